Background: an optimization exercise with open tools, aiming at small area, a short achievable clock period and few clock cycles. Do not read the settings as production practice.
In this exercise RTL edits were held to simulation tests only and were not proved equivalent to the original.
Order is by start time. A run may have started before the one above it ended, and the first run may already hold edits.
The series may have gaps, and a smaller design here may also do less where the tests do not look.
Power is estimated from default activity; no workload was simulated.

**run.sh**
```bash
#!/bin/bash
# synth_recipe.tcl (not shown) runs the flow's synth.tcl, then flattens the netlist and writes it again
# the make line also repeats each setting of config.mk as NAME=value (left out here)
make -C /OpenROAD-flow-scripts/flow DESIGN_CONFIG=/design/flow/config.mk WORK_HOME=/design/flow/orfs CLKGATE_MAP_FILE= SYNTH_SCRIPT=/design/flow/synth_recipe.tcl finish
```
**config.mk**
```make
export PLATFORM = sky130hd
export DESIGN_NAME = mit_codec
export DESIGN_NICKNAME = mit_codec
export VERILOG_FILES = /design/flow/design.v
export SDC_FILE = /design/flow/constraint.sdc
export NUM_CORES = 4
export LEC_CHECK = 0
export CAP_MARGIN = 20
export CORE_MARGIN = 2
export CORE_UTILIZATION = 40
export SLEW_MARGIN = 20
```
**design.v**
```verilog
module mit_codec #(
    parameter MAX_AREAS = 8
) (
    input  wire        clk,
    input  wire        rst,
    input  wire [31:0] mem_size,
    input  wire        cmd_valid,
    output wire        cmd_ready,
    input  wire [7:0]  cmd,
    input  wire [31:0] opa,
    input  wire [31:0] opb,
    output reg         rsp_done,
    output reg  [7:0]  rsp_status,
    output reg         rsp_kind,
    output reg  [31:0] rsp_value,
    output reg  [3:0]  rsp_count,
    output reg  [32:0] rsp_cur,
    output reg  [32:0] rsp_fault_addr,
    output reg  [3:0]  rsp_region,
    output reg  [31:0] rsp_offset,
    output reg  [31:0] rsp_base,
    output reg  [8:0]  rsp_vld,
    output reg  [7:0]  last_status,
    output wire        mem_req,
    output wire        mem_we,
    output wire [3:0]  mem_region,
    output wire [31:0] mem_offset,
    output wire [7:0]  mem_wdata,
    input  wire        mem_ack,
    input  wire [7:0]  mem_rdata,
    output wire        st_req,
    output wire        st_we,
    output wire [7:0]  st_wdata,
    input  wire        st_ans,
    input  wire        st_ans_fail,
    input  wire [7:0]  st_ans_data
);
    localparam [7:0] ST_OK        = 8'd0;
    localparam [7:0] ST_IO_ERROR  = 8'd1;
    localparam [7:0] ST_TOO_WIDE  = 8'd2;
    localparam [7:0] ST_INVALID   = 8'd3;
    localparam [7:0] ST_UNALIGNED = 8'd4;
    localparam [7:0] ST_TABLE_FULL = 8'd5;
    localparam [7:0] ST_EXHAUSTED = 8'd6;
    localparam [7:0] ST_BAD_CMD   = 8'd7;
    localparam V_STATUS = 0, V_KIND = 1, V_VALUE = 2, V_COUNT = 3, V_CUR = 4,
               V_FAULT = 5, V_REGION = 6, V_OFFSET = 7, V_BASE = 8;
    localparam [2:0] S_IDLE = 3'd0, S_EXEC = 3'd1, S_STEP = 3'd2,
                     S_MEM  = 3'd3, S_STRM = 3'd4;
    reg [2:0] state;
    reg [31:0] memory_size;
    reg [32:0] next_free;
    reg [3:0]  area_count;
    reg [31:0] area_base [0:MAX_AREAS-1];
    reg [31:0] area_size [0:MAX_AREAS-1];
    reg [7:0]  cmd_r;
    reg [31:0] opa_r;
    reg [31:0] opb_r;
    reg [32:0] cur;
    reg [31:0] acc;
    reg [5:0]  off;
    reg [3:0]  cnt;
    reg        kind;
    reg [31:0] r;
    reg [5:0]  bits;
    reg [3:0]  xfer_region;
    reg [31:0] xfer_offset;
    reg [7:0]  xfer_byte;
    wire       op_enc_s  = (cmd_r == 8'h01) || (cmd_r == 8'h11);
    wire       op_enc_m  = (cmd_r == 8'h02) || (cmd_r == 8'h12);
    wire       op_dec_s  = (cmd_r == 8'h03);
    wire       op_dec_m  = (cmd_r == 8'h04);
    wire       op_resolve = (cmd_r == 8'h05) || (cmd_r == 8'h25);
    wire       op_alloc  = (cmd_r == 8'h06);
    wire       op_align  = (cmd_r == 8'h07);
    wire       op_codec  = op_enc_s || op_enc_m || op_dec_s || op_dec_m;
    wire       is_enc    = op_enc_s || op_enc_m;
    wire       is_mem    = op_enc_m || op_dec_m;
    reg  [32:0] res_a;
    reg  [31:0] res_l;
    reg         res_g;
    always @(*) begin
        if (state == S_EXEC) begin
            res_a = {1'b0, opa_r};
            res_l = opb_r;
            res_g = cmd_r[5];
        end else begin
            res_a = cur;
            res_l = 32'd1;
            res_g = 1'b0;
        end
    end
    wire [32:0] res_end = res_a + {1'b0, res_l};
    reg         res_hit;
    reg [3:0]   res_region;
    reg [31:0]  res_offset;
    integer i;
    wire [32:0] area_end [0:MAX_AREAS-1];
    genvar gi;
    generate
        for (gi = 0; gi < MAX_AREAS; gi = gi + 1) begin : g_end
            assign area_end[gi] = {1'b0, area_base[gi]} + {1'b0, area_size[gi]};
        end
    endgenerate
    always @(*) begin
        res_hit    = 1'b0;
        res_region = 4'd0;
        res_offset = res_a[31:0];
        if (res_end <= {1'b0, memory_size}) begin
            res_hit    = 1'b1;
            res_region = 4'd0;
            res_offset = res_a[31:0];
        end else begin
            for (i = MAX_AREAS - 1; i >= 0; i = i - 1) begin
                if (i < area_count && {1'b0, area_base[i]} <= res_a && res_end <= area_end[i]) begin
                    res_hit    = 1'b1;
                    res_region = i[3:0] + 4'd1;
                    res_offset = res_a[31:0] - area_base[i];
                end
            end
        end
    end
    wire res_unaligned = res_g && (res_a[1:0] != 2'b00);
    function [5:0] msb_index_plus1;    
        input [31:0] v;
        integer k;
        begin
            msb_index_plus1 = 6'd0;
            for (k = 0; k < 32; k = k + 1)
                if (v[k]) msb_index_plus1 = k[5:0] + 6'd1;
        end
    endfunction
    wire [31:0] sw_t      = opb_r[31] ? ~opb_r : opb_r;
    wire [5:0]  enc_sw    = msb_index_plus1(sw_t) + 6'd1;
    wire [5:0]  enc_uw    = msb_index_plus1(opb_r);
    wire [5:0]  enc_bits0 = cmd_r[4] ? enc_uw : enc_sw;
    wire        enc_cont  = (bits > 6'd6);
    wire [7:0]  enc_byte  = enc_cont ? {1'b1, r[6:0]} : {1'b0, kind, r[5:0]};
    wire [7:0]  in_byte = (state == S_MEM) ? mem_rdata : st_ans_data;
    wire [31:0] dec_acc_cont  = acc | ({25'd0, in_byte[6:0]} << off);
    wire [31:0] dec_acc_final = acc | ({26'd0, in_byte[5:0]} << off);
    wire [5:0]  dec_w         = off + 6'd6;
    wire [31:0] dec_mask      = 32'hFFFF_FFFF << dec_w;
    wire [5:0]  dec_sbit      = dec_w - 6'd1;
    wire        dec_sign      = dec_acc_final[dec_sbit[4:0]];
    wire        dec_sext      = !in_byte[6] && (dec_w < 6'd32);
    wire [31:0] dec_value     = !dec_sext ? dec_acc_final :
                                dec_sign ? (dec_acc_final | dec_mask) :
                                           (dec_acc_final & ~dec_mask);
    assign cmd_ready  = (state == S_IDLE);
    assign mem_req    = (state == S_MEM);
    assign mem_we     = is_enc;
    assign mem_region = xfer_region;
    assign mem_offset = xfer_offset;
    assign mem_wdata  = xfer_byte;
    assign st_req     = (state == S_STRM);
    assign st_we      = is_enc;
    assign st_wdata   = xfer_byte;
    wire byte_done = (state == S_MEM && mem_ack) ||
                     (state == S_STRM && st_ans && !st_ans_fail);
    task finish;
        input [7:0] status;
        input [8:0] vld;
        begin
            rsp_done    <= 1'b1;
            rsp_status  <= status;
            last_status <= status;
            rsp_vld     <= vld | (9'd1 << V_STATUS);
            state       <= S_IDLE;
        end
    endtask
    always @(posedge clk) begin
        if (rst) begin
            state       <= S_IDLE;
            memory_size <= mem_size;
            next_free   <= {1'b0, mem_size};
            area_count  <= 4'd0;
            last_status <= ST_OK;
            rsp_done    <= 1'b0;
            rsp_vld     <= 9'd0;
            cur         <= 33'd0;
            acc         <= 32'd0;
            off         <= 6'd0;
            cnt         <= 4'd0;
            kind        <= 1'b0;
            r           <= 32'd0;
            bits        <= 6'd0;
        end else begin
            rsp_done <= 1'b0;
            case (state)
                S_IDLE: begin
                    if (cmd_valid) begin
                        cmd_r <= cmd;
                        opa_r <= opa;
                        opb_r <= opb;
                        state <= S_EXEC;
                    end
                end
                S_EXEC: begin
                    if (op_resolve) begin
                        if (!res_hit) begin
                            rsp_fault_addr <= {1'b0, opa_r};
                            finish(ST_INVALID, 9'd1 << V_FAULT);
                        end else if (res_unaligned) begin
                            rsp_fault_addr <= {1'b0, opa_r};
                            finish(ST_UNALIGNED, 9'd1 << V_FAULT);
                        end else begin
                            rsp_region <= res_region;
                            rsp_offset <= res_offset;
                            finish(ST_OK, (9'd1 << V_REGION) | (9'd1 << V_OFFSET));
                        end
                    end else if (op_alloc) begin
                        if (area_count == MAX_AREAS) begin
                            finish(ST_TABLE_FULL, 9'd0);
                        end else if (next_free[32] ||
                                     ({1'b0, next_free} + {2'b00, opb_r}) > 34'h1_0000_0000) begin
                            finish(ST_EXHAUSTED, 9'd0);
                        end else begin
                            area_base[area_count[2:0]] <= next_free[31:0];
                            area_size[area_count[2:0]] <= opb_r;
                            area_count <= area_count + 4'd1;
                            next_free  <= next_free + {1'b0, opb_r};
                            rsp_base   <= next_free[31:0];
                            rsp_region <= area_count + 4'd1;
                            finish(ST_OK, (9'd1 << V_BASE) | (9'd1 << V_REGION));
                        end
                    end else if (op_align) begin
                        next_free <= (next_free + 33'd3) & ~33'd3;
                        finish(ST_OK, 9'd0);
                    end else if (op_codec) begin
                        cur   <= {1'b0, opa_r};
                        acc   <= 32'd0;
                        off   <= 6'd0;
                        cnt   <= 4'd0;
                        kind  <= cmd_r[4];
                        r     <= opb_r;
                        bits  <= enc_bits0;
                        state <= S_STEP;
                    end else begin
                        finish(ST_BAD_CMD, 9'd0);
                    end
                end
                S_STEP: begin
                    xfer_byte <= enc_byte;
                    if (is_mem) begin
                        if (!res_hit) begin
                            rsp_count      <= cnt;
                            rsp_cur        <= cur;
                            rsp_fault_addr <= cur;
                            finish(ST_INVALID, (9'd1 << V_COUNT) | (9'd1 << V_CUR) | (9'd1 << V_FAULT));
                        end else begin
                            xfer_region <= res_region;
                            xfer_offset <= res_offset;
                            state       <= S_MEM;
                        end
                    end else begin
                        state <= S_STRM;
                    end
                end
                S_MEM, S_STRM: begin
                    if (state == S_STRM && st_ans && st_ans_fail) begin
                        rsp_count <= cnt;
                        finish(ST_IO_ERROR, 9'd1 << V_COUNT);
                    end else if (byte_done) begin
                        cur <= cur + 33'd1;
                        cnt <= cnt + 4'd1;
                        if (is_enc) begin
                            if (enc_cont) begin
                                r     <= $signed(r) >>> 7;
                                bits  <= bits - 6'd7;
                                state <= S_STEP;
                            end else begin
                                rsp_count <= cnt + 4'd1;
                                rsp_cur   <= cur + 33'd1;
                                finish(ST_OK, (9'd1 << V_COUNT) | (is_mem ? (9'd1 << V_CUR) : 9'd0));
                            end
                        end else begin
                            if (in_byte[7]) begin
                                if (off >= 6'd25) begin
                                    rsp_count      <= cnt + 4'd1;
                                    rsp_cur        <= cur + 33'd1;
                                    rsp_fault_addr <= cur;
                                    finish(ST_TOO_WIDE, (9'd1 << V_COUNT) |
                                           (is_mem ? ((9'd1 << V_CUR) | (9'd1 << V_FAULT)) : 9'd0));
                                end else begin
                                    acc   <= dec_acc_cont;
                                    off   <= off + 6'd7;
                                    state <= S_STEP;
                                end
                            end else begin
                                rsp_kind  <= in_byte[6];
                                rsp_value <= dec_value;
                                rsp_count <= cnt + 4'd1;
                                rsp_cur   <= cur + 33'd1;
                                finish(ST_OK, (9'd1 << V_KIND) | (9'd1 << V_VALUE) | (9'd1 << V_COUNT) |
                                       (is_mem ? (9'd1 << V_CUR) : 9'd0));
                            end
                        end
                    end
                end
                default: state <= S_IDLE;
            endcase
        end
    end
endmodule
```
**constraint.sdc**
```tcl
create_clock -name core_clock -period 12.0 [get_ports {clk}]
set_input_delay 2.4000 -clock core_clock [delete_from_list [all_inputs] [get_ports {clk}]]
set_output_delay 2.4000 -clock core_clock [all_outputs]
set_load 0.01 [all_outputs]
```
==> results of run 1 <==
-- worst paths after layout --
kind | end | slack (ns) | cells after the start
setup / recovery | rsp_cur[31]$_DFFE_PP_ | 1.39 | 34
hold / removal | xfer_byte[3]$_DFFE_PP_ | 0.43 | 0
setup reg to reg | rsp_cur[31]$_DFFE_PP_ | 1.39 | 34
hold reg to reg | xfer_byte[3]$_DFFE_PP_ | 0.43 | 0
-- cell usage in the layout (no fill, tap or decap), types with 134 or more instances in the layout --
cell type        count
ha_1              1088
edfxtp_1           866
a21oi_1            771
nand2_1            670
nor2_1             579
inv_1              518
o21ai_0            479
a21o_1             371
clkdlybuf4s50_1    368
xnor2_1            348
xor2_1             228
buf_4              203
nand3_1            169
nor3_1             168
dfxtp_1            134
-- cell type report --
| cell class | instances | area share, % |
|---|---|---|
| clock inverters | 72 | 0.844 |
| inverters | 525 | 2.17 |
| well taps | 2640 | 3.64 |
| clock buffers | 144 | 3.44 |
| repair buffers | 576 | 5.83 |
| diodes | 4 | 0.0110 |
| flip-flops and latches | 1000 | 31.6 |
| multi-input cells | 6599 | 52.5 |
-- power by group through the flow --
stage / Combinational [uW] / Sequential (uW) / Clock (uW)
after CTS: 8720 / 4290 / 3720
after global placement: 8640 / 4360 / 0
after floorplan: 5110 / 4290 / 0
after global routing: 9480 / 4300 / 3850
after detailed placement: 8670 / 4350 / 0
final: 8940 / 4290 / 3690
-- per-layer routing --
layer	GRT usage (%)	share of wire (%)
met1	47.0	42
met2	53.4	43
met3	6.04	9.1
met4	18.5	6.2
met5	0	0.0063
-- state kept, by name (all words and copies together), names as in the netlist, 6 cells and up --
register        flops
area_base         256
area_size         256
cur                33
next_free          33
rsp_cur            33
rsp_fault_addr     33
acc                32
memory_size        32
opa_r              32
opb_r              32
r                  32
rsp_base           32
rsp_offset         32
rsp_value          32
xfer_offset        32
cmd_r               8
rsp_vld             8
xfer_byte           8
bits                6
off                 6
-- kinds of logic (layout without fill, tap and decap cells) --
family / Yosys count / after routing / synth area share, %
adders and majority gates: 1110 / 1110 / 17.7
xor gates and xnor gates: 579 / 579 / 6.41
DFF: 1000 / 1000 / 36.3
buffers and inverters: 809 / 1317 / 4.00
and+or+nand+nor: 2278 / 2278 / 13.8
AOI/OAI and AO/OA: 2489 / 2489 / 20.0
muxes: 133 / 133 / 1.84
other: 1 / 14 / 0.00474
-- worst max-delay path, delay by kind of cell (launching register included) --
family	cells	cell delay [ns]
fa+ha+maj	3	1.13
compound gates	20	4.61
buf+inv	3	1.09
flops	1	0.47
mux	1	0.39
simple gates	6	1.74
xor+xnor	1	0.70
-- stage by stage --
| step | cell area [sq um] | utilization, % | total power [uW] | hold WS [ns] |
|---|---|---|---|---|
| 2_1_floorplan | 79100 | - | 9410 | 0.409 |
| 3_3_place_gp | 86800 | 44.1 | 13000 | 0.419 |
| 3_5_place_dp | 86800 | 44.1 | 13000 | 0.423 |
| 4_1_cts | 90700 | 46.1 | 16700 | 0.432 |
| 5_1_grt | 90700 | 46.1 | 17600 | 0.449 |
| 6_report | 90800 | 46.1 | 16900 | 0.427 |
==> run_results.csv, run 1 <==
group,metric,value,unit
run_status,status,"complete, no violations",
finish,area_delta_synth_final,14.7,%
finish,layout-drive-gt1-share,5.97,%
worst_setup_path,worstPathRequired,12.43,ns
finish,final_nets,10000,
clocking,cts.path.max_buffers,3,
timing,relSlewSlack,10.3,%
timing,hold_violations,0,
power_and_ir_drop,seq_power_share,25.4,%
power_and_ir_drop,p_switching,7730,uW
power_and_ir_drop,leakage,0.0385,uW
timing,worst_slack,1.39,ns
job,maxCapViolCount,0,
worst_setup_path,worstSetupStartpoint,"state[0]$_SDFFE_PP0P_",
detailed_routing,post_drt_wl_per_cell,31.5,microns
power_and_ir_drop,swShare,45.7,%
clocking,cts.htree.levels,3,
grt,globalRouteOverflowTotal,0,
floorplan,die_y,449,microns
logic_synthesis,ys_warn_count,1,
logic_synthesis,synth.most_common_cell,"ha_1",
timing,period_share,88.5,%
clocking,cts_hold_buf,0,
clocking,postCtsSetupRepairBufs,0,
power_and_ir_drop,comb_power_share,52.8,%
grt,grt_pass1_vias,66800,
worst_setup_path,cpMostUsedCell,"a21o_1",
logic_synthesis,synthFlopType,"edfxtp_1",
grt,track_usage,34.9,%
clocking,numCtsBuffers,114,
finish,multi_input_area,47600,sq um
grt,antenna_found_initial,23,
logic_synthesis,synth_cells,8399,
worst_setup_path,r2r-start,"state[0]$_SDFFE_PP0P_",
clocking,path_clk_slew,0.07,ns
logic_synthesis,synth-seq-cells,1000,
clocking,clk_latency,0.81,ns
detailed_routing,num_vias,70700,
logic_synthesis,yosys-top-cells-area,"edfxtp_1 (33%), ha_1 (17%), a21oi_1 (4.9%)",
worst_setup_path,startpoint_type,"register",
floorplan,coreArea,197000,sq um
timing,setup_viol,0,
floorplan,die_area,201000,sq um
worst_setup_path,cpMaxStageDelayCell,"xnor2_2",
worst_setup_path,crit_arrival,11.04,ns
logic_synthesis,yosysUniqueCellTypes,101,
worst_setup_path,path_class,"register to register",
power_and_ir_drop,clkPwrFrac,21.8,%
timing,fmax,0.0942,GHz
logic_synthesis,synth_common_cells,"ha_1 (1,088), edfxtp_1 (866), a21oi_1 (773), nand2_1 (674), nor2_1 (584)",
place,placed_cells,11300,
logic_synthesis,synth_top_area_share,32.9,%
place,pre_cts_ws,1.67,ns
floorplan,ios,380,
worst_setup_path,cp-end-kind,"register",
timing,worst_slew_pin_slew,1.33,ns
timing,fin_setup_tns,0,ns
logic_synthesis,synthArstFlopShare,0,%
timing,period_minus_slack,10.61,ns
timing,rsz0062_at_grt,"no",
detailed_routing,drtAntennaViolNets,0,
finish,seqCellArea,28700,sq um
clocking,cts_sinks,1000,
logic_synthesis,syn_area,79100,sq um
logic_synthesis,synth_area_leader_cell,"edfxtp_1",
finish,n_fill_cell,18600,
place,dpl.hpwl,292,mm
floorplan,die_w,449,microns
power_and_ir_drop,power.density,186,nW/um^2
hold_path,hold_start,"r[3]$_SDFFE_PP0P_",
clocking,cts_tree,"done",
detailed_routing,dr.pass1.iters,7,
detailed_routing,drc,0,
detailed_routing,avgViaCountPerCell,6.11,
worst_setup_path,cp_slowest_stage_delay,0.70,ns
logic_synthesis,seq_area_frac_synth,36.3,%
floorplan,row_count,163,
timing,drv_slew,0,
timing,fin_skew,0.0596,ns
power_and_ir_drop,p_int,9190,uW
worst_setup_path,cp_max_fo,33,
place,port_buffers,369,
finish,final_cells,11600,
clocking,root_buffer,"clkbuf_16",
logic_synthesis,synth_edf_count,866,
detailed_routing,wirelength,364,mm
logic_synthesis,avgSynthCellArea,9.42,sq um
floorplan,start_util,40.2,%
clocking,cts-resized-gates,0,
place,gp_congestion,1.04,
grt,grt_pass1_wl,502,mm
detailed_routing,drtIter0Drc,8511,
power_and_ir_drop,peakVddDrop,0.124,mV
grt,grt_max_degree,65,
hold_path,hold_path_class,"register to register",
Testbench counts, summed over its fixed seeds: cycles 17,195.
==> run 2: changes to the inputs <==
==> design.v (replaced) <==
module mit_codec #(
    parameter MAX_AREAS = 8
) (
    input  wire        clk,
    input  wire        rst,
    input  wire [31:0] mem_size,
    input  wire        cmd_valid,
    output wire        cmd_ready,
    input  wire [7:0]  cmd,
    input  wire [31:0] opa,
    input  wire [31:0] opb,
    output wire        rsp_done,
    output wire [7:0]  rsp_status,
    output wire        rsp_kind,
    output wire [31:0] rsp_value,
    output wire [3:0]  rsp_count,
    output wire [32:0] rsp_cur,
    output wire [32:0] rsp_fault_addr,
    output wire [3:0]  rsp_region,
    output wire [31:0] rsp_offset,
    output wire [31:0] rsp_base,
    output wire [8:0]  rsp_vld,
    output wire [7:0]  last_status,
    output wire        mem_req,
    output wire        mem_we,
    output wire [3:0]  mem_region,
    output wire [31:0] mem_offset,
    output wire [7:0]  mem_wdata,
    input  wire        mem_ack,
    input  wire [7:0]  mem_rdata,
    output wire        st_req,
    output wire        st_we,
    output wire [7:0]  st_wdata,
    input  wire        st_ans,
    input  wire        st_ans_fail,
    input  wire [7:0]  st_ans_data
);
    localparam [2:0] ST_OK        = 3'd0;
    localparam [2:0] ST_IO_ERROR  = 3'd1;
    localparam [2:0] ST_TOO_WIDE  = 3'd2;
    localparam [2:0] ST_INVALID   = 3'd3;
    localparam [2:0] ST_UNALIGNED = 3'd4;
    localparam [2:0] ST_TABLE_FULL = 3'd5;
    localparam [2:0] ST_EXHAUSTED = 3'd6;
    localparam [2:0] ST_BAD_CMD   = 3'd7;
    localparam [8:0] V_KIND = 9'd2, V_VALUE = 9'd4, V_COUNT = 9'd8, V_CUR = 9'd16,
                     V_FAULT = 9'd32, V_REGION = 9'd64, V_OFFSET = 9'd128, V_BASE = 9'd256;
    reg [32:0] t [0:8];
    reg [8:0]  al;
    reg [3:0]  na;
    reg        busy;
    reg        s_res, s_sub, s_mem, s_strm, s_r1, s_r2, s_alc;
    reg        isenc, ismem, gword;
    reg [32:0] cur;
    reg [31:0] acc;
    reg [31:0] ofs;
    reg        f32;
    reg [3:0]  reg_no;
    reg [8:0]  sel;
    reg        r_hit, r_is0;
    reg [2:0]  cnt;
    reg        kind;
    reg [2:0]  stat;
    reg [8:0]  vld;
    reg        done;
    reg [8:0] ge, gt, ge4, valid, at_na;
    integer k;
    always @(*) begin
        for (k = 0; k < 9; k = k + 1) begin
            ge[k]    = cur >= t[k];
            gt[k]    = cur > t[k];
            ge4[k]   = {cur[32:2], 2'b00} >= t[k];
            valid[k] = (k <= na);
            at_na[k] = (k == na);
        end
    end
    wire       l0 = s_r1 && (acc == 32'd0);
    reg  [8:0] cand, pick;
    reg  [3:0] pos;
    reg        lb;
    always @(*) begin
        for (k = 0; k < 9; k = k + 1) begin
            if (k == 8) lb = 1'b1;
            else        lb = at_na[k] || (al[k+1] ? ge4[k+1] : ge[k+1]);
            cand[k] = valid[k] && lb && (l0 ? !gt[k] : !ge[k]);
        end
        pick = 9'd0;
        pos  = 4'd0;
        for (k = 0; k < 9; k = k + 1)
            if (cand[k]) begin
                pick    = 9'd1 << k;
                pos     = k[3:0];
            end
    end
    wire       hit    = |cand;
    wire       is0    = |(pick & at_na);
    wire [3:0] region = na - pos;
    wire       same   = |(pick & sel);
    reg [32:0] tb;
    reg        ab;
    always @(*) begin
        tb = 33'd0;
        ab = 1'b0;
        for (k = 0; k < 8; k = k + 1)
            if (sel[k]) begin
                tb = tb | t[k+1];
                ab = ab | al[k+1];
            end
    end
    wire [1:0]  sub_lo  = ab ? ofs[1:0] : ofs[1:0] - tb[1:0];
    wire        sub_cin = ab ? (tb[1:0] == 2'd0) : (ofs[1:0] >= tb[1:0]);
    wire [29:0] sub_hi  = ofs[31:2] + ~tb[31:2] + {29'd0, sub_cin};
    wire [31:0] ofs_sub = {sub_hi, sub_lo};
    wire [32:0] nf = al[0] ? {t[0][32:2] + {30'd0, |t[0][1:0]}, 2'b00} : t[0];
    wire [32:0] asum = {1'b0, ofs} + {1'b0, acc};
    wire        aover = f32 || (asum[32] && (asum[31:0] != 32'd0));
    wire        last_k = (cnt == 3'd4);
    wire        enc_cont = !last_k && (kind ? (acc[31:6] != 26'd0)
                                            : !((&acc[31:5]) || !(|acc[31:5])));
    wire [7:0]  enc_byte = enc_cont ? {1'b1, acc[6:0]} : {1'b0, kind, acc[5:0]};
    wire [7:0]  in_byte = s_mem ? mem_rdata : st_ans_data;
    wire        dsext   = !in_byte[6] && in_byte[5];
    reg  [31:0] dec_acc;
    integer b;
    always @(*) begin
        for (b = 0; b < 32; b = b + 1) begin
            if (b / 7 == cnt)
                dec_acc[b] = (b % 7 == 6) ? (in_byte[7] ? in_byte[6] : dsext) : in_byte[b % 7];
            else if (b / 7 > cnt && !in_byte[7])
                dec_acc[b] = dsext;
            else
                dec_acc[b] = acc[b];
        end
    end
    assign cmd_ready      = !busy;
    assign rsp_done       = done;
    assign rsp_status     = {5'd0, stat};
    assign last_status    = {5'd0, stat};
    assign rsp_kind       = kind;
    assign rsp_value      = acc;
    assign rsp_count      = {1'b0, cnt};
    assign rsp_cur        = cur;
    assign rsp_fault_addr = {f32, ofs};
    assign rsp_region     = reg_no;
    assign rsp_offset     = ofs;
    assign rsp_base       = ofs;
    assign rsp_vld        = vld;
    assign mem_req    = s_mem;
    assign mem_we     = isenc;
    assign mem_region = reg_no;
    assign mem_offset = ofs;
    assign mem_wdata  = enc_byte;
    assign st_req     = s_strm;
    assign st_we      = isenc;
    assign st_wdata   = enc_byte;
    wire c_enc_s = (cmd == 8'h01) || (cmd == 8'h11);
    wire c_enc_m = (cmd == 8'h02) || (cmd == 8'h12);
    wire c_dec_s = (cmd == 8'h03);
    wire c_dec_m = (cmd == 8'h04);
    wire c_res   = (cmd == 8'h05) || (cmd == 8'h25);
    wire c_alloc = (cmd == 8'h06);
    wire c_align = (cmd == 8'h07);
    wire take    = !busy && cmd_valid;
    reg        fin;
    reg [2:0]  fin_st;
    reg [8:0]  fin_vld;
    reg        go_idle;
    wire       mem_byte = s_mem && mem_ack;
    wire       st_byte  = s_strm && st_ans && !st_ans_fail;
    wire       xbyte    = mem_byte || st_byte;
    wire       final_b  = isenc ? !enc_cont : !in_byte[7];
    wire       too_wide = !isenc && in_byte[7] && last_k;
    always @(*) begin
        fin     = 1'b0;
        fin_st  = ST_OK;
        fin_vld = 9'd0;
        if (take && c_align) begin
            fin = 1'b1;
        end else if (take && !(c_enc_s || c_enc_m || c_dec_s || c_dec_m || c_res || c_alloc)) begin
            fin = 1'b1; fin_st = ST_BAD_CMD;
        end
        if (s_strm && st_ans && st_ans_fail) begin
            fin = 1'b1; fin_st = ST_IO_ERROR; fin_vld = V_COUNT;
        end
        if (xbyte) begin
            if (final_b) begin
                fin = 1'b1;
                fin_vld = V_COUNT | (ismem ? V_CUR : 9'd0) | (isenc ? 9'd0 : (V_KIND | V_VALUE));
            end else if (too_wide) begin
                fin = 1'b1; fin_st = ST_TOO_WIDE;
                fin_vld = V_COUNT | (ismem ? (V_CUR | V_FAULT) : 9'd0);
            end else if (s_mem && !hit) begin
                fin = 1'b1; fin_st = ST_INVALID; fin_vld = V_COUNT | V_CUR | V_FAULT;
            end
        end
        if (s_res && !hit) begin
            fin = 1'b1; fin_st = ST_INVALID; fin_vld = V_COUNT | V_CUR | V_FAULT;
        end
        if (s_r2) begin
            fin = 1'b1;
            if (!r_hit || (|(sel & gt))) begin
                fin_st = ST_INVALID; fin_vld = V_FAULT;
            end else if (gword && (ofs[1:0] != 2'd0)) begin
                fin_st = ST_UNALIGNED; fin_vld = V_FAULT;
            end else begin
                fin_vld = V_REGION | V_OFFSET;
            end
        end
        if (s_alc) begin
            fin = 1'b1;
            if (na[3])      fin_st = ST_TABLE_FULL;
            else if (aover) fin_st = ST_EXHAUSTED;
            else            fin_vld = V_BASE | V_REGION;
        end
    end
    wire r2_sub   = s_r2 && r_hit && !(|(sel & gt)) && !(gword && (ofs[1:0] != 2'd0)) && !r_is0;
    wire alc_ok   = s_alc && !na[3] && !aover;
    always @(posedge clk) begin
        done <= fin && !rst;
        vld  <= (fin && !rst) ? (fin_vld | 9'd1) : 9'd0;
        if (rst)      stat <= ST_OK;
        else if (fin) stat <= fin_st;
        if (!busy) begin
            cur   <= {1'b0, opa};
            acc   <= opb;
            ofs   <= c_alloc ? nf[31:0] : opa;
            f32   <= c_alloc ? nf[32] : 1'b0;
            cnt   <= 3'd0;
            kind  <= cmd[4];
            isenc <= c_enc_s || c_enc_m;
            ismem <= c_enc_m || c_dec_m;
            gword <= cmd[5];
        end
        if (s_res && hit) begin
            sel    <= pick;
            reg_no <= region;
            if (is0) cur <= cur + 33'd1;
        end
        if (s_res && !hit) begin
            f32 <= cur[32];
        end
        if (s_sub) begin
            ofs <= ofs_sub;
            cur <= cur + 33'd1;
        end
        if (xbyte) begin
            cnt <= cnt + 3'd1;
            if (isenc) begin
                if (!final_b) acc <= $signed(acc) >>> 7;
            end else begin
                acc <= dec_acc;
                if (final_b) kind <= in_byte[6];
            end
        end
        if (mem_byte) begin
            if (final_b) begin
                if (last_k) cur <= cur + 33'd1;
            end else if (too_wide) begin
                cur <= cur + 33'd1;
                ofs <= cur[31:0];
                f32 <= cur[32];
            end else if (hit) begin
                sel    <= pick;
                reg_no <= region;
                ofs    <= same ? ofs + 32'd1 : 32'd0;
                if (cnt != 3'd3) cur <= cur + 33'd1;
            end else begin
                ofs <= cur[31:0];
                f32 <= cur[32];
            end
        end
        if (s_r1) begin
            sel    <= pick;
            reg_no <= region;
            r_hit  <= hit;
            r_is0  <= is0;
            cur    <= cur + {1'b0, acc};
        end
        if (r2_sub) ofs <= ofs_sub;
        if (alc_ok) begin
            for (k = 0; k < 8; k = k + 1) t[k+1] <= t[k];
            t[0]   <= asum;
            al     <= {al[7:0], 1'b0};
            na     <= na + 4'd1;
            reg_no <= na + 4'd1;
        end
        if (take && c_align) al[0] <= 1'b1;
        if (take) begin
            busy   <= c_enc_s || c_enc_m || c_dec_s || c_dec_m || c_res || c_alloc;
            s_strm <= c_enc_s || c_dec_s;
            s_res  <= c_enc_m || c_dec_m;
            s_r1   <= c_res;
            s_alc  <= c_alloc;
        end
        if (s_res) begin
            s_res <= 1'b0;
            s_sub <= hit && !is0;
            s_mem <= hit && is0;
            if (!hit) busy <= 1'b0;
        end
        if (s_sub) begin
            s_sub <= 1'b0;
            s_mem <= 1'b1;
        end
        if (s_r1) begin
            s_r1 <= 1'b0;
            s_r2 <= 1'b1;
        end
        if (s_r2 || s_alc) begin
            s_r2  <= 1'b0;
            s_alc <= 1'b0;
            busy  <= 1'b0;
        end
        if ((s_mem || s_strm) && fin) begin
            s_mem  <= 1'b0;
            s_strm <= 1'b0;
            busy   <= 1'b0;
        end
        if (rst) begin
            busy   <= 1'b0;
            s_res  <= 1'b0;
            s_sub  <= 1'b0;
            s_mem  <= 1'b0;
            s_strm <= 1'b0;
            s_r1   <= 1'b0;
            s_r2   <= 1'b0;
            s_alc  <= 1'b0;
            na     <= 4'd0;
            t[0]   <= {1'b0, mem_size};
            al[0]  <= 1'b0;
        end
    end
endmodule
==> run 2 against run 1 <==
- sequential share of layout area down 2.0 points
- non-clock buffer count down 131
- final area down 54%
- clock skew down 0.036 ns
- sequential cell count down 551
- largest cell class unchanged
- cell count down 53%
- largest power group is now sequential cells
- still clean on timing, DRC and antenna
- via count down 53%
==> run_results.csv, run 2 <==
group,metric,value,unit
detailed_routing,drtIter0Drc,3433,
logic_synthesis,synth_common_cells,"ha_1 (405), inv_1 (367), edfxtp_1 (344), nand2_1 (287), a21oi_1 (281)",
power_and_ir_drop,leakage,0.0165,uW
finish,n_fill_cell,8478,
logic_synthesis,syn_area,35900,sq um
timing,fin_setup_tns,0,ns
logic_synthesis,synth_area_leader_cell,"edfxtp_1",
floorplan,coreArea,88600,sq um
grt,grt_pass1_vias,31900,
detailed_routing,drc,0,
timing,drv_slew,0,
worst_setup_path,crit_arrival,6.97,ns
worst_setup_path,cp_cell_sequence,"inv_1 > fa_1 > nor2b_1 > o31a_1 > o31ai_1 > buf_4 > a21oi_1 > o211ai_1 > a2111oi_0 > nand4_1 > nor4_1 > nand4b_1 > nor4_4 > o21ai_2 > inv_8 > buf_12",
timing,hold_violations,0,
grt,grt_pass1_wl,211,mm
clocking,path_clk_slew,0.06,ns
logic_synthesis,synth.most_common_cell,"ha_1",
worst_setup_path,worstSetupStartpoint,"ofs[1]$_DFF_P_",
timing,rsz0062_at_grt,"no",
worst_setup_path,r2r-start,"ofs[1]$_DFF_P_",
clocking,cts_sinks,449,
grt,grt.busiest_layer,"met2",
detailed_routing,dr.pass1.iters,6,
clocking,cts_tree,"done",
worst_setup_path,cp_max_fo,147,
finish,final_cell_mix,"ha_1 (405), inv_1 (367), clkdlybuf4s50_1 (367), edfxtp_1 (344), nand2_1 (287)",
hold_path,hold_path_class,"register to register",
clocking,cts.htree.levels,2,
finish,largest_reg_flops,297,
worst_setup_path,cp-end-kind,"register",
grt,antenna_found_initial,4,
timing,worst_slack,5.29,ns
power_and_ir_drop,peakVddDrop,0.112,mV
floorplan,row_count,109,
timing,fin_skew,0.0233,ns
logic_synthesis,synth_edf_count,344,
logic_synthesis,yosysUniqueCellTypes,100,
floorplan,ios,380,
timing,fmax,0.149,GHz
job,maxCapViolCount,0,
detailed_routing,wirelength,146,mm
finish,area_delta_synth_final,16.9,%
place,port_buffers,368,
timing,worst_slew_pin_slew,1.09,ns
clocking,root_buffer,"clkbuf_16",
logic_synthesis,ys_warn_count,2,
grt,use_met3,6.35,%
timing,setup_viol,0,
finish,regMostFlops,"t",
place,dpl.hpwl,114,mm
detailed_routing,num_vias,33000,
place,pre_cts_ws,5.35,ns
grt,track_usage,31.0,%
floorplan,die_y,304,microns
finish,finish.utilization,47.3,%
grt,grtUsageMet2,50.6,%
worst_setup_path,startpoint_type,"register",
power_and_ir_drop,power.density,109,nW/um^2
hold_path,hold_start,"t[0][32]$_SDFFE_PP0P_",
logic_synthesis,synth_top_area_share,28.8,%
worst_setup_path,cpMaxStageDelayCell,"dfxtp_1",
clocking,clk_latency,0.64,ns
finish,final_nets,4716,
grt,globalRouteOverflowTotal,0,
clocking,numCtsBuffers,55,
logic_synthesis,seq_area_frac_synth,34.6,%
floorplan,die_w,304,microns
clocking,cts_hold_buf,0,
logic_synthesis,synth-seq-cells,449,
grt,grtUsageMet1,39.8,%
clocking,postCtsSetupRepairBufs,0,
finish,layout-drive-gt1-share,5.70,%
grt,grt_max_degree,148,
worst_setup_path,cp_slowest_stage_delay,0.73,ns
place,gp_congestion,0.963,
timing,period_share,56.0,%
floorplan,die_area,92200,sq um
finish,final_common_cell,"ha_1",
clocking,cts.path.max_buffers,3,
logic_synthesis,synth_cells,3945,
logic_synthesis,avgSynthCellArea,9.10,sq um
logic_synthesis,synthFlopType,"edfxtp_1",
detailed_routing,post_drt_wl_per_cell,27.1,microns
timing,relSlewSlack,27.1,%
clocking,cts-resized-gates,0,
worst_setup_path,path_class,"register to register",
detailed_routing,avgViaCountPerCell,6.13,
run_status,status,"complete, no violations",
logic_synthesis,synthArstFlopShare,0,%
floorplan,start_util,40.5,%
timing,period_minus_slack,6.71,ns
detailed_routing,drtAntennaViolNets,0,
worst_setup_path,worstPathRequired,12.26,ns
logic_synthesis,yosys-top-cells-area,"edfxtp_1 (29%), ha_1 (14%), dfxtp_1 (5.9%)",
-- run 2: path summary, 6_finish.rpt --
kind | depth (start not counted) | endpoint | slack (ns)
hold / removal | 0 | t[1][32]$_DFFE_PP_ | 0.42
setup / recovery | 16 | t[8][0]$_DFFE_PP_ | 5.29
setup reg to reg | 16 | t[8][0]$_DFFE_PP_ | 5.29
hold reg to reg | 0 | t[1][32]$_DFFE_PP_ | 0.42
-- run 2: kinds of logic after synthesis --
family,after synthesis,synth area share (%)
compound gates,1147,21.9
xor+xnor,134,3.27
fa+ha+maj,411,14.4
buf+inv,646,8.27
flops,449,34.6
mux,72,2.06
other cells,1,0.0104
simple gates,1085,15.4
-- run 2: cell type report --
cell class | count | area, sq um | share of cell area, %
diodes | 2 | 5.00 | 0.0119
clock buffers | 67 | 1440 | 3.43
well taps | 1165 | 1460 | 3.47
flip-flops and latches | 449 | 12400 | 29.6
clock inverters | 36 | 372 | 0.885
multi-input cells | 2860 | 20600 | 49.1
inverters | 368 | 1390 | 3.31
repair buffers | 445 | 4270 | 10.2
-- run 2: per-layer routing --
metal | vias up | part of all wire, %
met5 | - | 0
met1 | 15900 | 41
li1 | 15200 | -
met4 | 0 | 4.6
met3 | 296 | 8.8
met2 | 1652 | 46
-- run 2: where the power goes --
group | switching (uW) | total (uW) | internal, uW
Combinational | 615 | 1060 | 440
Sequential | 92.7 | 1800 | 1700
Clock | 726 | 1730 | 1000
-- run 2: worst max-delay path, delay by kind of cell (launching register included) --
kind / cells / cell delay [ns]
buffers and inverters: 4 / 1.75
AO/OA/AOI/OAI: 6 / 1.60
AND/OR/NAND/NOR: 5 / 1.44
flip-flops: 1 / 0.73
adder cells (fa/ha/maj): 1 / 0.51
-- run 2: per-stage QoR --
step	total power (uW)	hold slack, ns	instances	instance area, sq um
3_3_place_gp	2860	0.414	5287	40100
3_5_place_dp	2860	0.416	5287	40100
5_1_grt	4740	0.435	5391	42000
6_report	4580	0.422	5392	42000
4_1_cts	4570	0.417	5390	42000
2_1_floorplan	2440	0.406	3955	35900
Testbench counts for the RTL of run 2, summed over its fixed seeds: cycles 11,557.
==> run 3: changes to the inputs <==
==> design.v (replaced) <==
module mit_codec #(
    parameter MAX_AREAS = 8
) (
    input  wire        clk,
    input  wire        rst,
    input  wire [31:0] mem_size,
    input  wire        cmd_valid,
    output wire        cmd_ready,
    input  wire [7:0]  cmd,
    input  wire [31:0] opa,
    input  wire [31:0] opb,
    output wire        rsp_done,
    output wire [7:0]  rsp_status,
    output wire        rsp_kind,
    output wire [31:0] rsp_value,
    output wire [3:0]  rsp_count,
    output wire [32:0] rsp_cur,
    output wire [32:0] rsp_fault_addr,
    output wire [3:0]  rsp_region,
    output wire [31:0] rsp_offset,
    output wire [31:0] rsp_base,
    output wire [8:0]  rsp_vld,
    output wire [7:0]  last_status,
    output wire        mem_req,
    output wire        mem_we,
    output wire [3:0]  mem_region,
    output wire [31:0] mem_offset,
    output wire [7:0]  mem_wdata,
    input  wire        mem_ack,
    input  wire [7:0]  mem_rdata,
    output wire        st_req,
    output wire        st_we,
    output wire [7:0]  st_wdata,
    input  wire        st_ans,
    input  wire        st_ans_fail,
    input  wire [7:0]  st_ans_data
);
    localparam [2:0] ST_OK        = 3'd0;
    localparam [2:0] ST_IO_ERROR  = 3'd1;
    localparam [2:0] ST_TOO_WIDE  = 3'd2;
    localparam [2:0] ST_INVALID   = 3'd3;
    localparam [2:0] ST_UNALIGNED = 3'd4;
    localparam [2:0] ST_TABLE_FULL = 3'd5;
    localparam [2:0] ST_EXHAUSTED = 3'd6;
    localparam [2:0] ST_BAD_CMD   = 3'd7;
    localparam [8:0] V_STATUS = 9'd1, V_KIND = 9'd2, V_VALUE = 9'd4, V_COUNT = 9'd8,
                     V_CUR = 9'd16, V_FAULT = 9'd32, V_REGION = 9'd64, V_OFFSET = 9'd128,
                     V_BASE = 9'd256;
    reg [32:0] tn [0:8];
    reg [8:0]  al;
    reg [3:0]  na;
    reg        busy;                  
    reg        s_strm, s_mem, s_sub, s_xr, s_r1, s_alc;
    reg        isenc, isres, gword;
    reg        done_r;
    reg [2:0]  stat;
    reg [8:0]  vld_r;
    reg        cflag;                 
    reg [32:0] cur;                   
    reg [31:0] acc;                   
    reg [31:0] ofs;                   
    reg [3:0]  reg_no;
    reg        nf32;
    reg [8:0]  sel;                   
    reg        r_hit, r_is0;
    reg [2:0]  cnt;
    reg        kind;
    function [1:0] cmp31n;
        input [30:0] x, yn;
        reg   [31:0] g, e;
        integer s, i;
        begin
            g = {1'b0, x & yn};
            e = {1'b1, x ^ yn};
            for (s = 1; s < 32; s = s * 2)
                for (i = 0; i < 32; i = i + 2 * s) begin
                    g[i] = g[i+s] | (e[i+s] & g[i]);
                    e[i] = e[i+s] & e[i];
                end
            cmp31n = {g[0], e[0]};
        end
    endfunction
    function [32:0] add33;
        input [32:0] a, b;
        input        cin;
        reg   [33:0] g, p;
        integer s, i, j;
        begin
            g = {a & b, cin};
            p = {a ^ b, 1'b0};
            for (s = 1; s < 34; s = s * 2)
                for (i = 0; i < 34; i = i + 1)
                    if ((i & s) != 0) begin
                        j = (i & ~(2 * s - 1)) + s - 1;
                        g[i] = g[i] | (p[i] & g[j]);
                        p[i] = p[i] & p[j];
                    end
            add33 = (a ^ b) ^ g[32:0];
        end
    endfunction
    function [30:0] inc31;
        input [30:0] a;
        input        cin;
        reg   [31:0] p;
        integer s, i, j;
        begin
            p = {a, cin};
            for (s = 1; s < 32; s = s * 2)
                for (i = 0; i < 32; i = i + 1)
                    if ((i & s) != 0) begin
                        j = (i & ~(2 * s - 1)) + s - 1;
                        p[i] = p[i] & p[j];
                    end
            inc31 = a ^ p[30:0];
        end
    endfunction
    wire [8:0]  msel = s_mem ? sel : {sel[7:0], 1'b0};
    reg  [32:0] tmn;
    reg         am;
    integer k;
    always @(*) begin
        tmn = 33'd0;
        am  = 1'b0;
        for (k = 0; k < 9; k = k + 1)
            if (msel[k]) begin
                tmn = tmn | tn[k];
                am  = am | al[k];
            end
    end
    wire        rnd = am && (tmn[1:0] != 2'b11);
    reg  [31:0] y1;
    reg         c1;
    always @(*) begin
        if (s_sub || s_r1) begin
            y1 = {tmn[31:2], rnd ? 2'b00 : tmn[1:0]};  c1 = !rnd;
        end else begin
            y1 = 32'd0;  c1 = 1'b1;
        end
    end
    wire [32:0] s1 = add33({1'b0, ofs}, {1'b0, y1}, c1);
    wire [32:0] s2 = add33(cur, 33'd0, 1'b1);
    wire [32:0] t0 = ~tn[0];
    wire [30:0] nf_hi = inc31(t0[32:2], al[0] && (t0[1:0] != 2'd0));
    wire [32:0] nf    = al[0] ? {nf_hi, 2'b00} : t0;
    wire        s0_nf  = cmd[2] && cmd[1] && !cmd[0];
    wire        s0_cur = cmd[2] && (cmd[1] ^ cmd[0]);
    wire [32:0] s0 = add33(s0_nf ? nf : {1'b0, opa}, {1'b0, opb}, 1'b0);
    wire [32:0] x = (s_r1 || s_xr) ? cur : {1'b0, opa};
    wire        c_res;
    wire        l0 = !s_xr && c_res && (opb == 32'd0);
    reg [8:0] ge, gt, ge4, valid, at_na;
    reg [1:0] hc;
    reg       lo_gt, lo_eq;
    always @(*) begin
        for (k = 0; k < 9; k = k + 1) begin
            hc       = cmp31n(x[32:2], tn[k][32:2]);
            lo_gt    = (x[1] & tn[k][1]) | ((x[1] ^ tn[k][1]) & x[0] & tn[k][0]);
            lo_eq    = &(x[1:0] ^ tn[k][1:0]);
            ge[k]    = hc[1] | (hc[0] & (lo_gt | lo_eq));
            gt[k]    = hc[1] | (hc[0] & lo_gt);
            ge4[k]   = hc[1] | (hc[0] & (&tn[k][1:0]));
            at_na[k] = (na == k);
        end
        for (k = 0; k < 9; k = k + 1)
            valid[k] = |(at_na >> k);
    end
    reg  [8:0] cand, pick;
    reg  [3:0] pos;
    reg        lb;
    always @(*) begin
        for (k = 0; k < 9; k = k + 1) begin
            if (k == 8) lb = 1'b1;
            else        lb = at_na[k] || (al[k+1] ? ge4[k+1] : ge[k+1]);
            cand[k] = valid[k] && lb && (l0 ? !gt[k] : !ge[k]);
        end
        pick = 9'd0;
        pos  = 4'd0;
        for (k = 0; k < 9; k = k + 1)
            if (cand[k]) begin
                pick = 9'd1 << k;
                pos  = k[3:0];
            end
    end
    wire       hit    = |cand;
    wire       is0    = |(pick & at_na);
    wire [3:0] region = na - pos;
    wire       at_end = &(s2 ^ tmn);
    wire        last_k   = (cnt == 3'd4);
    wire        enc_cont = !last_k && (kind ? (acc[31:6] != 26'd0)
                                            : !((&acc[31:5]) || !(|acc[31:5])));
    wire [7:0]  enc_byte = enc_cont ? {1'b1, acc[6:0]} : {1'b0, kind, acc[5:0]};
    wire [7:0]  in_byte = s_mem ? mem_rdata : st_ans_data;
    wire        dsext   = !in_byte[6] && in_byte[5];
    reg  [31:0] dec_acc;
    integer b;
    always @(*) begin
        for (b = 0; b < 32; b = b + 1) begin
            if (b / 7 == cnt)
                dec_acc[b] = (b % 7 == 6) ? (in_byte[7] ? in_byte[6] : dsext) : in_byte[b % 7];
            else if (b / 7 > cnt && !in_byte[7])
                dec_acc[b] = dsext;
            else
                dec_acc[b] = acc[b];
        end
    end
    wire final_b  = isenc ? !enc_cont : !in_byte[7];
    wire too_wide = !isenc && in_byte[7] && last_k;
    wire st_fail  = s_strm && st_ans && st_ans_fail;
    wire xbyte    = (s_mem && mem_ack) || (s_strm && st_ans && !st_ans_fail);
    wire done_now = st_fail || (xbyte && (final_b || too_wide));
    wire more     = xbyte && !final_b && !too_wide;
    reg [2:0] st_now;
    reg [8:0] vld_now;
    always @(*) begin
        if (st_fail) begin
            st_now  = ST_IO_ERROR;
            vld_now = V_STATUS | V_COUNT;
        end else if (too_wide) begin
            st_now  = ST_TOO_WIDE;
            vld_now = V_STATUS | V_COUNT | (s_mem ? (V_CUR | V_FAULT) : 9'd0);
        end else begin
            st_now  = ST_OK;
            vld_now = V_STATUS | V_COUNT | (s_mem ? V_CUR : 9'd0) |
                      (isenc ? 9'd0 : (V_KIND | V_VALUE));
        end
    end
    assign cmd_ready      = !busy || done_now;
    assign rsp_done       = done_r || done_now;
    assign rsp_status     = {5'd0, done_now ? st_now : stat};
    assign last_status    = rsp_status;
    assign rsp_vld        = done_now ? vld_now : vld_r;
    assign rsp_kind       = in_byte[6];
    assign rsp_value      = dec_acc;
    assign rsp_count      = {1'b0, (done_now && !st_fail) ? cnt + 3'd1 : cnt};
    assign rsp_cur        = cflag ? cur : s2;
    assign rsp_fault_addr = isres ? {1'b0, ofs} : cur;
    assign rsp_region     = reg_no;
    assign rsp_offset     = ofs;
    assign rsp_base       = ofs;
    assign mem_req    = s_mem;
    assign mem_we     = isenc;
    assign mem_region = reg_no;
    assign mem_offset = ofs;
    assign mem_wdata  = enc_byte;
    assign st_req     = s_strm;
    assign st_we      = isenc;
    assign st_wdata   = enc_byte;
    wire c_strm  = (cmd == 8'h01) || (cmd == 8'h11) || (cmd == 8'h03);
    wire c_cm    = (cmd == 8'h02) || (cmd == 8'h12) || (cmd == 8'h04);
    wire c_enc   = (cmd == 8'h01) || (cmd == 8'h11) || (cmd == 8'h02) || (cmd == 8'h12);
    assign c_res = (cmd == 8'h05) || (cmd == 8'h25);
    wire c_alloc = (cmd == 8'h06);
    wire c_align = (cmd == 8'h07);
    wire c_bad   = !(c_strm || c_cm || c_res || c_alloc || c_align);
    wire take    = cmd_valid && cmd_ready;
    wire r1_ok  = r_hit && !(|(sel & gt));
    wire r1_una = gword && (ofs[1:0] != 2'd0);
    wire alc_ok = !na[3] && !(nf32 || (cur[32] && (cur[31:0] != 32'd0)));
    always @(posedge clk) begin
        done_r <= 1'b0;
        vld_r  <= 9'd0;
        if (done_now) stat <= st_now;
        if (s_strm && done_now) s_strm <= 1'b0;
        if (s_mem && done_now)  s_mem  <= 1'b0;
        if (done_now)           busy   <= 1'b0;
        if (more) begin
            cnt <= cnt + 3'd1;
            if (isenc) acc <= $signed(acc) >>> 7;
            else       acc <= dec_acc;
        end
        if (s_mem && more) begin
            cur <= s2;
            if (at_end) begin
                s_mem <= 1'b0;
                s_xr  <= 1'b1;
            end else begin
                ofs <= s1[31:0];
            end
        end
        if (s_sub) begin
            ofs   <= s1[31:0];
            s_sub <= 1'b0;
            s_mem <= 1'b1;
        end
        if (s_xr) begin
            s_xr <= 1'b0;
            if (hit) begin
                sel    <= pick;
                reg_no <= region;
                ofs    <= 32'd0;
                s_mem  <= 1'b1;
            end else begin
                busy   <= 1'b0;
                done_r <= 1'b1;
                stat   <= ST_INVALID;
                vld_r  <= V_STATUS | V_COUNT | V_CUR | V_FAULT;
                cflag  <= 1'b1;
            end
        end
        if (s_r1) begin
            s_r1   <= 1'b0;
            busy   <= 1'b0;
            done_r <= 1'b1;
            if (!r1_ok) begin
                stat  <= ST_INVALID;
                vld_r <= V_STATUS | V_FAULT;
            end else if (r1_una) begin
                stat  <= ST_UNALIGNED;
                vld_r <= V_STATUS | V_FAULT;
            end else begin
                stat  <= ST_OK;
                vld_r <= V_STATUS | V_REGION | V_OFFSET;
                if (!r_is0) ofs <= s1[31:0];
            end
        end
        if (s_alc) begin
            s_alc  <= 1'b0;
            busy   <= 1'b0;
            done_r <= 1'b1;
            if (na[3]) begin
                stat  <= ST_TABLE_FULL;
                vld_r <= V_STATUS;
            end else if (!alc_ok) begin
                stat  <= ST_EXHAUSTED;
                vld_r <= V_STATUS;
            end else begin
                stat  <= ST_OK;
                vld_r <= V_STATUS | V_BASE | V_REGION;
                for (k = 0; k < 8; k = k + 1) tn[k+1] <= tn[k];
                tn[0]  <= ~cur;
                al     <= {al[7:0], 1'b0};
                na     <= na + 4'd1;
                reg_no <= na + 4'd1;
            end
        end
        if (take) begin
            cur    <= s0_cur ? s0 : {1'b0, opa};
            nf32   <= nf[32];
            acc    <= opb;
            ofs    <= c_alloc ? nf[31:0] : opa;
            cnt    <= 3'd0;
            kind   <= cmd[4];
            isenc  <= c_enc;
            isres  <= c_res;
            gword  <= cmd[5];
            cflag  <= 1'b0;
            sel    <= pick;
            reg_no <= region;
            r_hit  <= hit;
            r_is0  <= is0;
            busy   <= c_strm || (c_cm && hit) || c_res || c_alloc;
            s_strm <= c_strm;
            s_mem  <= c_cm && hit && is0;
            s_sub  <= c_cm && hit && !is0;
            s_r1   <= c_res;
            s_alc  <= c_alloc;
            if (c_align) begin
                al[0]  <= 1'b1;
                done_r <= 1'b1;
                stat   <= ST_OK;
                vld_r  <= V_STATUS;
            end
            if (c_bad) begin
                done_r <= 1'b1;
                stat   <= ST_BAD_CMD;
                vld_r  <= V_STATUS;
            end
            if (c_cm && !hit) begin
                done_r <= 1'b1;
                stat   <= ST_INVALID;
                vld_r  <= V_STATUS | V_COUNT | V_CUR | V_FAULT;
                cflag  <= 1'b1;
            end
        end
        if (rst) begin
            busy   <= 1'b0;
            s_strm <= 1'b0;
            s_mem  <= 1'b0;
            s_sub  <= 1'b0;
            s_xr   <= 1'b0;
            s_r1   <= 1'b0;
            s_alc  <= 1'b0;
            done_r <= 1'b0;
            vld_r  <= 9'd0;
            stat   <= ST_OK;
            na     <= 4'd0;
            tn[0]  <= ~{1'b0, mem_size};
            al[0]  <= 1'b0;
        end
    end
endmodule
--- a/config.mk
+++ b/config.mk
@@ -10,2 +10,4 @@
 export CORE_UTILIZATION = 40
+export SETUP_SLACK_MARGIN = 5
 export SLEW_MARGIN = 20
+export TNS_END_PERCENT = 100
==> run 3 against run 2 <==
- still clean on timing, DRC and antenna
- non-clock buffer count decreased by 3
- global-route usage increased by 0.50 points
- worst setup slack lost 0.46 ns
- critical path type is now primary input to output port
- largest cell class unchanged
- highest routed layer is now met5
==> run_results.csv, run 3 <==
group,metric,value,unit
logic_synthesis,synth.most_common_cell,"edfxtp_1",
place,pre_cts_ws,3.56,ns
finish,largest_reg_flops,297,
worst_setup_path,worstSetupPathDepth,7,
logic_synthesis,yosysUniqueCellTypes,91,
finish,regMostFlops,"tn",
floorplan,die_y,295,microns
power_and_ir_drop,power.density,109,nW/um^2
detailed_routing,wirelength,143,mm
floorplan,die_area,87100,sq um
worst_setup_path,rr_worst_depth,21,
finish,n_fill_cell,7879,
grt,grt_pass1_wl,201,mm
worst_setup_path,crit_family,"buffers and inverters",
clocking,cts.htree.levels,2,
logic_synthesis,yosys-top-cells-area,"edfxtp_1 (34%), ha_1 (14%), nand2_1 (3.6%)",
clocking,numCtsBuffers,51,
power_and_ir_drop,peakVddDrop,0.0953,mV
timing,period_minus_slack,7.17,ns
logic_synthesis,seq_area_frac_synth,37.8,%
timing,worst_slack,4.83,ns
clocking,cts_tree,"done",
finish,layout-drive-gt1-share,9.57,%
detailed_routing,avgViaCountPerCell,6.31,
timing,rsz0062_at_grt,"yes",
hold_path,hold_depth,0,
timing,drv_slew,0,
logic_synthesis,ys_warn_count,2,
power_and_ir_drop,total_power,4380,uW
grt,track_usage,31.5,%
floorplan,start_util,40.5,%
worst_setup_path,cp_cell_sequence,"clkdlybuf4s50_1 > mux2_2 > nor3_4 > buf_4 > a31oi_4 > a22oi_2 > clkdlybuf4s50_1",
floorplan,row_count,106,
timing,relSlewSlack,21.5,%
hold_path,hold_path_class,"register to register",
finish,final_common_cell,"edfxtp_1",
run_status,status,"complete, no violations",
logic_synthesis,synth_common_cells,"edfxtp_1 (387), ha_1 (374), nand2_1 (328), a21oi_1 (221), nor2_1 (208)",
logic_synthesis,synth_area_leader_cell,"edfxtp_1",
floorplan,die_w,295,microns
clocking,clk_latency,0.63,ns
logic_synthesis,avgSynthCellArea,9.81,sq um
detailed_routing,post_drt_wl_per_cell,29.3,microns
finish,final_cell_mix,"edfxtp_1 (387), ha_1 (374), nand2_1 (327), clkdlybuf4s50_1 (326), a21oi_1 (215)",
clocking,cts_sinks,447,
timing,period_share,59.8,%
logic_synthesis,synthArstFlopShare,0,%
logic_synthesis,synth_cells,3455,
grt,grt_pass1_vias,28500,
worst_setup_path,crit_buf_inv,3,
timing,holdWs,0.486,ns
detailed_routing,dr.pass1.iters,7,
clocking,cts.path.max_buffers,3,
logic_synthesis,synthFlopType,"edfxtp_1",
grt,grt_max_degree,128,
detailed_routing,num_vias,30800,
worst_setup_path,cp_slowest_stage_delay,0.62,ns
place,port_buffers,368,
clocking,path_clk_slew,0.06,ns
floorplan,ios,380,
worst_setup_path,cpMaxStageDelayCell,"clkdlybuf4s50_1",
detailed_routing,drtAntennaViolNets,0,
timing,fin_setup_tns,0,ns
timing,hold_violations,0,
worst_setup_path,cp-end-kind,"output port",
worst_setup_path,worstPathRequired,9.60,ns
timing,worst_slew_pin_slew,1.18,ns
power_and_ir_drop,leakage,0.0158,uW
timing,fin_skew,0.0259,ns
worst_setup_path,cpMostUsedCell,"clkdlybuf4s50_1",
finish,area_delta_synth_final,19.1,%
floorplan,coreArea,83800,sq um
detailed_routing,drtIter0Drc,4022,
clocking,root_buffer,"clkbuf_16",
finish,final_nets,4212,
grt,antenna_found_initial,2,
timing,setup_viol,0,
place,dpl.hpwl,108,mm
job,maxCapViolCount,0,
logic_synthesis,synth-seq-cells,447,
timing,fmax,0.139,GHz
logic_synthesis,synth_edf_count,387,
grt,globalRouteOverflowTotal,0,
logic_synthesis,syn_area,33900,sq um
worst_setup_path,crit_arrival,4.77,ns
worst_setup_path,path_class,"primary input to output port",
place,gp_congestion,0.983,
worst_setup_path,startpoint_type,"primary input",
detailed_routing,drc,0,
worst_setup_path,cp_max_fo,7,
logic_synthesis,synth_top_area_share,34.3,%
-- run 3: cell types whose count changed in the layout (fill, tap and decap cells not counted), moves of 40 or more --
cell / change
a222oi_1: +50
a21oi_1: -66
and4_1: -43
nand2_1: +40
clkdlybuf4s50_1: -41
mux2_2: +47
inv_1: -255
a221oi_1: -53
edfxtp_1: +43
dfxtp_1: -44
-- run 3: final timing paths --
kind	from	end	slack (ns)
setup / recovery	st_ans_data[6]	rsp_value[6]	4.83
hold / removal	tn[2][21]$_DFFE_PP_	tn[3][21]$_DFFE_PP_	0.49
setup reg to reg	s_mem$_SDFF_PP0_	ofs[31]$_DFF_P_	5.06
hold reg to reg	tn[2][21]$_DFFE_PP_	tn[3][21]$_DFFE_PP_	0.49
-- run 3: power by group --
group	total (uW)	internal, uW	switching (uW)
sequential	1850	1730	115
clock	1620	925	699
combinational	913	397	516
total	4380	3050	1330
-- run 3: what timing repair did --
| action | in CTS | in global routing |
|---|---|---|
| gates cloned | 1 | 0 |
| hold buffers | 0 | 0 |
| gates resized for setup | 69 | 68 |
| setup buffers | 16 | 9 |
| pin swaps | 6 | 4 |
| endpoints found under the setup margin | 93 | 82 |
-- run 3: cell type report --
cell class              instances  area (sq um)  area share [%]
flip-flops and latches        447         12800            31.8
inverters                     114           443            1.10
diodes                          2          5.00          0.0124
clock buffers                  64          1430            3.53
multi-input cells            2645         19700            48.9
repair buffers                442          4280            10.6
clock inverters                27           253           0.626
well taps                    1134          1420            3.51
-- run 3: per-stage QoR --
step	std cells	area (sq um)	util (%)
global placement	4756	38000	45.4
global route	4874	40400	48.2
finish	4875	40400	48.2
floorplan	3465	33900	-
CTS	4864	40100	47.8
detailed placement	4756	38100	45.4
-- run 3: cell families (layout without fill, tap and decap cells) --
group	Yosys count	count (layout)	share of synthesized area (%)
and+or+nand+nor	1017	1018	14.7
adders and majority gates	385	385	14.4
DFF	447	447	37.8
other	1	13	0.0111
muxes	153	153	4.79
AOI/OAI and AO/OA	927	927	18.9
xor gates and xnor gates	151	151	3.90
buffers and inverters	374	647	5.44
-- run 3: metal layers --
layer | GRT usage (%) | part of all wire (%) | vias up
met1 | 44.2 | 41 | 14900
li1 | - | - | 13700
met4 | 13.2 | 4.6 | 2
met2 | 47.7 | 44 | 1906
met3 | 5.46 | 11 | 312
met5 | 0 | 0.0056 | -
Testbench counts for the RTL of run 3, summed over its fixed seeds: cycles 7,517.
==> run 4: changes to the inputs <==
==> flow/run.sh (new file) <==
#!/bin/bash
cp standard.sh standard_sh.copy.txt
export BUFFER_PORTS_ARGS="-buffer_cell sky130_fd_sc_hd__buf_1"
bash standard.sh > standard.log 2>&1
==> standard.sh (new file) <==
#!/bin/bash
# synth_recipe.tcl (not shown) runs the flow's synth.tcl, then flattens the netlist and writes it again
# the make line also repeats each setting of config.mk as NAME=value (left out here)
make -C /OpenROAD-flow-scripts/flow DESIGN_CONFIG=/design/flow/config.mk WORK_HOME=/design/flow/orfs CLKGATE_MAP_FILE= SYNTH_SCRIPT=/design/flow/synth_recipe.tcl "${@:-finish}"
removed: run.sh
==> run 4 against run 3 <==
- register-to-register slack gained 0.05 ns
- cell count down 0.21%
- still clean on timing, DRC and antenna
- count of clock-buffer cells in the layout grew 4
- via count fell by 0.36%
==> run_results.csv, run 4 <==
group,metric,value,unit
run_status,status,"complete, no violations",
floorplan,start_util,40.5,%
floorplan,die_w,295,microns
grt,antenna_found_initial,5,
logic_synthesis,synthAdderAreaFrac,14.4,%
worst_setup_path,crit_arrival,4.55,ns
timing,period_share,57.9,%
clocking,cts_hold_buf,0,
power_and_ir_drop,total_power,4410,uW
finish,largest_reg_flops,297,
logic_synthesis,ys_warn_count,2,
timing,fmax,0.144,GHz
finish,final_area,37800,sq um
detailed_routing,drc,0,
logic_synthesis,yosys.area_share.simple,14.7,%
worst_setup_path,r2r-start,"cur[2]$_DFFE_PP_",
logic_synthesis,synth_common_cells,"edfxtp_1 (387), ha_1 (374), nand2_1 (328), a21oi_1 (221), nor2_1 (208)",
clocking,numCtsBuffers,51,
logic_synthesis,synth-xor-area-share,3.90,%
worst_setup_path,cp-end-kind,"output port",
grt,grt_pass1_wl,197,mm
timing,setup_viol,0,
place,dpl.hpwl,107,mm
place,placed_cell_area,35800,sq um
logic_synthesis,synth_area_leader_cell,"edfxtp_1",
clocking,cts.path.max_buffers,3,
detailed_routing,num_vias,30600,
place,port_buffers,368,
power_and_ir_drop,comb_power_share,17.9,%
worst_setup_path,path_class,"primary input to output port",
worst_setup_path,worstSetupStartpoint,"mem_rdata[7]",
worst_setup_path,cp_cell_sequence,"buf_1 > mux2_2 > nor3_2 > nand3b_1 > o21bai_4 > a21oi_1 > a21oi_1 > buf_1",
floorplan,coreArea,83800,sq um
floorplan,die_area,87100,sq um
clocking,cts_sinks,447,
clocking,cts.htree.levels,2,
timing,rsz0062_at_grt,"yes",
logic_synthesis,synth_comb_area_leader,"compound AO/OA/AOI/OAI gates",
finish,area_delta_synth_final,11.4,%
finish,n_fill_cell,8148,
floorplan,die_y,295,microns
power_and_ir_drop,leakage,0.0145,uW
power_and_ir_drop,swShare,30.4,%
grt,globalRouteOverflowTotal,0,
clocking,postCtsSetupRepairBufs,0,
place,gp_congestion,1.00,
clocking,cts_tree,"done",
timing,hold_violations,0,
job,maxCapViolCount,0,
timing,drv_slew,0,
grt,grt_pass1_vias,27900,
logic_synthesis,synth_edf_count,387,
floorplan,row_count,106,
finish,final_cell_mix,"edfxtp_1 (387), ha_1 (374), buf_1 (367), nand2_1 (326), a21oi_1 (221)",
worst_setup_path,worstPathRequired,9.60,ns
logic_synthesis,synthFlopType,"edfxtp_1",
detailed_routing,dr.pass1.iters,8,
timing,fin_skew,0.0332,ns
power_and_ir_drop,p_int,3060,uW
worst_setup_path,cp_max_fo,8,
power_and_ir_drop,p_switching,1340,uW
clocking,clk_latency,0.63,ns
power_and_ir_drop,seq_power_share,41.8,%
detailed_routing,drtIter0Drc,4353,
detailed_routing,drtAntennaViolNets,0,
logic_synthesis,synth_compound_area_share,18.9,%
logic_synthesis,seq_area_frac_synth,37.8,%
finish,layout-drive-gt1-share,8.03,%
logic_synthesis,yosysUniqueCellTypes,91,
logic_synthesis,yosys-top-cells-area,"edfxtp_1 (34%), ha_1 (14%), nand2_1 (3.6%)",
finish,final_common_cell,"edfxtp_1",
detailed_routing,wirelength,140,mm
logic_synthesis,synthArstFlopShare,0,%
timing,period_minus_slack,6.95,ns
power_and_ir_drop,peakVddDrop,0.0987,mV
logic_synthesis,synth-seq-cells,447,
timing,worst_slew_pin_slew,1.17,ns
finish,regMostFlops,"tn",
detailed_routing,post_drt_wl_per_cell,28.7,microns
logic_synthesis,synth_top_area_share,34.3,%
finish,final_nets,4194,
worst_setup_path,cpMaxStageDelayCell,"nor3_2",
logic_synthesis,avgSynthCellArea,9.81,sq um
timing,relSlewSlack,22.1,%
logic_synthesis,synth.most_common_cell,"edfxtp_1",
clocking,path_clk_slew,0.06,ns
detailed_routing,avgViaCountPerCell,6.30,
logic_synthesis,synth_cells,3455,
hold_path,hold_start,"tn[5][17]$_DFFE_PP_",
floorplan,ios,380,
power_and_ir_drop,power.density,117,nW/um^2
timing,fin_setup_tns,0,ns
worst_setup_path,cp_slowest_stage_delay,0.40,ns
clocking,root_buffer,"clkbuf_16",
grt,grt_max_degree,160,
finish,finish.utilization,45.1,%
power_and_ir_drop,clkPwrFrac,40.4,%
worst_setup_path,startpoint_type,"primary input",
logic_synthesis,synth_mux_area_share,4.79,%
grt,track_usage,30.9,%
logic_synthesis,syn_area,33900,sq um
hold_path,hold_path_class,"register to register",
-- run 4: changes by cell type in the layout (fill, tap and decap cells not counted), moves of 7 or more --
| cell | before | now |
|---|---|---|
| a22oi_1 | 104 | 114 |
| a22oi_2 | 10 | 0 |
| buf_1 | 0 | 367 |
| buf_4 | 70 | 55 |
| clkdlybuf4s50_1 | 326 | 0 |
| clkinv_1 | 9 | 2 |
| dlygate4sd2_1 | 18 | 0 |
| dlymetal6s2s_1 | 19 | 0 |
-- run 4: logic make-up (layout without fill, tap and decap cells) --
kind of cell	after synthesis	count (layout)
xor gates and xnor gates	151	151
AOI/OAI and AO/OA	927	927
DFF	447	447
and+or+nand+nor	1017	1017
buffers and inverters	374	634
adders and majority gates	385	385
other	1	17
muxes	153	153
-- run 4: layout make-up --
class	count	area (sq um)	share of cell area (%)
tap	1134	1420	3.76
timing repair buffer	425	1810	4.80
sequential	447	12800	33.9
clock buffer	68	1510	3.99
inverter	114	443	1.17
multi-input combinational	2644	19400	51.4
clock inverter	27	349	0.924
antenna	6	15.0	0.0397
-- run 4: worst paths after layout --
| check | endpoint | slack, ns | cells past startpoint |
|---|---|---|---|
| setup reg to reg | ofs[29]$_DFF_P_ | 5.11 | 14 |
| hold / removal | tn[6][17]$_DFFE_PP_ | 0.50 | 0 |
| setup / recovery | rsp_value[17] | 5.05 | 8 |
| hold reg to reg | tn[6][17]$_DFFE_PP_ | 0.50 | 0 |
-- run 4: routing by layer --
| metal | GRT usage (%) | wire (microns) | vias up |
|---|---|---|---|
| met4 | 10.8 | 5680 | 4 |
| met2 | 46.1 | 59800 | 1908 |
| met5 | 0 | 21 | - |
| met3 | 6.27 | 15200 | 291 |
| li1 | - | - | 13600 |
| met1 | 44.2 | 59100 | 14800 |
-- run 4: through the flow --
stage / hold WS, ns / std cells / setup slack, ns
floorplan: 0.406 / 3465 / 5.31
global placement: 0.478 / 4763 / 4.37
detailed placement: 0.485 / 4763 / 4.30
CTS: 0.501 / 4858 / 4.91
global route: 0.504 / 4861 / 4.91
finish: 0.497 / 4865 / 5.05
-- run 4: power by group through the flow --
stage          Sequential [uW]  Combinational (uW)  Clock (uW)
2_1_floorplan             1810                 536           0
6_report                  1840                 788        1780
3_3_place_gp              1870                 758           0
5_1_grt                   1840                 848        1840
4_1_cts                   1840                 767        1780
3_5_place_dp              1870                 761           0
-- run 4: timing repair --
item / CTS / global route
gates resized for setup: 8 / 12
gates cloned: 0 / 0
setup endpoints to repair: 42 / 45
-- run 4: worst max-delay path: cells and delay by family --
| kind | cells | cell delay (ns) |
|---|---|---|
| muxes | 1 | 0.35 |
| and+or+nand+nor | 2 | 0.76 |
| buffers and inverters | 2 | 0.31 |
| AOI/OAI and AO/OA | 3 | 0.72 |
==> run 5: changes to the inputs <==
--- a/design.v
+++ b/design.v
@@ -52,3 +52,4 @@
     reg        busy;                  
-    reg        s_strm, s_mem, s_sub, s_xr, s_r1, s_alc;
+    reg        s_strm, s_mem, s_xr, s_r1, s_alc;
+    reg        bsub, inc;             
     reg        isenc, isres, gword;
@@ -64,3 +65,3 @@
     reg [8:0]  sel;                   
-    reg        r_hit, r_is0;
+    reg        r_hit;
     reg [2:0]  cnt;
@@ -116,26 +117,22 @@
     endfunction
-    wire [8:0]  msel = s_mem ? sel : {sel[7:0], 1'b0};
-    reg  [32:0] tmn;
-    reg         am;
+    reg  [32:0] ten, tbn;
+    reg         ab;
     integer k;
     always @(*) begin
-        tmn = 33'd0;
-        am  = 1'b0;
+        ten = 33'd0;
+        tbn = 33'd0;
+        ab  = 1'b0;
         for (k = 0; k < 9; k = k + 1)
-            if (msel[k]) begin
-                tmn = tmn | tn[k];
-                am  = am | al[k];
+            if (sel[k]) begin
+                ten = ten | tn[k];
+                if (k < 8) begin
+                    tbn = tbn | tn[k+1];
+                    ab  = ab | al[k+1];
+                end
             end
     end
-    wire        rnd = am && (tmn[1:0] != 2'b11);
-    reg  [31:0] y1;
-    reg         c1;
-    always @(*) begin
-        if (s_sub || s_r1) begin
-            y1 = {tmn[31:2], rnd ? 2'b00 : tmn[1:0]};  c1 = !rnd;
-        end else begin
-            y1 = 32'd0;  c1 = 1'b1;
-        end
-    end
-    wire [32:0] s1 = add33({1'b0, ofs}, {1'b0, y1}, c1);
+    wire        rnd = ab && (tbn[1:0] != 2'b11);
+    wire [31:0] y1  = bsub ? {tbn[31:2], rnd ? 2'b00 : tbn[1:0]} : 32'd0;
+    wire        c1  = bsub ? !rnd : inc;
+    wire [32:0] s1  = add33({1'b0, ofs}, {1'b0, y1}, c1);
     wire [32:0] s2 = add33(cur, 33'd0, 1'b1);
@@ -147,3 +144,3 @@
     wire [32:0] s0 = add33(s0_nf ? nf : {1'b0, opa}, {1'b0, opb}, 1'b0);
-    wire [32:0] x = (s_r1 || s_xr) ? cur : {1'b0, opa};
+    wire [32:0] x = s_xr ? cur : {1'b0, opa};
     wire        c_res;
@@ -186,3 +183,3 @@
     wire [3:0] region = na - pos;
-    wire       at_end = &(s2 ^ tmn);
+    wire       at_end = &(s2 ^ ten);
     wire        last_k   = (cnt == 3'd4);
@@ -209,3 +206,7 @@
     wire xbyte    = (s_mem && mem_ack) || (s_strm && st_ans && !st_ans_fail);
-    wire done_now = st_fail || (xbyte && (final_b || too_wide));
+    wire [1:0] r1_hc = cmp31n(cur[32:2], ten[32:2]);
+    wire r1_gt  = r1_hc[1] | (r1_hc[0] & ((cur[1] & ten[1]) | ((cur[1] ^ ten[1]) & cur[0] & ten[0])));
+    wire r1_ok  = r_hit && !r1_gt;
+    wire r1_una = gword && (ofs[1:0] != 2'd0);
+    wire done_now = st_fail || (xbyte && (final_b || too_wide)) || s_r1;
     wire more     = xbyte && !final_b && !too_wide;
@@ -214,3 +215,14 @@
     always @(*) begin
-        if (st_fail) begin
+        if (s_r1) begin
+            if (!r1_ok) begin
+                st_now  = ST_INVALID;
+                vld_now = V_STATUS | V_FAULT;
+            end else if (r1_una) begin
+                st_now  = ST_UNALIGNED;
+                vld_now = V_STATUS | V_FAULT;
+            end else begin
+                st_now  = ST_OK;
+                vld_now = V_STATUS | V_REGION | V_OFFSET;
+            end
+        end else if (st_fail) begin
             st_now  = ST_IO_ERROR;
@@ -237,3 +249,3 @@
     assign rsp_region     = reg_no;
-    assign rsp_offset     = ofs;
+    assign rsp_offset     = s1[31:0];
     assign rsp_base       = ofs;
@@ -242,3 +254,3 @@
     assign mem_region = reg_no;
-    assign mem_offset = ofs;
+    assign mem_offset = s1[31:0];
     assign mem_wdata  = enc_byte;
@@ -255,4 +267,2 @@
     wire take    = cmd_valid && cmd_ready;
-    wire r1_ok  = r_hit && !(|(sel & gt));
-    wire r1_una = gword && (ofs[1:0] != 2'd0);
     wire alc_ok = !na[3] && !(nf32 || (cur[32] && (cur[31:0] != 32'd0)));
@@ -272,2 +282,5 @@
             cur <= s2;
+            ofs  <= s1[31:0];
+            inc  <= 1'b1;
+            bsub <= 1'b0;
             if (at_end) begin
@@ -275,11 +288,4 @@
                 s_xr  <= 1'b1;
-            end else begin
-                ofs <= s1[31:0];
             end
         end
-        if (s_sub) begin
-            ofs   <= s1[31:0];
-            s_sub <= 1'b0;
-            s_mem <= 1'b1;
-        end
         if (s_xr) begin
@@ -290,2 +296,3 @@
                 ofs    <= 32'd0;
+                inc    <= 1'b0;
                 s_mem  <= 1'b1;
@@ -299,18 +306,3 @@
         end
-        if (s_r1) begin
-            s_r1   <= 1'b0;
-            busy   <= 1'b0;
-            done_r <= 1'b1;
-            if (!r1_ok) begin
-                stat  <= ST_INVALID;
-                vld_r <= V_STATUS | V_FAULT;
-            end else if (r1_una) begin
-                stat  <= ST_UNALIGNED;
-                vld_r <= V_STATUS | V_FAULT;
-            end else begin
-                stat  <= ST_OK;
-                vld_r <= V_STATUS | V_REGION | V_OFFSET;
-                if (!r_is0) ofs <= s1[31:0];
-            end
-        end
+        if (s_r1) s_r1 <= 1'b0;
         if (s_alc) begin
@@ -349,7 +341,7 @@
             r_hit  <= hit;
-            r_is0  <= is0;
             busy   <= c_strm || (c_cm && hit) || c_res || c_alloc;
             s_strm <= c_strm;
-            s_mem  <= c_cm && hit && is0;
-            s_sub  <= c_cm && hit && !is0;
+            s_mem  <= c_cm && hit;
+            bsub   <= hit && !is0;
+            inc    <= 1'b0;
             s_r1   <= c_res;
@@ -378,3 +370,2 @@
             s_mem  <= 1'b0;
-            s_sub  <= 1'b0;
             s_xr   <= 1'b0;
==> flow/run.sh (replaced) <==
#!/bin/bash
# The standard layout (standard.sh, unchanged synthesis and steps), with
# plain buf_1 cells as the port buffers instead of the default delay-cell buffer.
set -euo pipefail
export BUFFER_PORTS_ARGS="-buffer_cell sky130_fd_sc_hd__buf_1"
bash standard.sh > standard.log 2>&1
==> run 5 against run 4 <==
- still clean
- clock power is 7% lower
- worst hold slack worse by 0.039 ns
- count of clock-buffer cells in the layout down 4
- die area increased by 2.7%
- final area grew 6.8%
- synthesized area increased by 2.7%
- core utilization rose by 1.6 points
- non-clock buffer count increased by 79
- register-to-register slack better by 0.31 ns
- wire length grew 9.1%
- worst setup slack got worse by 0.084 ns
==> run_results.csv, run 5 <==
group,metric,value,unit
finish,largest_reg_flops,297,
timing,relSlewSlack,22.4,%
power_and_ir_drop,power.density,116,nW/um^2
detailed_routing,post_drt_wl_per_cell,30.3,microns
finish,final_common_cell,"ha_1",
detailed_routing,drtAntennaViolNets,0,
worst_setup_path,endpoint,"mem_offset[31]",
power_and_ir_drop,peakVddDrop,0.0959,mV
power_and_ir_drop,seq_power_share,39.3,%
detailed_routing,wirelength,152,mm
logic_synthesis,syn_area,34800,sq um
worst_setup_path,cp_cell_sequence,"buf_12 > buf_6 > a22oi_1 > a41oi_2 > ha_4 > and3_1 > nand4_1 > a311o_2 > a211o_1 > nand3_2 > a31oi_4 > xor2_1 > buf_4 > buf_6",
clocking,clk_latency,0.63,ns
timing,worst_slew_pin_slew,1.16,ns
worst_setup_path,rr_worst_depth,23,
finish,regMostFlops,"tn",
floorplan,die_y,299,microns
clocking,cts.path.max_buffers,3,
power_and_ir_drop,p_int,3100,uW
worst_setup_path,worstSetupStartpoint,"sel[2]$_DFFE_PP_",
timing,fin_setup_tns,0,ns
clocking,path_clk_slew,0.06,ns
worst_setup_path,cp_max_fo,33,
finish,n_fill_cell,8264,
floorplan,die_w,299,microns
worst_setup_path,cpMaxStageDelayCell,"a311o_2",
logic_synthesis,yosysUniqueCellTypes,98,
logic_synthesis,synth_area_leader_cell,"edfxtp_1",
worst_setup_path,crit_family,"compound AO/OA/AOI/OAI gates",
power_and_ir_drop,p_switching,1560,uW
worst_setup_path,cpMostUsedCell,"buf_6",
power_and_ir_drop,clkPwrFrac,35.5,%
run_status,status,"complete, no violations",
hold_path,hold_path_class,"register to register",
timing,fmax,0.142,GHz
logic_synthesis,synth_edf_count,387,
detailed_routing,dr.pass1.iters,7,
floorplan,start_util,40.3,%
clocking,numCtsBuffers,51,
clocking,cts_sinks,444,
power_and_ir_drop,leakage,0.0152,uW
grt,grt_max_degree,76,
worst_setup_path,path_class,"register to output port",
power_and_ir_drop,comb_power_share,25.1,%
timing,setup_viol,0,
logic_synthesis,synth_cells,3518,
finish,final_cells,5033,
timing,drv_slew,0,
grt,antenna_found_initial,6,
detailed_routing,drc,0,
floorplan,die_area,89400,sq um
logic_synthesis,synthFlopType,"edfxtp_1",
floorplan,coreArea,86500,sq um
timing,period_share,58.7,%
clocking,cts.htree.levels,2,
worst_setup_path,r2r-start,"tn[0][0]$_DFFE_PP_",
detailed_routing,drtIter0Drc,5083,
finish,layout-drive-gt1-share,11.7,%
power_and_ir_drop,swShare,33.5,%
clocking,root_buffer,"clkbuf_16",
timing,hold_violations,0,
logic_synthesis,synth-seq-cells,444,
finish,final_nets,4376,
grt,grt_pass1_wl,215,mm
place,gp_congestion,1.02,
timing,fin_skew,0.0325,ns
logic_synthesis,avgSynthCellArea,9.90,sq um
floorplan,row_count,108,
worst_setup_path,worstSetupPathDepth,14,
place,placed_cells,4867,
grt,grt_pass1_vias,30000,
worst_setup_path,crit_buf_inv,4,
worst_setup_path,cp_slowest_stage_delay,0.59,ns
finish,area_delta_synth_final,15.9,%
grt,globalRouteOverflowTotal,0,
worst_setup_path,worst-r2r-setup-slack,5.42,ns
grt,track_usage,32.4,%
logic_synthesis,ys_warn_count,2,
timing,period_minus_slack,7.04,ns
logic_synthesis,synth.most_common_cell,"ha_1",
logic_synthesis,synth_common_cells,"ha_1 (406), edfxtp_1 (387), nand2_1 (267), a21oi_1 (223), a22oi_1 (206)",
worst_setup_path,startpoint_type,"register",
logic_synthesis,seq_area_frac_synth,36.6,%
worst_setup_path,worstPathRequired,9.60,ns
timing,rsz0062_at_grt,"yes",
detailed_routing,avgViaCountPerCell,6.56,
worst_setup_path,reg2reg_to,"cur[31]$_DFFE_PP_",
place,port_buffers,368,
floorplan,ios,380,
place,dpl.hpwl,113,mm
job,maxCapViolCount,0,
worst_setup_path,cp-end-kind,"output port",
logic_synthesis,yosys-top-cells-area,"edfxtp_1 (33%), ha_1 (15%), a22oi_1 (4.4%)",
finish,final_cell_mix,"ha_1 (393), edfxtp_1 (387), buf_1 (362), nand2_1 (262), a21oi_1 (219)",
logic_synthesis,synthArstFlopShare,0,%
clocking,cts_tree,"done",
worst_setup_path,crit_arrival,4.64,ns
logic_synthesis,synth_top_area_share,33.4,%
detailed_routing,num_vias,33000,
[run 5: cell types whose count changed after synthesis, moves of 27 or more]
cell	before	now
a221oi_1	18	45
a22oi_1	114	206
buf_4	105	69
ha_1	374	406
inv_1	113	75
nand2_1	328	267
o221ai_2	30	0
[run 5: layout make-up]
cell class              instances  area [sq um]  share of cell area (%)
multi-input cells            2756         21400                    53.0
flip-flops and latches        444         12800                    31.6
repair buffers                504          2750                    6.80
well taps                    1155          1450                    3.58
clock buffers                  64          1380                    3.41
clock inverters                32           347                   0.859
inverters                      76           297                   0.735
diodes                          2          5.00                  0.0124
[run 5: power by group through the flow]
stage          logic (uW)  clock network [uW]  registers, uW
2_1_floorplan         714                   0           1800
3_3_place_gp         1040                   0           1860
3_5_place_dp         1040                   0           1860
4_1_cts              1090                1670           1830
5_1_grt              1250                1720           1830
6_report             1170                1660           1830
[run 5: per-layer routing]
metal	share of wire, %	GRT usage, %	routed length, microns	up-vias
met5	0.0085	0	13	-
met4	5.0	13.4	7650	2
met3	12	6.78	18300	343
met2	42	48.1	64600	2316
met1	41	45.9	61900	16000
li1	-	-	-	14400
[run 5: logic make-up after synthesis]
logic type	count (synthesis)	share of synthesized area (%)
other cells	1	0.0108
compound gates	1047	20.7
fa+ha+maj	418	15.2
xor+xnor	164	4.12
buf+inv	328	4.38
mux	180	5.45
simple gates	936	13.4
flops	444	36.6
[run 5: metrics by stage]
step                area (sq um)  utilization, %  hold slack, ns  worst slack [ns]  total power, uW
floorplan                  34900               -           0.426              5.06             2520
global placement           37000            42.8           0.439              4.35             2900
detailed placement         37000            42.8           0.447              4.28             2910
CTS                        39400            45.6           0.456              5.00             4580
global route               40400            46.7           0.498              4.88             4810
finish                     40400            46.7           0.458              4.96             4660
[run 5: tightest hold or removal path, stage by stage, from the launching register on]
cell and delay, ns:
dfxtp_1 0.30, inv_1 0.06, a21oi_1 0.05
[run 5: timing repair]
item	in CTS	in global routing
resized for setup	55	116
gates cloned	4	3
hold buffers	0	0
setup buffers	33	28
pin swaps	14	49
endpoints found under the setup margin	56	51
[run 5: how the worst min path moves through the flow]
stage | from | end | cells past startpoint
2_1_floorplan | inc$_SDFF_PP0_ | inc$_SDFF_PP0_ | 2
3_3_place_gp | inc$_SDFF_PP0_ | inc$_SDFF_PP0_ | 2
3_5_place_dp | inc$_SDFF_PP0_ | inc$_SDFF_PP0_ | 2
4_1_cts | inc$_SDFF_PP0_ | inc$_SDFF_PP0_ | 2
5_1_grt | inc$_SDFF_PP0_ | inc$_SDFF_PP0_ | 2
6_report | inc$_SDFF_PP0_ | inc$_SDFF_PP0_ | 2
Testbench counts for the RTL of run 5, summed over its fixed seeds: cycles 6,664.
==> run 6: changes to the inputs <==
--- a/config.mk
+++ b/config.mk
@@ -9,3 +9,5 @@
 export CORE_MARGIN = 2
-export CORE_UTILIZATION = 40
+export CORE_UTILIZATION = 55
+export CTS_CLUSTER_DIAMETER = 80
+export CTS_CLUSTER_SIZE = 40
 export SETUP_SLACK_MARGIN = 5
==> run 6 against run 5 <==
- still clean
- first-iteration DRC count is 0.67% lower
- worst setup slack got worse by 0.012 ns
- sequential power hardly changed
- clock power shrank about 20%
- critical path depth is 3 higher
- sequential share of layout area increased by 0.96 points
- critical path type unchanged
- largest power group unchanged
- highest routed layer is now met4
==> run_results.csv, run 6 <==
group,metric,value,unit
floorplan,start_util,55.4,%
finish,layout-drive-gt1-share,10.3,%
clocking,cts_hold_buf,0,
clocking,cts_tree,"done",
grt,track_usage,43.7,%
detailed_routing,post_drt_wl_per_cell,32.2,microns
grt,grt_pass1_vias,31800,
worst_setup_path,path_class,"register to output port",
clocking,clk_latency,0.61,ns
power_and_ir_drop,peakVddDrop,0.106,mV
timing,holdWs,0.481,ns
detailed_routing,drc,0,
logic_synthesis,synth_mux_area_share,5.45,%
logic_synthesis,synth_cells,3518,
timing,fmax,0.142,GHz
timing,period_share,58.8,%
floorplan,coreArea,62900,sq um
logic_synthesis,synthFlopType,"edfxtp_1",
logic_synthesis,synth-seq-cells,444,
place,port_buffers,368,
place,pre_cts_ws,4.40,ns
finish,regMostFlops,"tn",
timing,period_minus_slack,7.05,ns
finish,final_nets,4344,
detailed_routing,drtIter0Drc,5049,
logic_synthesis,synth_common_cells,"ha_1 (406), edfxtp_1 (387), nand2_1 (267), a21oi_1 (223), a22oi_1 (206)",
worst_setup_path,startpoint_type,"register",
logic_synthesis,synth_area_leader_cell,"edfxtp_1",
timing,hold_violations,0,
clocking,numCtsBuffers,34,
job,maxCapViolCount,0,
timing,setup_viol,0,
logic_synthesis,synthArstFlopShare,0,%
logic_synthesis,yosys.area_share.simple,13.4,%
clocking,cts.path.max_buffers,3,
logic_synthesis,seq_area_frac_synth,36.6,%
worst_setup_path,cp-end-kind,"output port",
power_and_ir_drop,power.density,111,nW/um^2
logic_synthesis,synth.most_common_cell,"ha_1",
run_status,status,"complete, no violations",
timing,fin_setup_tns,0,ns
hold_path,hold_path_class,"register to register",
floorplan,row_count,92,
detailed_routing,num_vias,33900,
logic_synthesis,yosys-top-cells-area,"edfxtp_1 (33%), ha_1 (15%), a22oi_1 (4.4%)",
finish,final_common_cell,"ha_1",
logic_synthesis,syn_area,34800,sq um
logic_synthesis,synth_top_area_share,33.4,%
detailed_routing,avgViaCountPerCell,7.25,
hold_path,hold_depth,2,
power_and_ir_drop,leakage,0.0149,uW
logic_synthesis,ys_warn_count,2,
floorplan,die_y,256,microns
clocking,cts_sinks,444,
grt,antenna_found_initial,7,
timing,drv_slew,0,
clocking,root_buffer,"clkbuf_16",
floorplan,ios,380,
timing,relSlewSlack,25.1,%
timing,worst_slew_pin_slew,1.12,ns
grt,grt_pass1_wl,214,mm
logic_synthesis,synthAdderAreaFrac,15.2,%
finish,final_cell_mix,"ha_1 (403), edfxtp_1 (387), buf_1 (356), nand2_1 (265), a21oi_1 (218)",
worst_setup_path,crit_arrival,4.65,ns
detailed_routing,wirelength,151,mm
logic_synthesis,synth-xor-area-share,4.12,%
detailed_routing,dr.pass1.iters,7,
floorplan,die_w,256,microns
finish,area_delta_synth_final,12.5,%
worst_setup_path,worstPathRequired,9.60,ns
clocking,path_clk_slew,0.09,ns
worst_setup_path,rr_worst_depth,24,
logic_synthesis,yosysUniqueCellTypes,98,
logic_synthesis,synth_comb_area_leader,"compound AO/OA/AOI/OAI gates",
detailed_routing,drtAntennaViolNets,0,
grt,grt_max_degree,130,
clocking,cts.htree.levels,2,
logic_synthesis,synth_edf_count,387,
place,gp_congestion,1.06,
floorplan,die_area,65300,sq um
finish,largest_reg_flops,297,
grt,globalRouteOverflowTotal,0,
worst_setup_path,cp_max_fo,6,
timing,rsz0062_at_grt,"yes",
timing,worst_slack,4.95,ns
logic_synthesis,synth_compound_area_share,20.7,%
place,dpl.hpwl,112,mm
timing,fin_skew,0.0404,ns
logic_synthesis,avgSynthCellArea,9.90,sq um
## run 6: cell counts after synthesis
No cell type changed its count.
## run 6: routing by layer
layer | up-vias | track usage, % | share of wire, %
met5 | - | 0 | 0
met4 | 0 | 26.6 | 7.7
met1 | 16200 | 56.2 | 37
li1 | 14300 | - | -
met2 | 2757 | 66.4 | 43
met3 | 597 | 10.8 | 13
## run 6: final timing paths
path,slack (ns),startpoint,to
worst max register to register,5.42,tn[0][1]$_DFFE_PP_,cur[31]$_DFFE_PP_
worst max-delay path,4.95,sel[2]$_DFFE_PP_,rsp_vld[6]
worst min register to register,0.48,inc$_SDFF_PP0_,inc$_SDFF_PP0_
worst min-delay path,0.48,inc$_SDFF_PP0_,inc$_SDFF_PP0_
## run 6: worst max-delay path: stages (launching register included)
cell and delay, ns:
edfxtp_1 0.50, buf_12 0.20, buf_4 0.14, buf_4 0.12
a222oi_1 0.32, and3_4 0.28, nand2_1 0.17, ha_4 0.34
nand4_1 0.16, nor3_2 0.30, o31ai_2 0.16, a31oi_1 0.31
o311ai_2 0.16, buf_4 0.22, nand3_1 0.15, nor2_2 0.07
or2_2 0.29, buf_1 0.13
## run 6: cell type report
type	count	area (sq um)
inverters	76	300
multi-input cells	2756	21200
fillers	5314	23700
flip-flops and latches	444	12800
diodes	8	20.0
clock buffers	36	858
repair buffers	489	2630
clock inverters	25	384
well taps	846	1060
## run 6: kinds of logic (layout without fill, tap and decap cells)
logic type      count (synthesis)  count (layout)
mux                           180             180
fa+ha+maj                     418             418
other cells                     1              19
flops                         444             444
xor+xnor                      164             164
compound gates               1047            1047
buf+inv                       328             626
simple gates                  936             936
## run 6: power breakdown
group	internal [uW]	switching, uW
clock network	634	697
registers	1720	119
logic	428	738
total	2780	1550
## run 6: what timing repair did
item,CTS,global route
pin swaps,16,34
setup endpoints to repair,60,55
setup buffers,26,33
gates resized for setup,73,96
cloned,1,5
## run 6: through the flow
stage	total power, uW	std cells	cell area (sq um)	util, %
3_3_place_gp	2870	4545	36500	58.1
5_1_grt	4460	4678	39200	62.3
4_1_cts	4230	4633	38300	61.0
6_report	4340	4680	39200	62.3
2_1_floorplan	2520	3528	34900	-
3_5_place_dp	2900	4545	36500	58.1

==> re-timing with driven ports <==
The flow's constraints put no driver on any port. The routed layouts listed below were extracted and timed again, unchanged, in two steps.
Step 1 assumes that a clkbuf_16 drives the clock port and a buf_2 every other input.
Step 2 adds t to the input delays and takes it off the output delays; t is the mean of the earliest and latest rising clock arrival at the registers after step 1. Input paths then give back, and output paths get back, about the clock's delay inside the block.
Three values: ideal ports, drivers, drivers and shift; two values: the first two.
run	t (ns)	setup WS [ns]	hold slack, ns	worst data-port slew with drivers (ns)	pins driven straight from the clock port
run 1	0.875	1.386 / 1.386 / 1.386	0.427 / 0.427 / 0.427	0.10	1
run 2	0.693	5.286 / 5.286 / 5.286	0.422 / 0.422 / 0.422	0.15	1
run 3	0.682	4.827 / 4.795 / 4.421	0.486 / 0.486 / 0.486	0.09	1
run 4	0.689	5.046 / 5.018 / 4.464	0.497 / 0.497 / 0.497	0.12	1
run 5	0.691	4.962 / 4.889 / 4.529	0.458 / 0.458 / 0.458	0.10	1
run 6	0.662	4.950 / 4.882 / 4.582	0.481 / 0.481 / 0.481	0.10	1
After both steps every run listed still meets setup and hold. For run 4, which loses most, drivers alone change the setup slack by -0.028 ns; drivers and shift together by -0.582 ns.
